This design comes from an exercise in tuning for small area, a short achievable clock period and few clock cycles per item on the open sky130 flow, not from production work.
The RTL was checked by simulation tests, not by an equivalence proof against the original design.
Order is by start time. A run may have started before the one above it ended, and the first run may already hold edits.
Not every run is shown, and edits may drop behaviour that the tests do not exercise.
Power figures rest on the tool's default switching activity, not on a simulated workload.

File: config.mk
export PLATFORM = sky130hd
export DESIGN_NAME = scrypt_pbkdf2
export DESIGN_NICKNAME = scrypt_pbkdf2
export VERILOG_FILES = /design/flow/design.v
export SDC_FILE = /design/flow/constraint.sdc
export NUM_CORES = 4
export LEC_CHECK = 0
export CAP_MARGIN = 20
export CORE_MARGIN = 2
export CORE_UTILIZATION = 30
export PLACE_DENSITY = 0.4
export SLEW_MARGIN = 20
File: constraint.sdc
create_clock -name core_clock -period 24.0 [get_ports {clk}]
set_input_delay 4.8000 -clock core_clock [delete_from_list [all_inputs] [get_ports {clk}]]
set_output_delay 4.8000 -clock core_clock [all_outputs]
set_load 0.01 [all_outputs]
File: design.v
module sha256_k (
    input  wire [5:0]  t_i,
    output reg  [31:0] k_o
);
    always @(*) begin
        case (t_i)
            6'd0:  k_o = 32'h428a2f98; 6'd1:  k_o = 32'h71374491; 6'd2:  k_o = 32'hb5c0fbcf; 6'd3:  k_o = 32'he9b5dba5;
            6'd4:  k_o = 32'h3956c25b; 6'd5:  k_o = 32'h59f111f1; 6'd6:  k_o = 32'h923f82a4; 6'd7:  k_o = 32'hab1c5ed5;
            6'd8:  k_o = 32'hd807aa98; 6'd9:  k_o = 32'h12835b01; 6'd10: k_o = 32'h243185be; 6'd11: k_o = 32'h550c7dc3;
            6'd12: k_o = 32'h72be5d74; 6'd13: k_o = 32'h80deb1fe; 6'd14: k_o = 32'h9bdc06a7; 6'd15: k_o = 32'hc19bf174;
            6'd16: k_o = 32'he49b69c1; 6'd17: k_o = 32'hefbe4786; 6'd18: k_o = 32'h0fc19dc6; 6'd19: k_o = 32'h240ca1cc;
            6'd20: k_o = 32'h2de92c6f; 6'd21: k_o = 32'h4a7484aa; 6'd22: k_o = 32'h5cb0a9dc; 6'd23: k_o = 32'h76f988da;
            6'd24: k_o = 32'h983e5152; 6'd25: k_o = 32'ha831c66d; 6'd26: k_o = 32'hb00327c8; 6'd27: k_o = 32'hbf597fc7;
            6'd28: k_o = 32'hc6e00bf3; 6'd29: k_o = 32'hd5a79147; 6'd30: k_o = 32'h06ca6351; 6'd31: k_o = 32'h14292967;
            6'd32: k_o = 32'h27b70a85; 6'd33: k_o = 32'h2e1b2138; 6'd34: k_o = 32'h4d2c6dfc; 6'd35: k_o = 32'h53380d13;
            6'd36: k_o = 32'h650a7354; 6'd37: k_o = 32'h766a0abb; 6'd38: k_o = 32'h81c2c92e; 6'd39: k_o = 32'h92722c85;
            6'd40: k_o = 32'ha2bfe8a1; 6'd41: k_o = 32'ha81a664b; 6'd42: k_o = 32'hc24b8b70; 6'd43: k_o = 32'hc76c51a3;
            6'd44: k_o = 32'hd192e819; 6'd45: k_o = 32'hd6990624; 6'd46: k_o = 32'hf40e3585; 6'd47: k_o = 32'h106aa070;
            6'd48: k_o = 32'h19a4c116; 6'd49: k_o = 32'h1e376c08; 6'd50: k_o = 32'h2748774c; 6'd51: k_o = 32'h34b0bcb5;
            6'd52: k_o = 32'h391c0cb3; 6'd53: k_o = 32'h4ed8aa4a; 6'd54: k_o = 32'h5b9cca4f; 6'd55: k_o = 32'h682e6ff3;
            6'd56: k_o = 32'h748f82ee; 6'd57: k_o = 32'h78a5636f; 6'd58: k_o = 32'h84c87814; 6'd59: k_o = 32'h8cc70208;
            6'd60: k_o = 32'h90befffa; 6'd61: k_o = 32'ha4506ceb; 6'd62: k_o = 32'hbef9a3f7; default: k_o = 32'hc67178f2;
        endcase
    end
endmodule
module sha256_round (
    input  wire [255:0] s_i,
    input  wire [31:0]  k_i,
    input  wire [31:0]  w_i,
    output wire [255:0] s_o
);
    wire [31:0] a = s_i[255:224];
    wire [31:0] b = s_i[223:192];
    wire [31:0] c = s_i[191:160];
    wire [31:0] d = s_i[159:128];
    wire [31:0] e = s_i[127:96];
    wire [31:0] f = s_i[95:64];
    wire [31:0] g = s_i[63:32];
    wire [31:0] h = s_i[31:0];
    wire [31:0] bs1 = {e[5:0], e[31:6]} ^ {e[10:0], e[31:11]} ^ {e[24:0], e[31:25]};
    wire [31:0] ch  = (e & f) ^ (~e & g);
    wire [31:0] bs0 = {a[1:0], a[31:2]} ^ {a[12:0], a[31:13]} ^ {a[21:0], a[31:22]};
    wire [31:0] maj = (a & b) ^ (a & c) ^ (b & c);
    wire [31:0] t1  = h + bs1 + ch + k_i + w_i;
    wire [31:0] t2  = bs0 + maj;
    assign s_o = {t1 + t2, a, b, c, d + t1, e, f, g};
endmodule
module scrypt_pbkdf2 (
    input  wire          clk,
    input  wire          rst,         
    input  wire          in_valid,
    output wire          in_ready,
    input  wire          in_mode,     
    input  wire [639:0]  in_hdr,
    input  wire [1023:0] in_b,
    output wire          out_valid,
    input  wire          out_ready,
    output wire [1023:0] out_data
);
    localparam [2:0] S_IDLE  = 3'd0,
                     S_LOAD  = 3'd1,
                     S_ROUND = 3'd2,
                     S_FIN   = 3'd3,
                     S_DONE  = 3'd4;
    localparam [255:0] H0 = {32'h6a09e667, 32'hbb67ae85, 32'h3c6ef372, 32'ha54ff53a,
                             32'h510e527f, 32'h9b05688c, 32'h1f83d9ab, 32'h5be0cd19};
    localparam [1:0] SRC_H0 = 2'd0, SRC_TMP = 2'd1, SRC_IST = 2'd2, SRC_OST = 2'd3;
    localparam [2:0] DST_TMP = 3'd0, DST_INR = 3'd1, DST_IST = 3'd2, DST_OST = 3'd3,
                     DST_OUT = 3'd4;
    localparam [2:0] BLK_P0   = 3'd0,    
                     BLK_P1   = 3'd1,    
                     BLK_KIP  = 3'd2,    
                     BLK_KOP  = 3'd3,    
                     BLK_INR  = 3'd4,    
                     BLK_S0   = 3'd5,    
                     BLK_S1   = 3'd6,    
                     BLK_S2   = 3'd7;    
    reg  [2:0]    state;
    reg  [3:0]    step;
    reg  [5:0]    t;
    reg           mode_q;
    reg  [639:0]  hdr_q;
    reg  [1023:0] b_q;
    reg  [255:0]  hin_q;      
    reg  [255:0]  st_q;       
    reg  [511:0]  w_q;        
    reg  [255:0]  tmp_q;      
    reg  [255:0]  inr_q;      
    reg  [255:0]  ist_q;      
    reg  [255:0]  ost_q;      
    reg  [1023:0] out_q;
    function [31:0] bswap(input [31:0] x);
        bswap = {x[7:0], x[15:8], x[23:16], x[31:24]};
    endfunction
    reg  [1:0] src;
    reg  [2:0] blk;
    reg  [2:0] dst;
    reg  [1:0] oslot;         
    reg  [2:0] ctr;           
    reg        last;
    always @(*) begin
        src   = SRC_H0;
        blk   = BLK_P0;
        dst   = DST_TMP;
        oslot = 2'd0;
        ctr   = 3'd0;
        last  = 1'b0;
        case (step)
            4'd0: begin src = SRC_H0;  blk = BLK_P0;  dst = DST_TMP; end
            4'd1: begin src = SRC_TMP; blk = BLK_P1;  dst = DST_INR; end
            4'd2: begin src = SRC_H0;  blk = BLK_KIP; dst = DST_IST; end
            4'd3: begin src = SRC_H0;  blk = BLK_KOP; dst = DST_OST; end
            default: begin
                if (!mode_q) begin
                    case (step)
                        4'd4, 4'd7, 4'd10, 4'd13: begin
                            src = SRC_IST; blk = BLK_P0; dst = DST_TMP;
                        end
                        4'd5, 4'd8, 4'd11, 4'd14: begin
                            src = SRC_TMP; blk = BLK_P1; dst = DST_INR;
                            ctr = (step == 4'd5) ? 3'd1 : (step == 4'd8) ? 3'd2 :
                                  (step == 4'd11) ? 3'd3 : 3'd4;
                        end
                        default: begin
                            src = SRC_OST; blk = BLK_INR; dst = DST_OUT;
                            oslot = (step == 4'd6) ? 2'd0 : (step == 4'd9) ? 2'd1 :
                                    (step == 4'd12) ? 2'd2 : 2'd3;
                            last  = (step == 4'd15);
                        end
                    endcase
                end else begin
                    case (step)
                        4'd4: begin src = SRC_IST; blk = BLK_S0;  dst = DST_TMP; end
                        4'd5: begin src = SRC_TMP; blk = BLK_S1;  dst = DST_TMP; end
                        4'd6: begin src = SRC_TMP; blk = BLK_S2;  dst = DST_INR; end
                        default: begin
                            src = SRC_OST; blk = BLK_INR; dst = DST_OUT;
                            oslot = 2'd0; last = 1'b1;
                        end
                    endcase
                end
            end
        endcase
    end
    reg  [511:0] m;
    integer k;
    always @(*) begin
        m = 512'd0;
        case (blk)
            BLK_P0: begin
                for (k = 0; k < 16; k = k + 1) m[32*k +: 32] = bswap(hdr_q[32*k +: 32]);
            end
            BLK_P1: begin
                for (k = 0; k < 4; k = k + 1) m[32*k +: 32] = bswap(hdr_q[32*(16+k) +: 32]);
                if (ctr != 3'd0) begin
                    m[32*4 +: 32]  = {29'd0, ctr};
                    m[32*5 +: 32]  = 32'h80000000;
                    m[32*15 +: 32] = 32'd1184;       
                end else begin
                    m[32*4 +: 32]  = 32'h80000000;
                    m[32*15 +: 32] = 32'd640;        
                end
            end
            BLK_KIP: begin
                for (k = 0; k < 8; k = k + 1) m[32*k +: 32] = inr_q[255-32*k -: 32] ^ 32'h36363636;
                for (k = 8; k < 16; k = k + 1) m[32*k +: 32] = 32'h36363636;
            end
            BLK_KOP: begin
                for (k = 0; k < 8; k = k + 1) m[32*k +: 32] = inr_q[255-32*k -: 32] ^ 32'h5c5c5c5c;
                for (k = 8; k < 16; k = k + 1) m[32*k +: 32] = 32'h5c5c5c5c;
            end
            BLK_INR: begin
                for (k = 0; k < 8; k = k + 1) m[32*k +: 32] = inr_q[255-32*k -: 32];
                m[32*8 +: 32]  = 32'h80000000;
                m[32*15 +: 32] = 32'd768;            
            end
            BLK_S0: begin
                for (k = 0; k < 16; k = k + 1) m[32*k +: 32] = bswap(b_q[32*k +: 32]);
            end
            BLK_S1: begin
                for (k = 0; k < 16; k = k + 1) m[32*k +: 32] = bswap(b_q[32*(16+k) +: 32]);
            end
            default: begin   
                m[32*0 +: 32]  = 32'd1;
                m[32*1 +: 32]  = 32'h80000000;
                m[32*15 +: 32] = 32'd1568;           
            end
        endcase
    end
    reg [255:0] src_v;
    always @(*) begin
        case (src)
            SRC_H0:  src_v = H0;
            SRC_TMP: src_v = tmp_q;
            SRC_IST: src_v = ist_q;
            default: src_v = ost_q;
        endcase
    end
    wire [31:0] k_t;
    sha256_k u_k (.t_i(t), .k_o(k_t));
    wire [255:0] st_next;
    sha256_round u_round (.s_i(st_q), .k_i(k_t), .w_i(w_q[31:0]), .s_o(st_next));
    wire [31:0] w1  = w_q[63:32];
    wire [31:0] w9  = w_q[319:288];
    wire [31:0] w14 = w_q[479:448];
    wire [31:0] sg0 = {w1[6:0], w1[31:7]} ^ {w1[17:0], w1[31:18]} ^ {3'd0, w1[31:3]};
    wire [31:0] sg1 = {w14[16:0], w14[31:17]} ^ {w14[18:0], w14[31:19]} ^ {10'd0, w14[31:10]};
    wire [31:0] w_new = sg1 + w9 + sg0 + w_q[31:0];
    wire [255:0] res;
    genvar g;
    generate
        for (g = 0; g < 8; g = g + 1) begin : g_res
            assign res[32*g +: 32] = hin_q[32*g +: 32] + st_q[32*g +: 32];
        end
    endgenerate
    wire [255:0] res_le;
    generate
        for (g = 0; g < 8; g = g + 1) begin : g_le
            assign res_le[32*g +: 32] = bswap(res[255-32*g -: 32]);
        end
    endgenerate
    assign in_ready  = (state == S_IDLE);
    assign out_valid = (state == S_DONE);
    assign out_data  = out_q;
    always @(posedge clk) begin
        if (rst) begin
            state <= S_IDLE;
            step  <= 4'd0;
            t     <= 6'd0;
        end else begin
            case (state)
                S_IDLE: begin
                    if (in_valid) begin
                        state <= S_LOAD;
                        step  <= 4'd0;
                    end
                end
                S_LOAD: begin
                    state <= S_ROUND;
                    t     <= 6'd0;
                end
                S_ROUND: begin
                    t <= t + 6'd1;
                    if (t == 6'd63) state <= S_FIN;
                end
                S_FIN: begin
                    if (last) begin
                        state <= S_DONE;
                    end else begin
                        state <= S_LOAD;
                        step  <= step + 4'd1;
                    end
                end
                S_DONE: begin
                    if (out_ready) state <= S_IDLE;
                end
                default: state <= S_IDLE;
            endcase
        end
    end
    always @(posedge clk) begin
        case (state)
            S_IDLE: begin
                if (in_valid) begin
                    mode_q <= in_mode;
                    hdr_q  <= in_hdr;
                    b_q    <= in_b;
                    out_q  <= 1024'd0;
                end
            end
            S_LOAD: begin
                hin_q <= src_v;
                st_q  <= src_v;
                w_q   <= m;
            end
            S_ROUND: begin
                st_q <= st_next;
                w_q  <= {w_new, w_q[511:32]};
            end
            S_FIN: begin
                case (dst)
                    DST_TMP: tmp_q <= res;
                    DST_INR: inr_q <= res;
                    DST_IST: ist_q <= res;
                    DST_OST: ost_q <= res;
                    default: out_q[256*oslot +: 256] <= res_le;
                endcase
            end
            default: ;
        endcase
    end
endmodule
File: run.sh
#!/bin/bash
# synth_recipe.tcl (not shown) runs the flow's synth.tcl, then flattens the netlist and writes it again
# the make line also repeats each setting of config.mk as NAME=value (left out here)
make -C /OpenROAD-flow-scripts/flow DESIGN_CONFIG=/design/flow/config.mk WORK_HOME=/design/flow/orfs CLKGATE_MAP_FILE= SYNTH_SCRIPT=/design/flow/synth_recipe.tcl finish
==> results.sh, run 1 <==
export IMPL_cts_hold_buf=0
export IMPL_cts_max_path_buffers=4
export IMPL_drtIter0Drc=24620
export IMPL_path_common_cell="buf_4"
export IMPL_use_met2_pct=53.17
export IMPL_synthTopCellsByArea="edfxtp_1 68%, a22oi_1 2.7%, o21ai_0 2.5%, ha_1 2.4%, nand2_1 2.3%"
export IMPL_period_needed_ns=9.984
export IMPL_fin_skew_ns=0.05092
export IMPL_rsz0062_at_grt="false"
export IMPL_die_x_um=841.1
export IMPL_wl_per_cell_um=45.72
export IMPL_cts_buffers=588
export IMPL_synth_edf_count=4737
export IMPL_p_leak_nw=93.45
export IMPL_viasPerCell=5.695
export IMPL_worstSetupStartpointType="primary input"
export IMPL_synth_largest_area_cell="edfxtp_1"
export IMPL_area_delta_synth_final_pct=29.19
export IMPL_grt_ovfl_total=0
export IMPL_dpl_hpwl_mm=987.7
export IMPL_vias=161000
export IMPL_cts_resized_gates=0
export IMPL_ant_nets=0
export IMPL_h_tree_depth=6
export IMPL_cts_tree="built"
export IMPL_drv_slew=0
export IMPL_synth_top_area_share_pct=67.67
export IMPL_multi_input_comb_area_um2=64060
export IMPL_portBuffers=2694
export IMPL_register_area_um2=143100
export IMPL_drc=0
export IMPL_yosys_warnings=2
export IMPL_gr_max_usage_layer="met2"
export IMPL_synth_main_ff_cell="edfxtp_1"
export IMPL_worstMarginPinSlew_ns=1.364
export IMPL_cp_num_buf_inv=7
export IMPL_grt_usage_pct=35.11
export IMPL_fillers=66680
export IMPL_core_region_area_um2=698700
export IMPL_powerDensity_nw_per_um2=163.0
export IMPL_worst_slack_ns=14.02
export IMPL_fin_nets=20480
export IMPL_crit_arrival_ns=10.72
export IMPL_synth_seq_area_share_pct=68.10
export IMPL_synth_area_per_cell_um2=13.64
export IMPL_setup_violations=0
export IMPL_cts_root_buf="clkbuf_16"
export IMPL_critPathMaxFanout=139
export IMPL_grt_use_met3_pct=8.757
export IMPL_rows=307
export IMPL_ys_ff_latch=4782
export IMPL_synth_most_common_cell="edfxtp_1"
export IMPL_critPathCaptureType="register"
export IMPL_die_height_um=841.1
export IMPL_cpLargestDelayFamily="buffers and inverters"
export IMPL_tns_ns=0
export IMPL_drive_gt1_share_pct=9.957
export IMPL_gp_congestion=0.9608
export IMPL_use_met1_pct=48.28
export IMPL_drt_total_wl_mm=1293
export IMPL_clock_latency_ns=1.13
export IMPL_synth_distinct_cells=99
export IMPL_clock_sinks=4782
export IMPL_initial_utilization_pct=30.08
export IMPL_grt_pass1_vias=147400
export IMPL_antenna_found_initial=706
export IMPL_critPathMaxStageDelay_ns=0.86
export IMPL_dr_pass1_iters=7
export IMPL_synth_cell_area_um2=210200
export IMPL_async_reset_ff_share_pct=0
export IMPL_cts_setup_buffers=0
export IMPL_pre_cts_slack_ns=13.06
export IMPL_critPathRequiredTime_ns=24.74
export IMPL_relSlewSlack_pct=9.062
export IMPL_min_path_type="register to register"
export IMPL_critPathKind="primary input to register"
export IMPL_synth_commonest_cells="4737 x edfxtp_1, 1310 x nand2_1, 1273 x nor2_1, 1029 x o21ai_0, 851 x a21oi_1"
export IMPL_grt_pass1_wl_mm=1619
export IMPL_max_cap_viol_count=0
export IMPL_hold_viol_final=0
export IMPL_io_pins=2695
export IMPL_slowest_stage="buf_4"
export IMPL_status="timing/DRC/antenna clean"
export IMPL_path_clk_slew_ns=0.06
export IMPL_irDropWorstVdd_v=0.0005180
export IMPL_fmax_mhz=100.2
export IMPL_syn_inst=15410
export IMPL_die_area_um2=707400
export IMPL_critical_path_cell_chain="clkdlybuf4s50_1, and2_4, buf_4, buf_4, buf_12, buf_4, buf_4, buf_4"
export IMPL_grt_max_degree=165
export IMPL_period_share_pct=41.60
[registers in the layout, summed over array words and instances, names as in the netlist]
name	cells
b_q	1024
out_q	1024
hdr_q	640
w_q	512
hin_q	256
inr_q	256
ist_q	256
ost_q	256
st_q	256
tmp_q	256
u_round.k_i	32
t	6
step	4
state	3
mode_q	1
[cell families (layout without fill, tap and decap cells)]
family | Yosys count | count (layout) | share of synthesized area (%)
xor gates and xnor gates | 593 | 593 | 2.474
muxes | 365 | 365 | 1.870
other | 0 | 316 | 0
adders and majority gates | 594 | 594 | 4.230
buffers and inverters | 1528 | 4798 | 2.817
DFF | 4782 | 4782 | 68.10
and+or+nand+nor | 3003 | 3003 | 5.806
AOI/OAI and AO/OA | 4546 | 4546 | 14.70
[cells in the final DEF, fill, tap and decap left out, types with 165 or more instances in the layout]
cell type	instances
a21o_1	232
a21oi_1	844
a222oi_1	165
a22o_1	461
a22oi_1	759
a31oi_1	187
buf_4	473
clkbuf_16	601
clkdlybuf4s50_1	2694
diode_2	316
edfxtp_1	4737
fa_1	192
ha_1	393
inv_1	532
mux2_2	211
nand2_1	1298
nor2_1	1246
o21ai_0	1019
xnor2_1	228
[area by class of cell]
class / instances / share of cell area [%]
Antenna cell: 316 / 0.2912
Clock buffer: 751 / 5.753
Clock inverter: 302 / 1.147
Inverter: 545 / 0.7602
Multi-Input combinational cell: 9101 / 23.59
Sequential cell: 4782 / 52.71
Tap cell: 9270 / 4.271
Timing Repair Buffer: 3200 / 11.47
[worst min-delay path, stage by stage (launching register included)]
cell      delay [ns]
edfxtp_1        0.32
nand2_1         0.04
o21ai_0         0.06
[final timing paths]
path / from / to / slack (ns) / cells after the start
setup / recovery: in_valid / hdr_q[360] / 14.02 / 8
hold / removal: w_q[403] / w_q[371] / 0.51 / 2
setup reg to reg: st_q[96] / st_q[254] / 14.87 / 32
hold reg to reg: w_q[403] / w_q[371] / 0.51 / 2
[report_power, final]
group	internal (mW)	switching [mW]	total (mW)
logic	8.30	15.5	23.8
registers	10.7	0.728	11.4
clock network	5.10	3.91	9.01
total	24.1	20.2	44.3
[stage by stage]
step | hold slack [ns] | total power [mW] | instance area [µm²] | utilization, % | instances
6_report | 0.5146 | 44.27 | 271600 | 38.87 | 28270
5_1_grt | 0.5308 | 46.38 | 271100 | 38.79 | 28070
4_1_cts | 0.5169 | 44.01 | 270700 | 38.75 | 27950
3_5_place_dp | 0.5034 | 34.83 | 252000 | 36.06 | 26900
3_3_place_gp | 0.4997 | 34.93 | 251800 | 36.04 | 26890
2_1_floorplan | 0.4773 | 25.51 | 210200 | - | 15410
[per-layer routing]
layer | wire, µm | share of wire [%]
met4 | 59140 | 4.6
met1 | 539400 | 42
met2 | 569100 | 44
met3 | 123400 | 9.5
met5 | 1432 | 0.11
Testbench counts, summed over its fixed seeds: cycles 101,632, items 128.
==> inputs of run 2 (changes only) <==
==> design.v (replaced) <==
module sha256_k (
    input  wire [4:0]  m_i,
    output reg  [31:0] k0_o,
    output reg  [31:0] k1_o
);
    always @(*) begin
        case (m_i)
            5'd0:  begin k0_o = 32'h428a2f98; k1_o = 32'h71374491; end
            5'd1:  begin k0_o = 32'hb5c0fbcf; k1_o = 32'he9b5dba5; end
            5'd2:  begin k0_o = 32'h3956c25b; k1_o = 32'h59f111f1; end
            5'd3:  begin k0_o = 32'h923f82a4; k1_o = 32'hab1c5ed5; end
            5'd4:  begin k0_o = 32'hd807aa98; k1_o = 32'h12835b01; end
            5'd5:  begin k0_o = 32'h243185be; k1_o = 32'h550c7dc3; end
            5'd6:  begin k0_o = 32'h72be5d74; k1_o = 32'h80deb1fe; end
            5'd7:  begin k0_o = 32'h9bdc06a7; k1_o = 32'hc19bf174; end
            5'd8:  begin k0_o = 32'he49b69c1; k1_o = 32'hefbe4786; end
            5'd9:  begin k0_o = 32'h0fc19dc6; k1_o = 32'h240ca1cc; end
            5'd10: begin k0_o = 32'h2de92c6f; k1_o = 32'h4a7484aa; end
            5'd11: begin k0_o = 32'h5cb0a9dc; k1_o = 32'h76f988da; end
            5'd12: begin k0_o = 32'h983e5152; k1_o = 32'ha831c66d; end
            5'd13: begin k0_o = 32'hb00327c8; k1_o = 32'hbf597fc7; end
            5'd14: begin k0_o = 32'hc6e00bf3; k1_o = 32'hd5a79147; end
            5'd15: begin k0_o = 32'h06ca6351; k1_o = 32'h14292967; end
            5'd16: begin k0_o = 32'h27b70a85; k1_o = 32'h2e1b2138; end
            5'd17: begin k0_o = 32'h4d2c6dfc; k1_o = 32'h53380d13; end
            5'd18: begin k0_o = 32'h650a7354; k1_o = 32'h766a0abb; end
            5'd19: begin k0_o = 32'h81c2c92e; k1_o = 32'h92722c85; end
            5'd20: begin k0_o = 32'ha2bfe8a1; k1_o = 32'ha81a664b; end
            5'd21: begin k0_o = 32'hc24b8b70; k1_o = 32'hc76c51a3; end
            5'd22: begin k0_o = 32'hd192e819; k1_o = 32'hd6990624; end
            5'd23: begin k0_o = 32'hf40e3585; k1_o = 32'h106aa070; end
            5'd24: begin k0_o = 32'h19a4c116; k1_o = 32'h1e376c08; end
            5'd25: begin k0_o = 32'h2748774c; k1_o = 32'h34b0bcb5; end
            5'd26: begin k0_o = 32'h391c0cb3; k1_o = 32'h4ed8aa4a; end
            5'd27: begin k0_o = 32'h5b9cca4f; k1_o = 32'h682e6ff3; end
            5'd28: begin k0_o = 32'h748f82ee; k1_o = 32'h78a5636f; end
            5'd29: begin k0_o = 32'h84c87814; k1_o = 32'h8cc70208; end
            5'd30: begin k0_o = 32'h90befffa; k1_o = 32'ha4506ceb; end
            default: begin k0_o = 32'hbef9a3f7; k1_o = 32'hc67178f2; end
        endcase
    end
endmodule
module sha256_round (
    input  wire [31:0] a_i, b_i, c_i, d_i, e_i, f_i, g_i,
    input  wire [31:0] p0_i,
    input  wire [31:0] p1_i,
    output wire [255:0] s_o           
);
    function [31:0] bsig0(input [31:0] x);
        bsig0 = {x[1:0], x[31:2]} ^ {x[12:0], x[31:13]} ^ {x[21:0], x[31:22]};
    endfunction
    function [31:0] bsig1(input [31:0] x);
        bsig1 = {x[5:0], x[31:6]} ^ {x[10:0], x[31:11]} ^ {x[24:0], x[31:25]};
    endfunction
    function [31:0] ch(input [31:0] x, input [31:0] y, input [31:0] z);
        ch = (x & y) ^ (~x & z);
    endfunction
    function [31:0] maj(input [31:0] x, input [31:0] y, input [31:0] z);
        maj = (x & y) | (x & z) | (y & z);
    endfunction
    function [63:0] csa(input [31:0] x, input [31:0] y, input [31:0] z);
        csa = {((x & y) | (x & z) | (y & z)) << 1, x ^ y ^ z};
    endfunction
    wire [63:0] ta  = csa(p0_i, bsig1(e_i), ch(e_i, f_i, g_i));           
    wire [63:0] ea  = csa(d_i, ta[31:0], ta[63:32]);                     
    wire [31:0] e1  = ea[31:0] + ea[63:32];
    wire [63:0] aa0 = csa(bsig0(a_i), maj(a_i, b_i, c_i), ta[31:0]);
    wire [63:0] aa1 = csa(aa0[31:0], aa0[63:32], ta[63:32]);            
    wire [31:0] a1  = aa1[31:0] + aa1[63:32];
    wire [63:0] tb  = csa(p1_i, bsig1(e1), ch(e1, e_i, f_i));
    wire [63:0] eb  = csa(c_i, tb[31:0], tb[63:32]);
    wire [31:0] e2  = eb[31:0] + eb[63:32];
    wire [63:0] ab0 = csa(bsig0(a1), maj(a1, a_i, b_i), tb[31:0]);
    wire [63:0] ab1 = csa(ab0[31:0], ab0[63:32], tb[63:32]);
    wire [31:0] a2  = ab1[31:0] + ab1[63:32];
    assign s_o = {a2, a1, a_i, b_i, e2, e1, e_i, f_i};
endmodule
module scrypt_pbkdf2 (
    input  wire          clk,
    input  wire          rst,         
    input  wire          in_valid,
    output wire          in_ready,
    input  wire          in_mode,     
    input  wire [639:0]  in_hdr,
    input  wire [1023:0] in_b,
    output wire          out_valid,
    input  wire          out_ready,
    output wire [1023:0] out_data
);
    localparam [1:0] S_IDLE = 2'd0, S_RUN = 2'd1, S_DONE = 2'd2;
    localparam [255:0] H0 = {32'h6a09e667, 32'hbb67ae85, 32'h3c6ef372, 32'ha54ff53a,
                             32'h510e527f, 32'h9b05688c, 32'h1f83d9ab, 32'h5be0cd19};
    localparam [1:0] C_H0 = 2'd0, C_X = 2'd1, C_O1 = 2'd2, C_O3 = 2'd3;
    localparam [2:0] D_X = 3'd0, D_O0 = 3'd1, D_O1 = 3'd2, D_O2 = 3'd3, D_O3 = 3'd4;
    localparam [3:0] M_P0 = 4'd0, M_P1K = 4'd1, M_P1C = 4'd2, M_KIP = 4'd3, M_KOP = 4'd4,
                     M_INR = 4'd5, M_S0 = 4'd6, M_S1 = 4'd7, M_S2 = 4'd8;
    reg  [1:0]    state;
    reg  [5:0]    u;
    reg  [3:0]    step;
    reg           mode_q;
    reg  [31:0]   a, b, c, d, e, f, g, h;
    reg  [31:0]   p0, p1;         
    reg  [511:0]  win;            
    reg  [255:0]  o0, o1, o2, o3, x;
    function [31:0] bswap(input [31:0] v);
        bswap = {v[7:0], v[15:8], v[23:16], v[31:24]};
    endfunction
    function [255:0] slot2h(input [255:0] s);
        integer i;
        for (i = 0; i < 8; i = i + 1) slot2h[255-32*i -: 32] = bswap(s[32*i +: 32]);
    endfunction
    function [255:0] h2slot(input [255:0] v);
        integer i;
        for (i = 0; i < 8; i = i + 1) h2slot[32*i +: 32] = bswap(v[255-32*i -: 32]);
    endfunction
    wire run   = (state == S_RUN);
    wire cyc_i = run && (u == 6'd0);
    wire cyc_f = run && (u == 6'd33);
    reg  [1:0] csel;
    reg  [2:0] dst;
    reg        last;
    always @(*) begin
        csel = C_H0;
        dst  = D_X;
        last = 1'b0;
        case (step)
            4'd0: begin csel = C_H0; dst = D_X;  end
            4'd1: begin csel = C_X;  dst = D_O2; end
            4'd2: begin csel = C_H0; dst = D_O1; end
            4'd3: begin csel = C_H0; dst = D_O3; end
            4'd4: begin csel = C_O1; dst = D_X;  end
            default: begin
                if (!mode_q) begin
                    case (step)
                        4'd5, 4'd7, 4'd9: begin csel = C_X;  dst = D_O2; end
                        4'd6:             begin csel = C_O3; dst = D_O0; end
                        4'd8:             begin csel = C_O3; dst = D_O1; end
                        4'd10:            begin csel = C_O3; dst = D_O2; end
                        4'd11:            begin csel = C_X;  dst = D_X;  end
                        default:          begin csel = C_O3; dst = D_O3; last = 1'b1; end
                    endcase
                end else begin
                    case (step)
                        4'd5:    begin csel = C_X;  dst = D_X;  end
                        4'd6:    begin csel = C_X;  dst = D_O2; end
                        default: begin csel = C_O3; dst = D_O0; last = 1'b1; end
                    endcase
                end
            end
        endcase
    end
    reg [255:0] hin;
    always @(*) begin
        case (csel)
            C_H0:    hin = H0;
            C_X:     hin = slot2h(x);
            C_O1:    hin = slot2h(o1);
            default: hin = slot2h(o3);
        endcase
    end
    wire [255:0] sv = {a, b, c, d, e, f, g, h};
    wire [255:0] res;
    genvar gi;
    generate
        for (gi = 0; gi < 8; gi = gi + 1) begin : g_res
            assign res[32*gi +: 32] = hin[32*gi +: 32] + sv[32*gi +: 32];
        end
    endgenerate
    wire [255:0] res_le = h2slot(res);
    wire [3:0] ls = cyc_f ? step + 4'd1 : step;
    wire [3:0] mp = (!run || cyc_f) ? 4'd0 : (u < 6'd7) ? u[3:0] + 4'd1 : 4'd8;
    reg  [3:0] mk;
    reg  [2:0] ctr;
    reg        inr_x;
    always @(*) begin
        mk    = M_P0;
        ctr   = 3'd0;
        inr_x = 1'b0;
        case (ls)
            4'd0: mk = M_P0;
            4'd1: mk = M_P1K;
            4'd2: mk = M_KIP;
            4'd3: mk = M_KOP;
            4'd4: mk = mode_q ? M_S0 : M_P0;
            default: begin
                if (!mode_q) begin
                    case (ls)
                        4'd5:  begin mk = M_P1C; ctr = 3'd1; end
                        4'd7:  begin mk = M_P1C; ctr = 3'd2; end
                        4'd9:  begin mk = M_P1C; ctr = 3'd3; end
                        4'd11: begin mk = M_P1C; ctr = 3'd4; end
                        4'd12: begin mk = M_INR; inr_x = 1'b1; end
                        default: mk = M_INR;
                    endcase
                end else begin
                    case (ls)
                        4'd5:    mk = M_S1;
                        4'd6:    mk = M_S2;
                        default: mk = M_INR;
                    endcase
                end
            end
        endcase
    end
    wire [31:0] hw_e [0:9];
    wire [31:0] hw_o [0:9];
    wire [31:0] bw_e [0:15];
    wire [31:0] bw_o [0:15];
    generate
        for (gi = 0; gi < 10; gi = gi + 1) begin : g_hw
            assign hw_e[gi] = bswap(in_hdr[64*gi +: 32]);
            assign hw_o[gi] = bswap(in_hdr[64*gi+32 +: 32]);
        end
        for (gi = 0; gi < 16; gi = gi + 1) begin : g_bw
            assign bw_e[gi] = bswap(in_b[64*gi +: 32]);
            assign bw_o[gi] = bswap(in_b[64*gi+32 +: 32]);
        end
    endgenerate
    wire [255:0] ms = (mp == 4'd0 && mk != M_KOP) ? res : slot2h(inr_x ? x : o2);
    wire [2:0]   mq = mp[2:0];
    wire [31:0]  ms_e = ms[255-64*mq[1:0] -: 32];
    wire [31:0]  ms_o = ms[223-64*mq[1:0] -: 32];
    reg [31:0] m_e, m_o;
    always @(*) begin
        m_e = 32'd0;
        m_o = 32'd0;
        case (mk)
            M_P0: begin m_e = hw_e[mq]; m_o = hw_o[mq]; end
            M_P1K, M_P1C: begin
                if (mq == 3'd0)      begin m_e = hw_e[8]; m_o = hw_o[8]; end
                else if (mq == 3'd1) begin m_e = hw_e[9]; m_o = hw_o[9]; end
                else if (mq == 3'd2) begin
                    if (mk == M_P1K) begin m_e = 32'h80000000; m_o = 32'd0; end
                    else             begin m_e = {29'd0, ctr};  m_o = 32'h80000000; end
                end else if (mq == 3'd7) m_o = (mk == M_P1K) ? 32'd640 : 32'd1184;
            end
            M_KIP: begin
                m_e = 32'h36363636; m_o = 32'h36363636;
                if (!mq[2]) begin m_e = ms_e ^ 32'h36363636; m_o = ms_o ^ 32'h36363636; end
            end
            M_KOP: begin
                m_e = 32'h5c5c5c5c; m_o = 32'h5c5c5c5c;
                if (!mq[2]) begin m_e = ms_e ^ 32'h5c5c5c5c; m_o = ms_o ^ 32'h5c5c5c5c; end
            end
            M_INR: begin
                if (!mq[2])          begin m_e = ms_e; m_o = ms_o; end
                else if (mq == 3'd4) m_e = 32'h80000000;
                else if (mq == 3'd7) m_o = 32'd768;
            end
            M_S0: begin m_e = bw_e[mq];     m_o = bw_o[mq]; end
            M_S1: begin m_e = bw_e[8 + mq]; m_o = bw_o[8 + mq]; end
            default: begin   
                if (mq == 3'd0)      begin m_e = 32'd1; m_o = 32'h80000000; end
                else if (mq == 3'd7) m_o = 32'd1568;
            end
        endcase
    end
    function [31:0] ssig0(input [31:0] v);
        ssig0 = {v[6:0], v[31:7]} ^ {v[17:0], v[31:18]} ^ {3'd0, v[31:3]};
    endfunction
    function [31:0] ssig1(input [31:0] v);
        ssig1 = {v[16:0], v[31:17]} ^ {v[18:0], v[31:19]} ^ {10'd0, v[31:10]};
    endfunction
    wire [31:0] w0  = win[0 +: 32];
    wire [31:0] w1  = win[32 +: 32];
    wire [31:0] w2  = win[64 +: 32];
    wire [31:0] w9  = win[288 +: 32];
    wire [31:0] w10 = win[320 +: 32];
    wire [31:0] w14 = win[448 +: 32];
    wire [31:0] w15 = win[480 +: 32];
    wire [31:0] sch_e = ssig1(w14) + w9  + ssig0(w1) + w0;
    wire [31:0] sch_o = ssig1(w15) + w10 + ssig0(w2) + w1;
    wire        use_m = !mp[3];
    wire [31:0]  k_e, k_o;
    sha256_k u_k (.m_i(u[4:0]), .k0_o(k_e), .k1_o(k_o));
    wire [255:0] st2;
    sha256_round u_round (.a_i(a), .b_i(b), .c_i(c), .d_i(d), .e_i(e), .f_i(f), .g_i(g),
                          .p0_i(p0), .p1_i(p1), .s_o(st2));
    wire [31:0] ph0 = cyc_i ? hin[31:0]  : f;    
    wire [31:0] ph1 = cyc_i ? hin[63:32] : e;    
    assign in_ready  = cyc_f && last;
    assign out_valid = (state == S_DONE);
    assign out_data  = {o3, o2, o1, o0};
    always @(posedge clk) begin
        if (rst) begin
            state <= S_IDLE;
            step  <= 4'd0;
            u     <= 6'd0;
        end else begin
            case (state)
                S_IDLE: begin
                    if (in_valid) begin
                        state  <= S_RUN;
                        step   <= 4'd0;
                        u      <= 6'd0;
                        mode_q <= in_mode;
                    end
                end
                S_RUN: begin
                    if (u == 6'd33) begin
                        u <= 6'd0;
                        if (last) begin
                            state <= S_DONE;
                            step  <= 4'd0;
                        end else begin
                            step  <= step + 4'd1;
                        end
                    end else begin
                        u <= u + 6'd1;
                    end
                end
                default: begin
                    if (out_ready) begin
                        if (in_valid) begin
                            state  <= S_RUN;
                            step   <= 4'd0;
                            u      <= 6'd0;
                            mode_q <= in_mode;
                        end else begin
                            state  <= S_IDLE;
                        end
                    end
                end
            endcase
        end
    end
    always @(posedge clk) begin
        win <= {use_m ? m_o : sch_o, use_m ? m_e : sch_e, win[511:64]};
        p0  <= ph0 + k_e + w14;
        p1  <= ph1 + k_o + w15;
        if (cyc_i) {a, b, c, d, e, f, g, h} <= hin;
        else       {a, b, c, d, e, f, g, h} <= st2;
        if (cyc_f) begin
            if (dst == D_X)  x  <= res_le;
            if (dst == D_O0) o0 <= res_le;
            if (dst == D_O1 || (last && mode_q)) o1 <= (dst == D_O1) ? res_le : 256'd0;
            if (dst == D_O2 || (last && mode_q)) o2 <= (dst == D_O2) ? res_le : 256'd0;
            if (dst == D_O3 || (last && mode_q)) o3 <= (dst == D_O3) ? res_le : 256'd0;
        end
    end
endmodule
==> run 2 against run 1 <==
- the flow now stops in I/O pin placement
- synthesized cell count shrank 1.4%
- area after synthesis shrank 36%
==> results.sh, run 2 <==
export IMPL_synth_cell_area_um2=134800
export IMPL_ys_ff_latch=2189
export IMPL_yosys_warnings=3
export IMPL_error_line="[ERROR PPL-0024] Number of IO pins (2695) exceeds maximum number of available positions (2446). Increase the die perimeter from 2697.34um to 3665.20um."
export IMPL_rows=246
export IMPL_synth_commonest_cells="3107 x nand2_1, 1508 x nor2_1, 1281 x edfxtp_1, 1216 x inv_1, 908 x dfxtp_1"
export IMPL_synth_area_per_cell_um2=8.875
export IMPL_synth_seq_area_share_pct=42.02
export IMPL_synth_most_common_cell="nand2_1"
export IMPL_die_x_um=674.3
export IMPL_synth_top_area_share_pct=28.54
export IMPL_status="stopped before the end"
export IMPL_syn_inst=15190
export IMPL_synth_main_ff_cell="edfxtp_1"
export IMPL_synth_largest_area_cell="edfxtp_1"
export IMPL_synthTopCellsByArea="edfxtp_1 29%, dfxtp_1 13%, nand2_1 8.7%, fa_1 6.3%, ha_1 4.9%"
export IMPL_synth_distinct_cells=96
export IMPL_synth_edf_count=1281
export IMPL_async_reset_ff_share_pct=0
export IMPL_initial_utilization_pct=30.08
export IMPL_die_height_um=674.3
export IMPL_failed_stage="I/O pin placement"
run 2: changes by cell type after synthesis, moves of 139 or more:
cell | before | now
dfxtp_1 | 45 | 908
fa_1 | 195 | 427
edfxtp_1 | 4737 | 1281
o22ai_1 | 69 | 276
a22o_1 | 461 | 8
nor2_1 | 1273 | 1508
xnor2_1 | 375 | 674
o21ai_0 | 1029 | 491
nand2_1 | 1310 | 3107
a22oi_1 | 759 | 252
nand3_1 | 78 | 217
inv_1 | 539 | 1216
run 2: logic make-up after synthesis:
kind of cell	Yosys count	synth area share (%)
fa+ha+maj	989	11.50
xor+xnor	963	6.273
mux	190	1.514
compound gates	3263	15.95
simple gates	5513	16.80
buf+inv	2082	5.939
flops	2189	42.02
Testbench counts for the RTL of run 2, summed over its fixed seeds: cycles 45,832, items 128.
==> inputs of run 3 (changes only) <==
--- a/design.v
+++ b/design.v
@@ -91,5 +91,5 @@
     localparam [255:0] H0 = {32'h6a09e667, 32'hbb67ae85, 32'h3c6ef372, 32'ha54ff53a,
                              32'h510e527f, 32'h9b05688c, 32'h1f83d9ab, 32'h5be0cd19};
-    localparam [1:0] C_H0 = 2'd0, C_X = 2'd1, C_O1 = 2'd2, C_O3 = 2'd3;
+    localparam [1:0] C_H0 = 2'd0, C_X = 2'd1, C_O0 = 2'd2;
     localparam [2:0] D_X = 3'd0, D_O0 = 3'd1, D_O1 = 3'd2, D_O2 = 3'd3, D_O3 = 3'd4;
     localparam [3:0] M_P0 = 4'd0, M_P1K = 4'd1, M_P1C = 4'd2, M_KIP = 4'd3, M_KOP = 4'd4,
@@ -114,93 +114,232 @@
         for (i = 0; i < 8; i = i + 1) h2slot[32*i +: 32] = bswap(v[255-32*i -: 32]);
     endfunction
-    wire run   = (state == S_RUN);
-    wire cyc_i = run && (u == 6'd0);
-    wire cyc_f = run && (u == 6'd33);
-    reg  [1:0] csel;
-    reg  [2:0] dst;
-    reg        last;
-    always @(*) begin
-        csel = C_H0;
-        dst  = D_X;
-        last = 1'b0;
-        case (step)
-            4'd0: begin csel = C_H0; dst = D_X;  end
-            4'd1: begin csel = C_X;  dst = D_O2; end
-            4'd2: begin csel = C_H0; dst = D_O1; end
-            4'd3: begin csel = C_H0; dst = D_O3; end
-            4'd4: begin csel = C_O1; dst = D_X;  end
-            default: begin
-                if (!mode_q) begin
-                    case (step)
-                        4'd5, 4'd7, 4'd9: begin csel = C_X;  dst = D_O2; end
-                        4'd6:             begin csel = C_O3; dst = D_O0; end
-                        4'd8:             begin csel = C_O3; dst = D_O1; end
-                        4'd10:            begin csel = C_O3; dst = D_O2; end
-                        4'd11:            begin csel = C_X;  dst = D_X;  end
-                        default:          begin csel = C_O3; dst = D_O3; last = 1'b1; end
-                    endcase
-                end else begin
-                    case (step)
-                        4'd5:    begin csel = C_X;  dst = D_X;  end
-                        4'd6:    begin csel = C_X;  dst = D_O2; end
-                        default: begin csel = C_O3; dst = D_O0; last = 1'b1; end
-                    endcase
-                end
+    function [31:0] add_bk(input [31:0] p, input [31:0] q);
+        reg [31:0] gg, pp, G, P;
+        integer i, l, dd;
+        begin
+            gg = p & q;
+            pp = p ^ q;
+            G  = gg;
+            P  = pp;
+            for (l = 0; l < 5; l = l + 1) begin
+                dd = 1 << l;
+                for (i = 0; i < 32; i = i + 1)
+                    if ((i % (2*dd)) == (2*dd - 1)) begin
+                        G[i] = G[i] | (P[i] & G[i-dd]);
+                        P[i] = P[i] & P[i-dd];
+                    end
             end
-        endcase
-    end
-    reg [255:0] hin;
+            for (l = 3; l >= 0; l = l - 1) begin
+                dd = 1 << l;
+                for (i = 0; i < 32; i = i + 1)
+                    if ((i % (2*dd)) == (dd - 1) && i >= 2*dd) begin
+                        G[i] = G[i] | (P[i] & G[i-dd]);
+                        P[i] = P[i] & P[i-dd];
+                    end
+            end
+            add_bk = pp ^ {G[30:0], 1'b0};
+        end
+    endfunction
+    function [63:0] csa(input [31:0] xx, input [31:0] yy, input [31:0] zz);
+        csa = {((xx & yy) | (xx & zz) | (yy & zz)) << 1, xx ^ yy ^ zz};
+    endfunction
+    function [31:0] add3(input [31:0] xx, input [31:0] yy, input [31:0] zz);
+        reg [63:0] t;
+        begin
+            t = csa(xx, yy, zz);
+            add3 = add_bk(t[31:0], t[63:32]);
+        end
+    endfunction
+    function [31:0] add4(input [31:0] xx, input [31:0] yy, input [31:0] zz, input [31:0] vv);
+        reg [63:0] t, t2;
+        begin
+            t  = csa(xx, yy, zz);
+            t2 = csa(t[31:0], t[63:32], vv);
+            add4 = add_bk(t2[31:0], t2[63:32]);
+        end
+    endfunction
+    reg  [1:0] n_state;
+    reg  [3:0] n_step;
+    reg  [5:0] n_u;
+    reg        n_mode;
+    reg        last;          
     always @(*) begin
-        case (csel)
-            C_H0:    hin = H0;
-            C_X:     hin = slot2h(x);
-            C_O1:    hin = slot2h(o1);
-            default: hin = slot2h(o3);
-        endcase
+        n_state = state;
+        n_step  = step;
+        n_u     = u;
+        n_mode  = mode_q;
+        if (rst) begin
+            n_state = S_IDLE;
+            n_step  = 4'd0;
+            n_u     = 6'd0;
+        end else begin
+            case (state)
+                S_IDLE: begin
+                    if (in_valid) begin
+                        n_state = S_RUN;
+                        n_mode  = in_mode;
+                    end
+                end
+                S_RUN: begin
+                    if (u == 6'd33) begin
+                        n_u = 6'd0;
+                        if (last) begin
+                            n_state = S_DONE;
+                            n_step  = 4'd0;
+                        end else begin
+                            n_step  = step + 4'd1;
+                        end
+                    end else begin
+                        n_u = u + 6'd1;
+                    end
+                end
+                default: begin
+                    if (out_ready) begin
+                        if (in_valid) begin
+                            n_state = S_RUN;
+                            n_mode  = in_mode;
+                        end else begin
+                            n_state = S_IDLE;
+                        end
+                    end
+                end
+            endcase
+        end
     end
-    wire [255:0] sv = {a, b, c, d, e, f, g, h};
-    wire [255:0] res;
-    genvar gi;
-    generate
-        for (gi = 0; gi < 8; gi = gi + 1) begin : g_res
-            assign res[32*gi +: 32] = hin[32*gi +: 32] + sv[32*gi +: 32];
+    function [5:0] step_dec(input [3:0] st, input md);
+        reg [1:0] cs;
+        reg [2:0] ds;
+        reg       ls_;
+        begin
+            cs  = C_H0;
+            ds  = D_X;
+            ls_ = 1'b0;
+            case (st)
+                4'd0: begin cs = C_H0; ds = D_X;  end
+                4'd1: begin cs = C_X;  ds = D_X;  end
+                4'd2: begin cs = C_H0; ds = D_O0; end
+                4'd3: begin cs = C_H0; ds = D_X;  end
+                4'd4: begin cs = C_X;  ds = D_X;  end
+                default: begin
+                    if (!md) begin
+                        case (st)
+                            4'd5, 4'd7, 4'd9: begin cs = C_X;  ds = D_O3; end
+                            4'd6:             begin cs = C_O0; ds = D_O1; end
+                            4'd8:             begin cs = C_O0; ds = D_O2; end
+                            4'd10:            begin cs = C_O0; ds = D_O3; end
+                            4'd11:            begin cs = C_X;  ds = D_X;  end
+                            default:          begin cs = C_O0; ds = D_O0; ls_ = 1'b1; end
+                        endcase
+                    end else begin
+                        case (st)
+                            4'd5, 4'd6: begin cs = C_X;  ds = D_X;  end
+                            default:    begin cs = C_O0; ds = D_O0; ls_ = 1'b1; end
+                        endcase
+                    end
+                end
+            endcase
+            step_dec = {ls_, ds, cs};
         end
-    endgenerate
-    wire [255:0] res_le = h2slot(res);
-    wire [3:0] ls = cyc_f ? step + 4'd1 : step;
-    wire [3:0] mp = (!run || cyc_f) ? 4'd0 : (u < 6'd7) ? u[3:0] + 4'd1 : 4'd8;
+    endfunction
+    function [7:0] msg_dec(input [3:0] st, input md);
+        reg [3:0] k;
+        reg [2:0] c;
+        reg       ix;
+        begin
+            k  = M_P0;
+            c  = 3'd0;
+            ix = 1'b1;
+            case (st)
+                4'd0: k = M_P0;
+                4'd1: k = M_P1K;
+                4'd2: k = M_KOP;
+                4'd3: k = M_KIP;
+                4'd4: k = md ? M_S0 : M_P0;
+                default: begin
+                    if (!md) begin
+                        case (st)
+                            4'd5:  begin k = M_P1C; c = 3'd2; end
+                            4'd7:  begin k = M_P1C; c = 3'd3; end
+                            4'd9:  begin k = M_P1C; c = 3'd4; end
+                            4'd11: begin k = M_P1C; c = 3'd1; end
+                            4'd12: k = M_INR;
+                            default: begin k = M_INR; ix = 1'b0; end
+                        endcase
+                    end else begin
+                        case (st)
+                            4'd5:    k = M_S1;
+                            4'd6:    k = M_S2;
+                            default: k = M_INR;
+                        endcase
+                    end
+                end
+            endcase
+            msg_dec = {ix, c, k};
+        end
+    endfunction
+    wire [5:0] sd_c = step_dec(step, mode_q);
+    always @(*) last = sd_c[5];
+    wire       n_run   = (n_state == S_RUN);
+    wire       n_cyc_i = n_run && (n_u == 6'd0);
+    wire       n_cyc_f = n_run && (n_u == 6'd33);
+    wire       n_lo    = n_run && (n_u == 6'd32);
+    wire       n_zcyc  = n_run && n_mode && (n_step == 4'd0) && (n_u == 6'd1 || n_u == 6'd2);
+    wire [5:0] n_sd    = step_dec(n_step, n_mode);
+    wire       n_wr    = n_cyc_f || n_lo;
+    wire [7:0] n_md    = msg_dec(n_cyc_f ? n_step + 4'd1 : n_step, n_mode);
+    wire [3:0] n_mp    = (!n_run || n_cyc_f) ? 4'd0 : (n_u < 6'd7) ? n_u[3:0] + 4'd1 : 4'd8;
+    reg        run, cyc_i, cyc_f, fin_lo, zcyc, wlo, rdy;
+    reg        hs_x, hs_o0;
+    reg        we_x, we_o0, we_o1, we_o2, we_o3;
     reg  [3:0] mk;
     reg  [2:0] ctr;
     reg        inr_x;
+    reg  [2:0] mq;
+    reg        use_m;
+    reg        ms_res;
+    always @(posedge clk) begin
+        run    <= n_run;
+        cyc_i  <= n_cyc_i;
+        cyc_f  <= n_cyc_f;
+        fin_lo <= n_lo;
+        zcyc   <= n_zcyc;
+        wlo    <= n_lo || n_zcyc && (n_u == 6'd1);
+        rdy    <= n_cyc_f && n_sd[5];
+        hs_x   <= (n_sd[1:0] == C_X);
+        hs_o0  <= (n_sd[1:0] == C_O0);
+        we_x   <= n_wr && (n_sd[4:2] == D_X);
+        we_o0  <= n_wr && (n_sd[4:2] == D_O0);
+        we_o1  <= n_wr && (n_sd[4:2] == D_O1) || n_zcyc;
+        we_o2  <= n_wr && (n_sd[4:2] == D_O2) || n_zcyc;
+        we_o3  <= n_wr && (n_sd[4:2] == D_O3) || n_zcyc;
+        mk     <= n_md[3:0];
+        ctr    <= n_md[6:4];
+        inr_x  <= n_md[7];
+        mq     <= n_mp[2:0];
+        use_m  <= !n_mp[3];
+        ms_res <= (n_mp == 4'd0) && (n_md[3:0] != M_KIP);
+    end
+    reg [255:0] hin;
     always @(*) begin
-        mk    = M_P0;
-        ctr   = 3'd0;
-        inr_x = 1'b0;
-        case (ls)
-            4'd0: mk = M_P0;
-            4'd1: mk = M_P1K;
-            4'd2: mk = M_KIP;
-            4'd3: mk = M_KOP;
-            4'd4: mk = mode_q ? M_S0 : M_P0;
-            default: begin
-                if (!mode_q) begin
-                    case (ls)
-                        4'd5:  begin mk = M_P1C; ctr = 3'd1; end
-                        4'd7:  begin mk = M_P1C; ctr = 3'd2; end
-                        4'd9:  begin mk = M_P1C; ctr = 3'd3; end
-                        4'd11: begin mk = M_P1C; ctr = 3'd4; end
-                        4'd12: begin mk = M_INR; inr_x = 1'b1; end
-                        default: mk = M_INR;
-                    endcase
-                end else begin
-                    case (ls)
-                        4'd5:    mk = M_S1;
-                        4'd6:    mk = M_S2;
-                        default: mk = M_INR;
-                    endcase
-                end
-            end
-        endcase
+        if (hs_x)       hin = slot2h(x);
+        else if (hs_o0) hin = slot2h(o0);
+        else            hin = H0;
     end
+    wire [127:0] hh = fin_lo ? {hin[191:128], hin[63:0]} : {hin[255:192], hin[127:64]};
+    wire [31:0]  r0 = add_bk(hh[127:96], a);
+    wire [31:0]  r1 = add_bk(hh[95:64],  b);
+    wire [31:0]  r2 = add_bk(hh[63:32],  e);
+    wire [31:0]  r3 = add_bk(hh[31:0],   f);
+    wire [255:0] res = {r0, r1, 64'd0, r2, r3, 64'd0};
+    wire [63:0]  rw01 = zcyc ? 64'd0 : {bswap(r1), bswap(r0)};
+    wire [63:0]  rw45 = zcyc ? 64'd0 : {bswap(r3), bswap(r2)};
+    function [255:0] wr_half(input [255:0] s, input lo, input [63:0] w01, input [63:0] w45);
+        begin
+            wr_half = s;
+            if (lo) begin wr_half[127:64] = w01; wr_half[255:192] = w45; end
+            else    begin wr_half[63:0]   = w01; wr_half[191:128] = w45; end
+        end
+    endfunction
+    genvar gi;
     wire [31:0] hw_e [0:9];
     wire [31:0] hw_o [0:9];
@@ -217,6 +356,5 @@
         end
     endgenerate
-    wire [255:0] ms = (mp == 4'd0 && mk != M_KOP) ? res : slot2h(inr_x ? x : o2);
-    wire [2:0]   mq = mp[2:0];
+    wire [255:0] ms = ms_res ? res : slot2h(inr_x ? x : o3);
     wire [31:0]  ms_e = ms[255-64*mq[1:0] -: 32];
     wire [31:0]  ms_o = ms[223-64*mq[1:0] -: 32];
@@ -269,7 +407,6 @@
     wire [31:0] w14 = win[448 +: 32];
     wire [31:0] w15 = win[480 +: 32];
-    wire [31:0] sch_e = ssig1(w14) + w9  + ssig0(w1) + w0;
-    wire [31:0] sch_o = ssig1(w15) + w10 + ssig0(w2) + w1;
-    wire        use_m = !mp[3];
+    wire [31:0] sch_e = add4(ssig1(w14), w9,  ssig0(w1), w0);
+    wire [31:0] sch_o = add4(ssig1(w15), w10, ssig0(w2), w1);
     wire [31:0]  k_e, k_o;
     sha256_k u_k (.m_i(u[4:0]), .k0_o(k_e), .k1_o(k_o));
@@ -279,63 +416,24 @@
     wire [31:0] ph0 = cyc_i ? hin[31:0]  : f;    
     wire [31:0] ph1 = cyc_i ? hin[63:32] : e;    
-    assign in_ready  = cyc_f && last;
+    assign in_ready  = rdy;
     assign out_valid = (state == S_DONE);
     assign out_data  = {o3, o2, o1, o0};
     always @(posedge clk) begin
-        if (rst) begin
-            state <= S_IDLE;
-            step  <= 4'd0;
-            u     <= 6'd0;
-        end else begin
-            case (state)
-                S_IDLE: begin
-                    if (in_valid) begin
-                        state  <= S_RUN;
-                        step   <= 4'd0;
-                        u      <= 6'd0;
-                        mode_q <= in_mode;
-                    end
-                end
-                S_RUN: begin
-                    if (u == 6'd33) begin
-                        u <= 6'd0;
-                        if (last) begin
-                            state <= S_DONE;
-                            step  <= 4'd0;
-                        end else begin
-                            step  <= step + 4'd1;
-                        end
-                    end else begin
-                        u <= u + 6'd1;
-                    end
-                end
-                default: begin
-                    if (out_ready) begin
-                        if (in_valid) begin
-                            state  <= S_RUN;
-                            step   <= 4'd0;
-                            u      <= 6'd0;
-                            mode_q <= in_mode;
-                        end else begin
-                            state  <= S_IDLE;
-                        end
-                    end
-                end
-            endcase
-        end
+        state  <= n_state;
+        step   <= n_step;
+        u      <= n_u;
+        mode_q <= n_mode;
     end
     always @(posedge clk) begin
         win <= {use_m ? m_o : sch_o, use_m ? m_e : sch_e, win[511:64]};
-        p0  <= ph0 + k_e + w14;
-        p1  <= ph1 + k_o + w15;
+        p0  <= add3(ph0, k_e, w14);
+        p1  <= add3(ph1, k_o, w15);
         if (cyc_i) {a, b, c, d, e, f, g, h} <= hin;
         else       {a, b, c, d, e, f, g, h} <= st2;
-        if (cyc_f) begin
-            if (dst == D_X)  x  <= res_le;
-            if (dst == D_O0) o0 <= res_le;
-            if (dst == D_O1 || (last && mode_q)) o1 <= (dst == D_O1) ? res_le : 256'd0;
-            if (dst == D_O2 || (last && mode_q)) o2 <= (dst == D_O2) ? res_le : 256'd0;
-            if (dst == D_O3 || (last && mode_q)) o3 <= (dst == D_O3) ? res_le : 256'd0;
-        end
+        if (we_x)  x  <= wr_half(x,  wlo, rw01, rw45);
+        if (we_o0) o0 <= wr_half(o0, wlo, rw01, rw45);
+        if (we_o1) o1 <= wr_half(o1, wlo, rw01, rw45);
+        if (we_o2) o2 <= wr_half(o2, wlo, rw01, rw45);
+        if (we_o3) o3 <= wr_half(o3, wlo, rw01, rw45);
     end
 endmodule
--- a/config.mk
+++ b/config.mk
@@ -7,6 +7,6 @@
 export LEC_CHECK = 0
 export CAP_MARGIN = 20
-export CORE_MARGIN = 2
-export CORE_UTILIZATION = 30
-export PLACE_DENSITY = 0.4
+export CORE_AREA = 5 5 995 995
+export DIE_AREA = 0 0 1000 1000
+export PLACE_DENSITY = 0.5
 export SLEW_MARGIN = 20
==> run 3 against run 2 <==
- now fails the layout checks on antenna rules, capacitance limit, slew limit
- synthesized cell count is 32% lower
- area after synthesis is 12% lower
==> results.sh, run 3 <==
export IMPL_grt_pass1_wl_mm=1597
export IMPL_wl_per_cell_um=50.22
export IMPL_register_area_um2=56530
export IMPL_multi_input_comb_area_um2=58960
export IMPL_synth_commonest_cells="1280 x edfxtp_1, 902 x dfxtp_1, 729 x inv_1, 682 x a21oi_1, 562 x xnor2_1"
export IMPL_grt_ovfl_total=0
export IMPL_ys_ff_latch=2182
export IMPL_grt_usage_pct=26.01
export IMPL_synth_top_area_share_pct=32.43
export IMPL_critPathMaxStageDelay_ns=0.59
export IMPL_fin_nets=15890
export IMPL_fin_skew_ns=0.1041
export IMPL_setup_violations=0
export IMPL_clock_sinks=2182
export IMPL_so_faults="antenna rules, capacitance limit, slew limit"
export IMPL_worstSetupStartpointType="register"
export IMPL_h_tree_depth=4
export IMPL_synth_seq_area_share_pct=47.67
export IMPL_viasPerCell=4.182
export IMPL_cts_resized_gates=0
export IMPL_synth_adder_area_share_pct=13.72
export IMPL_synth_most_common_cell="edfxtp_1"
export IMPL_ant_nets=8
export IMPL_worstMarginPinSlew_ns=1.514
export IMPL_final_common_cell="clkdlybuf4s50_1"
export IMPL_drv_slew=2
export IMPL_syn_inst=10350
export IMPL_timing_hold_ws_ns=0.2741
export IMPL_async_reset_ff_share_pct=0
export IMPL_slowest_stage="fa_1"
export IMPL_drt_total_wl_mm=1364
export IMPL_status="complete, but fails checks"
export IMPL_min_path_type="register to register"
export IMPL_yosys_warnings=3
export IMPL_critPathRequiredTime_ns=24.83
export IMPL_drive_gt1_share_pct=14.10
export IMPL_area_delta_synth_final_pct=48.90
export IMPL_synth_compound_area_share_pct=15.46
export IMPL_portBuffers=2694
export IMPL_relSlewSlack_pct=-1.967
export IMPL_pre_cts_slack_ns=12.35
export IMPL_synth_largest_area_cell="edfxtp_1"
export IMPL_synth_main_ff_cell="edfxtp_1"
export IMPL_cts_tree="built"
export IMPL_die_height_mm=1.000
export IMPL_synthTopCellsByArea="edfxtp_1 32%, dfxtp_1 15%, fa_1 9.4%, xnor2_1 4.2%, ha_1 4.1%"
export IMPL_largest_register_ffs=512
export IMPL_fillers=107700
export IMPL_worst_slack_ns=12.17
export IMPL_muxShareOfSynthArea_pct=7.426
export IMPL_regMostFlops="win"
export IMPL_dr_pass1_iters=9
export IMPL_cts_hold_buf=0
export IMPL_io_pins=2695
export IMPL_hold_viol_final=0
export IMPL_synth_distinct_cells=88
export IMPL_period_needed_ns=11.83
export IMPL_drtIter0Drc=16610
export IMPL_synth_area_per_cell_um2=11.45
export IMPL_die_x_mm=1.000
export IMPL_initial_utilization_pct=12.12
export IMPL_critPathCaptureType="register"
export IMPL_synth_xor_area_share_pct=5.652
export IMPL_rows=363
export IMPL_cts_max_path_buffers=4
export IMPL_synth_comb_area_leader="compound AO/OA/AOI/OAI gates"
export IMPL_period_share_pct=49.31
export IMPL_cts_root_buf="clkbuf_16"
export IMPL_synth_edf_count=1280
export IMPL_layout_common_cells="2684 x clkdlybuf4s50_1, 1280 x edfxtp_1, 891 x dfxtp_1, 725 x inv_1, 637 x a21oi_1"
export IMPL_die_area_um2=1000000
export IMPL_grt_max_degree=104
export IMPL_dpl_hpwl_mm=1185
export IMPL_tns_ns=0
export IMPL_grt_pass1_vias=106900
export IMPL_drc=0
export IMPL_vias=113600
export IMPL_core_region_area_um2=977400
export IMPL_rsz0062_at_grt="false"
export IMPL_path_common_cell="fa_1"
export IMPL_fmax_mhz=84.50
export IMPL_critPathMaxFanout=5
export IMPL_path_clk_slew_ns=0.07
export IMPL_gp_congestion=1.067
export IMPL_synth_cell_area_um2=118500
export IMPL_antenna_found_initial=559
export IMPL_synth_simple_area_share_pct=5.794
export IMPL_critPathKind="register to register"
export IMPL_cts_buffers=244
export IMPL_clock_latency_ns=1.02
export IMPL_cts_setup_buffers=0
export IMPL_crit_arrival_ns=12.66
export IMPL_max_cap_viol_count=1
-- run 3: changes by cell type after synthesis, moves of 181 or more --
cell | before | now
inv_1 | 1216 | 729
mux2_2 | 91 | 415
nor2_1 | 1508 | 557
a22oi_1 | 252 | 452
clkbuf_1 | 688 | 507
nand2_1 | 3107 | 519
a21oi_1 | 887 | 682
-- run 3: worst paths after layout --
kind	slack [ns]	cells past startpoint	end	from
max	12.17	35	a[30]	e[12]
min	0.27	0	win[62]	win[126]
max reg2reg	12.17	35	a[30]	e[12]
min reg2reg	0.27	0	win[62]	win[126]
-- run 3: layout make-up --
| class | count | share of cell area (%) |
|---|---|---|
| inverter | 735 | 1.571 |
| tap | 12960 | 9.188 |
| multi-input combinational | 6820 | 33.42 |
| clock inverter | 154 | 1.084 |
| timing repair buffer | 3294 | 17.94 |
| antenna | 707 | 1.003 |
| clock buffer | 306 | 3.762 |
| sequential | 2182 | 32.04 |
-- run 3: worst max-delay path, delay by kind of cell (launching register included) --
kind            cells  cell delay, ns
compound gates     19            5.29
xor+xnor            3            1.06
fa+ha+maj           8            3.58
buf+inv             3            0.54
flops               1            0.49
simple gates        2            0.66
-- run 3: routing by layer --
layer	vias up	track usage (%)	share of wire, %
met5	-	0	0.070
met1	59000	28.87	35
met3	2037	7.285	9.0
met2	8090	42.87	47
met4	130	18.63	8.7
li1	44320	-	-
-- run 3: cells by family after synthesis --
family,Yosys count
buffers and inverters,1350
and+or+nand+nor,1552
AOI/OAI and AO/OA,2794
muxes,743
xor gates and xnor gates,760
adders and majority gates,971
DFF,2182
-- run 3: stage by stage --
| step | util, % | cells | cell area (µm²) |
|---|---|---|---|
| after floorplan | - | 10350 | 118500 |
| after global placement | 16.96 | 25970 | 165800 |
| after detailed placement | 16.98 | 25980 | 166000 |
| after CTS | 17.86 | 26440 | 174600 |
| after global routing | 17.96 | 26810 | 175600 |
| final | 18.05 | 27160 | 176400 |
Testbench counts for the RTL of run 3, summed over its fixed seeds: cycles 45,832, items 128.
Power of run 3 is left out: the tool's default activity adds up to more than one toggle a clock period on the data nets, which glitch-free logic cannot reach.
==> inputs of run 4 (changes only) <==
==> flow/run.sh (new file) <==
#!/bin/bash
# The standard layout (standard.sh: standard synthesis, floorplan,
# placement, CTS, routing) with two changes to how it is made:
#  - the resizer's timing repair aims at a setup slack margin, so that it
#    sizes and buffers the critical paths for a shorter achieved period;
#  - every input and output port still gets its buffer, but a plain buf_1
#    instead of the delay-buffer cell buffer_ports picks by default.
# The clock period and the constraints are the design's own (constraint.sdc
# is used unchanged). make's full output goes to run_make.log, each step's to
# orfs/logs/.
set -euo pipefail
bash standard.sh SETUP_SLACK_MARGIN=15 'BUFFER_PORTS_ARGS=-buffer_cell sky130_fd_sc_hd__buf_1' finish > run_make.log 2>&1
==> standard.sh (new file) <==
#!/bin/bash
# synth_recipe.tcl (not shown) runs the flow's synth.tcl, then flattens the netlist and writes it again
# the make line also repeats each setting of config.mk as NAME=value (left out here)
make -C /OpenROAD-flow-scripts/flow DESIGN_CONFIG=/design/flow/config.mk WORK_HOME=/design/flow/orfs CLKGATE_MAP_FILE= SYNTH_SCRIPT=/design/flow/synth_recipe.tcl "${@:-finish}"
removed: run.sh
==> run 4 against run 3 <==
- the run now finishes clean
- non-clock buffer count up 124
- synthesized cell count unchanged
- critical path type unchanged
- sequential share of layout area up 2.7 points
- first-iteration DRC count down 5.2%
- die area unchanged
- via count up 1.9%
- cell area down 7.5%
- critical endpoint unchanged
- wire length up 1.2%
- hold slack worse by 0.070 ns
- fmax up 23%
- sequential cell count unchanged
- largest cell class unchanged
- register-to-register slack better by 2.2 ns
==> results.sh, run 4 <==
export IMPL_synth_commonest_cells="1280 x edfxtp_1, 902 x dfxtp_1, 729 x inv_1, 682 x a21oi_1, 562 x xnor2_1"
export IMPL_timing_rr_start="e[3]"
export IMPL_status="timing/DRC/antenna clean"
export IMPL_viasPerCell=4.218
export IMPL_final_core_util_pct=16.70
export IMPL_synth_seq_area_share_pct=47.67
export IMPL_use_met2_pct=43.09
export IMPL_wl_per_cell_um=50.31
export IMPL_fin_cells=27430
export IMPL_pre_cts_slack_ns=12.32
export IMPL_dpl_hpwl_mm=1198
export IMPL_cp_num_buf_inv=4
export IMPL_critPathRequiredTime_ns=24.87
export IMPL_layout_common_cells="2661 x buf_1, 1280 x edfxtp_1, 862 x dfxtp_1, 712 x inv_1, 707 x buf_4"
export IMPL_min_path_type="register to register"
export IMPL_regMostFlops="win"
export IMPL_fillers=109600
export IMPL_synth_top_area_share_pct=32.43
export IMPL_max_cap_viol_count=0
export IMPL_drtIter0Drc=15760
export IMPL_synth_most_common_cell="edfxtp_1"
export IMPL_synthTopCellsByArea="edfxtp_1 32%, dfxtp_1 15%, fa_1 9.4%, xnor2_1 4.2%, ha_1 4.1%"
export IMPL_grt_max_degree=95
export IMPL_period_share_pct=40.21
export IMPL_reg2reg_depth=33
export IMPL_vias=115700
export IMPL_relSlewSlack_pct=9.057
export IMPL_synth_distinct_cells=88
export IMPL_gr_max_usage_layer="met2"
export IMPL_slowest_stage="fa_1"
export IMPL_grt_ovfl_total=0
export IMPL_fin_nets=16010
export IMPL_final_common_cell="buf_1"
export IMPL_io_pins=2695
export IMPL_cts_root_buf="clkbuf_16"
export IMPL_syn_inst=10350
export IMPL_rsz0062_at_grt="true"
export IMPL_ys_ff_latch=2182
export IMPL_die_area_um2=1000000
export IMPL_critPathMaxFanout=7
export IMPL_setup_violations=0
export IMPL_period_needed_ns=9.651
export IMPL_clock_sinks=2182
export IMPL_cts_max_path_buffers=4
export IMPL_area_delta_synth_final_pct=37.70
export IMPL_cts_hold_buf=0
export IMPL_synth_area_per_cell_um2=11.45
export IMPL_synth_edf_count=1280
export IMPL_antenna_found_initial=655
export IMPL_critPathMaxStageDelay_ns=0.55
export IMPL_worstSetupStartpointType="register"
export IMPL_async_reset_ff_share_pct=0
export IMPL_h_tree_depth=4
export IMPL_placed_cells=26010
export IMPL_r2r_setup_slack_ns=14.35
export IMPL_largest_register_ffs=512
export IMPL_rr_endpoint="a[30]"
export IMPL_min_to="win[142]"
export IMPL_initial_utilization_pct=12.12
export IMPL_register_area_um2=56620
export IMPL_grt_pass1_wl_mm=1605
export IMPL_rows=363
export IMPL_ant_nets=0
export IMPL_yosys_warnings=3
export IMPL_worst_slack_ns=14.35
export IMPL_use_met1_pct=28.97
export IMPL_worstMarginPinSlew_ns=1.364
export IMPL_core_region_area_um2=977400
export IMPL_critPathCaptureType="register"
export IMPL_drt_total_wl_mm=1380
export IMPL_drc=0
export IMPL_fmax_mhz=103.6
export IMPL_path_clk_slew_ns=0.09
export IMPL_grt_use_met3_pct=7.288
export IMPL_dr_pass1_iters=8
export IMPL_synth_cell_area_um2=118500
export IMPL_cts_tree="built"
export IMPL_synth_main_ff_cell="edfxtp_1"
export IMPL_hold_viol_final=0
export IMPL_die_x_mm=1.000
export IMPL_drv_slew=0
export IMPL_path_common_cell="fa_1"
export IMPL_min_path_cells=0
export IMPL_grt_usage_pct=26.25
export IMPL_holdCritStartpoint="win[206]"
export IMPL_multi_input_comb_area_um2=61030
export IMPL_drive_gt1_share_pct=17.29
export IMPL_critPathKind="register to register"
export IMPL_clock_latency_ns=1.04
export IMPL_fin_skew_ns=0.1870
export IMPL_synth_largest_area_cell="edfxtp_1"
export IMPL_die_height_mm=1.000
export IMPL_portBuffers=2694
export IMPL_crit_arrival_ns=10.52
export IMPL_cts_buffers=244
export IMPL_grt_pass1_vias=106700
export IMPL_gp_congestion=1.053
export IMPL_cpLargestDelayFamily="compound AO/OA/AOI/OAI gates"
export IMPL_tns_ns=0
## run 4: cell types whose count changed in the layout (fill, tap and decap cells not counted), sizes merged
cell           before   now
diode             707   861
inv               755   766
buf               610  3410
clkinvlp           29    21
clkdlybuf4s50    2684     0
clkinv             75   100
bufinv             30    22
clkbuf            306   293
## run 4: timing repair
item	4_1_cts	5_1_grt
setup buffers	67	35
setup endpoints to repair	113	37
pin swaps	97	126
resized for setup	309	146
## run 4: stage by stage
step | hold WS, ns | instance area (µm²)
after CTS | 0.2154 | 159900
after global placement | 0.3096 | 149200
after floorplan | 0.3096 | 118500
final | 0.2044 | 163200
after global routing | 0.2332 | 162200
after detailed placement | 0.3121 | 149500
## run 4: cell type report
| cell class | instances | area share (%) |
|---|---|---|
| clock buffers | 285 | 3.968 |
| inverters | 735 | 1.709 |
| well taps | 12960 | 9.935 |
| repair buffers | 3418 | 9.810 |
| flip-flops and latches | 2182 | 34.70 |
| multi-input cells | 6820 | 37.40 |
| clock inverters | 174 | 1.159 |
| diodes | 861 | 1.320 |
## run 4: cells by family after synthesis
logic type | after synthesis | synth area share (%)
compound gates | 2794 | 15.46
flops | 2182 | 47.67
simple gates | 1552 | 5.794
buf+inv | 1350 | 4.286
fa+ha+maj | 971 | 13.72
xor+xnor | 760 | 5.652
mux | 743 | 7.426
## run 4: how the worst max path moves through the flow
| stage | startpoint | to | slack (ns) | cells after the start |
|---|---|---|---|---|
| after floorplan | e[27] | a[30] | 15.00 | 37 |
| after global placement | e[12] | a[31] | 12.20 | 38 |
| after detailed placement | e[12] | a[31] | 12.32 | 36 |
| after CTS | e[27] | a[30] | 14.44 | 36 |
| after global routing | e[28] | a[30] | 14.25 | 37 |
| final | e[3] | a[30] | 14.35 | 33 |
## run 4: per-layer routing
metal / share of wire [%] / up-vias
met5: 0.058 / -
met4: 8.7 / 108
met3: 8.4 / 2275
met2: 47 / 8753
met1: 36 / 59870
li1: - / 44710
Power of run 4 is left out for the same reason.
==> inputs of run 5 (changes only) <==
--- a/design.v
+++ b/design.v
@@ -64,16 +64,27 @@
     wire [63:0] ta  = csa(p0_i, bsig1(e_i), ch(e_i, f_i, g_i));           
     wire [63:0] ea  = csa(d_i, ta[31:0], ta[63:32]);                     
-    wire [31:0] e1  = ea[31:0] + ea[63:32];
+    wire [31:0] e1;
+    add32 u_e1 (.x_i(ea[31:0]), .y_i(ea[63:32]), .s_o(e1));
     wire [63:0] aa0 = csa(bsig0(a_i), maj(a_i, b_i, c_i), ta[31:0]);
     wire [63:0] aa1 = csa(aa0[31:0], aa0[63:32], ta[63:32]);            
-    wire [31:0] a1  = aa1[31:0] + aa1[63:32];
+    wire [31:0] a1;
+    add32 u_a1 (.x_i(aa1[31:0]), .y_i(aa1[63:32]), .s_o(a1));
     wire [63:0] tb  = csa(p1_i, bsig1(e1), ch(e1, e_i, f_i));
     wire [63:0] eb  = csa(c_i, tb[31:0], tb[63:32]);
-    wire [31:0] e2  = eb[31:0] + eb[63:32];
+    wire [31:0] e2;
+    add32 u_e2 (.x_i(eb[31:0]), .y_i(eb[63:32]), .s_o(e2));
     wire [63:0] ab0 = csa(bsig0(a1), maj(a1, a_i, b_i), tb[31:0]);
     wire [63:0] ab1 = csa(ab0[31:0], ab0[63:32], tb[63:32]);
-    wire [31:0] a2  = ab1[31:0] + ab1[63:32];
+    wire [31:0] a2;
+    add32 u_a2 (.x_i(ab1[31:0]), .y_i(ab1[63:32]), .s_o(a2));
     assign s_o = {a2, a1, a_i, b_i, e2, e1, e_i, f_i};
 endmodule
+module add32 (
+    input  wire [31:0] x_i,
+    input  wire [31:0] y_i,
+    output wire [31:0] s_o
+);
+    assign s_o = x_i + y_i;
+endmodule
 module scrypt_pbkdf2 (
     input  wire          clk,
==> flow/run.sh (replaced) <==
#!/bin/bash
# The standard layout (standard.sh: standard synthesis, floorplan,
# placement, CTS, routing) with three changes to how it is made:
#  - the resizer's timing repair aims at a setup slack margin, so that it
#    sizes and buffers the critical paths for a shorter achieved period;
#  - every input and output port still gets its buffer, but a plain buf_1
#    instead of the delay-buffer cell buffer_ports picks by default;
#  - after global placement, move_bufs.tcl pulls input port buffers that
#    landed far from their pins back towards them (antenna safety of the
#    undriven pin nets).
# The clock period and the constraints are the design's own (constraint.sdc
# is used unchanged). make's full output goes to run_make.log, each step's to
# orfs/logs/.
set -euo pipefail
bash standard.sh SETUP_SLACK_MARGIN=15 \
  'BUFFER_PORTS_ARGS=-buffer_cell sky130_fd_sc_hd__buf_1' \
  "POST_GLOBAL_PLACE_TCL=$(pwd)/flow/move_bufs.tcl" \
  finish > run_make.log 2>&1
==> flow/move_bufs.tcl (new file) <==
# Sourced after global placement (ORFS hook POST_GLOBAL_PLACE_TCL).
# An input port's net runs from the pin to the port's buffer, with no driver
# cell on it, so a long such net is an antenna risk. Pull each input port
# buffer that global placement left far from its pin to at most MAXD from the
# pin, along the line towards where it was; detailed placement legalizes.
set maxd [expr {350 * 1000}]
set block [ord::get_db_block]
set core [$block getCoreArea]
set cx0 [expr {[$core xMin] + 2000}]
set cy0 [expr {[$core yMin] + 2000}]
set cx1 [expr {[$core xMax] - 6000}]
set cy1 [expr {[$core yMax] - 6000}]
set moved 0
foreach bterm [$block getBTerms] {
  if {[$bterm getIoType] != "INPUT"} { continue }
  set net [$bterm getNet]
  if {$net == "NULL"} { continue }
  set iterms [$net getITerms]
  if {[llength $iterms] != 1} { continue }
  set inst [[lindex $iterms 0] getInst]
  if {[$inst isFixed]} { continue }
  set bb [$bterm getBBox]
  set px [expr {([$bb xMin] + [$bb xMax]) / 2}]
  set py [expr {([$bb yMin] + [$bb yMax]) / 2}]
  set loc [$inst getLocation]
  set ix [lindex $loc 0]
  set iy [lindex $loc 1]
  set d [expr {abs($ix - $px) + abs($iy - $py)}]
  if {$d <= $maxd} { continue }
  set f [expr {double($maxd) / $d}]
  set nx [expr {int($px + ($ix - $px) * $f)}]
  set ny [expr {int($py + ($iy - $py) * $f)}]
  set nx [expr {max($cx0, min($nx, $cx1))}]
  set ny [expr {max($cy0, min($ny, $cy1))}]
  $inst setLocation $nx $ny
  incr moved
}
puts "move_bufs: moved $moved input port buffers to within [expr {$maxd / 1000}] um of their pins"
--- a/config.mk
+++ b/config.mk
@@ -6,7 +6,9 @@
 export NUM_CORES = 4
 export LEC_CHECK = 0
-export CAP_MARGIN = 20
+export CAP_MARGIN = 35
 export CORE_AREA = 5 5 995 995
 export DIE_AREA = 0 0 1000 1000
 export PLACE_DENSITY = 0.5
-export SLEW_MARGIN = 20
+export SLEW_MARGIN = 35
+export SYNTH_HIERARCHICAL = 1
+export SYNTH_MINIMUM_KEEP_SIZE = 0
==> run 5 against run 4 <==
- via count grew 0.16%
- sequential cell count shrank 64
- still clean
- synthesized cell count grew 2.1%
- critical endpoint is now win[476]
- worst setup slack gained 0.63 ns
- clock skew shrank 0.062 ns
- count of clock-buffer cells in the layout grew 1
- critical path type unchanged
==> results.sh, run 5 <==
export IMPL_cts_max_path_buffers=4
export IMPL_use_met1_pct=29.20
export IMPL_syn_inst=10570
export IMPL_drt_total_wl_mm=1411
export IMPL_core_region_area_um2=977400
export IMPL_fmax_mhz=110.9
export IMPL_dpl_hpwl_mm=1241
export IMPL_critPathKind="register to register"
export IMPL_die_x_mm=1.000
export IMPL_vias=115900
export IMPL_grt_usage_pct=26.87
export IMPL_max_cap_viol_count=0
export IMPL_viasPerCell=4.280
export IMPL_fin_skew_ns=0.1246
export IMPL_setup_violations=0
export IMPL_cp_startpoint="hs_o0"
export IMPL_timing_rr_start="hs_o0"
export IMPL_use_met2_pct=46.20
export IMPL_final_common_cell="buf_1"
export IMPL_ant_nets=0
export IMPL_tns_ns=0
export IMPL_worstSetupStartpointType="register"
export IMPL_gr_max_usage_layer="met2"
export IMPL_dr_pass1_iters=7
export IMPL_grt_use_met3_pct=7.565
export IMPL_h_tree_depth=4
export IMPL_hold_viol_final=0
export IMPL_synth_cell_area_um2=120000
export IMPL_grt_pass1_wl_mm=1643
export IMPL_drv_slew=0
export IMPL_die_height_mm=1.000
export IMPL_drtIter0Drc=17590
export IMPL_cts_root_buf="clkbuf_16"
export IMPL_cts_buffers=235
export IMPL_io_pins=2695
export IMPL_r2r_setup_slack_ns=14.98
export IMPL_critPathMaxFanout=41
export IMPL_die_area_um2=1000000
export IMPL_drc=0
export IMPL_area_delta_synth_final_pct=34.60
export IMPL_fin_nets=16040
export IMPL_setup_worst_path_end="win[476]"
export IMPL_wl_per_cell_um=52.12
export IMPL_grt_max_degree=104
export IMPL_status="timing/DRC/antenna clean"
export IMPL_rows=363
export IMPL_clock_latency_ns=1.04
export IMPL_clock_sinks=2118
export IMPL_layout_common_cells="2546 x buf_1, 1280 x edfxtp_1, 847 x inv_1, 805 x dfxtp_1, 683 x a21oi_1"
export IMPL_grt_ovfl_total=0
export IMPL_cts_tree="built"
export IMPL_portBuffers=2694
export IMPL_yosys_warnings=9
export IMPL_critPathCaptureType="register"
export IMPL_grt_pass1_vias=107200
export IMPL_rsz0062_at_grt="true"
export IMPL_rr_endpoint="win[476]"
export IMPL_initial_utilization_pct=12.28
export IMPL_worstMarginPinSlew_ns=1.145
export IMPL_antenna_found_initial=669
export IMPL_path_clk_slew_ns=0.07
export IMPL_crit_arrival_ns=9.81
export IMPL_fillers=109500
export IMPL_period_share_pct=37.57
export IMPL_min_path_type="register to register"
export IMPL_cts_hold_buf=0
export IMPL_synth_area_per_cell_um2=11.35
export IMPL_period_needed_ns=9.018
export IMPL_relSlewSlack_pct=23.10
export IMPL_largest_register_ffs=512
export IMPL_critPathRequiredTime_ns=24.80
export IMPL_regMostFlops="win"
export IMPL_drive_gt1_share_pct=16.14
export IMPL_reg2reg_depth=21
==> run 5: worst min-delay path by stage <==
stage                   from  endpoint  slack [ns]  cells after the start
floorplan           win[164]  win[100]        0.31                      0
global placement    win[271]  win[207]        0.31                      0
detailed placement  win[166]  win[102]        0.31                      0
CTS                 win[189]  win[125]        0.28                      0
global route        win[189]  win[125]        0.32                      0
finish              win[189]  win[125]        0.29                      0
==> run 5: worst max-delay path, cell delays in order, from the launching register on <==
cell and delay, ns:
dfxtp_1 0.73, nand2_4 0.56, buf_4 0.54, o22ai_1 0.61, o21ai_0 0.22, ha_1 0.31
fa_1 0.44, a21o_1 0.25, a22o_1 0.32, o21ai_0 0.31, nor2_1 0.23, nor4_1 0.58
o311a_1 0.27, nor3_1 0.09, fa_1 0.63, nand2_1 0.09, a21oi_1 0.64, nor2_1 0.09
a311oi_1 0.39, a21oi_2 0.24, o41ai_2 1.03, o21ai_0 0.19
==> run 5: final cells by class <==
| type | instances | area, µm² | share of cell area [%] |
|---|---|---|---|
| timing repair buffer | 3357 | 15990 | 9.899 |
| clock buffer | 286 | 6311 | 3.906 |
| inverter | 859 | 3244 | 2.008 |
| tap | 12960 | 16210 | 10.03 |
| multi-input combinational | 6850 | 61410 | 38.01 |
| sequential | 2118 | 55280 | 34.22 |
| antenna | 505 | 1264 | 0.7822 |
| clock inverter | 148 | 1841 | 1.139 |
==> run 5: metrics by stage <==
stage               instances  instance area [µm²]  setup slack (ns)  hold slack (ns)  util, %
floorplan               10580               120100             16.01           0.3096        -
finish                  27080               161600             14.98           0.2906    16.53
CTS                     26550               159700             15.00           0.2790    16.34
global placement        26050               149700             13.72           0.3098    15.31
global route            26860               161000             14.95           0.3168    16.47
detailed placement      26110               151300             14.17           0.3121    15.48
==> run 5: layer usage <==
layer | part of all wire, % | routed length, µm | up-vias
met1 | 35 | 493400 | 60560
li1 | - | - | 45020
met2 | 49 | 697100 | 8270
met5 | 0.074 | 1038 | -
met3 | 8.7 | 122900 | 1903
met4 | 6.9 | 96830 | 158
==> run 5: timing repair <==
| action | 4_1_cts | 5_1_grt |
|---|---|---|
| pin swaps | 4 | 9 |
| hold endpoints to repair | 0 | 0 |
| setup buffers | 9 | 19 |
| setup endpoints to repair | 39 | 22 |
| gates resized for setup | 36 | 70 |
Testbench counts for the RTL of run 5, summed over its fixed seeds: cycles 45,832, items 128.
Power of run 5 is left out for the same reason.
==> inputs of run 6 (changes only) <==
--- a/flow/run.sh
+++ b/flow/run.sh
@@ -13,5 +13,5 @@
 # orfs/logs/.
 set -euo pipefail
-bash standard.sh SETUP_SLACK_MARGIN=15 \
+bash standard.sh SETUP_SLACK_MARGIN=16 \
   'BUFFER_PORTS_ARGS=-buffer_cell sky130_fd_sc_hd__buf_1' \
   "POST_GLOBAL_PLACE_TCL=$(pwd)/flow/move_bufs.tcl" \
--- a/config.mk
+++ b/config.mk
@@ -9,5 +9,5 @@
 export CORE_AREA = 5 5 995 995
 export DIE_AREA = 0 0 1000 1000
-export PLACE_DENSITY = 0.5
+export PLACE_DENSITY = 0.4
 export SLEW_MARGIN = 35
 export SYNTH_HIERARCHICAL = 1
==> run 6 against run 5 <==
- largest cell class unchanged
- critical endpoint is now a[30]
- cell count increased by 0.28%
- non-clock buffer count is 205 higher
- still clean
- fmax rose by 9.8%
- cell area increased by 2.0%
- wire length down 3.0%
- first-iteration DRC count down 11%
==> results.sh, run 6 <==
export IMPL_status="timing/DRC/antenna clean"
export IMPL_worstMarginPinSlew_ns=1.210
export IMPL_portBuffers=2694
export IMPL_cts_buffers=237
export IMPL_fin_skew_ns=0.1514
export IMPL_worstSetupStartpointType="register"
export IMPL_period_needed_ns=8.209
export IMPL_crit_arrival_ns=9.09
export IMPL_cts_hold_buf=0
export IMPL_wl_met1_mm=495.4
export IMPL_grt_usage_pct=26.04
export IMPL_dpl_hpwl_mm=1195
export IMPL_core_region_area_um2=977400
export IMPL_yosys_warnings=9
export IMPL_fin_nets=16250
export IMPL_placed_cells=26160
export IMPL_dr_wl_met3_mm=104.6
export IMPL_setup_violations=0
export IMPL_period_share_pct=34.21
export IMPL_grt_ovfl_total=0
export IMPL_cts_tree="built"
export IMPL_path_common_cell="fa_1"
export IMPL_critPathMaxFanout=8
export IMPL_clock_sinks=2118
export IMPL_syn_inst=10570
export IMPL_wl_per_cell_um=50.39
export IMPL_regMostFlops="win"
export IMPL_cts_max_path_buffers=4
export IMPL_final_common_cell="buf_1"
export IMPL_largest_register_ffs=512
export IMPL_io_pins=2695
export IMPL_h_tree_depth=4
export IMPL_max_cap_viol_count=0
export IMPL_cp_depth=34
export IMPL_fmax_mhz=121.8
export IMPL_drive_gt1_share_pct=19.30
export IMPL_grt_pass1_vias=108100
export IMPL_wl_met2_mm=680.9
export IMPL_vias=115400
export IMPL_slowest_stage="fa_1"
export IMPL_viasPerCell=4.250
export IMPL_drc=0
export IMPL_area_delta_synth_final_pct=37.34
export IMPL_clock_latency_ns=1.05
export IMPL_grt_pass1_wl_mm=1601
export IMPL_antenna_found_initial=628
export IMPL_layout_common_cells="2564 x buf_1, 1280 x edfxtp_1, 840 x buf_4, 805 x inv_1, 786 x dfxtp_1"
export IMPL_synth_cell_area_um2=120000
export IMPL_ant_nets=0
export IMPL_critPathMaxStageDelay_ns=0.55
export IMPL_cpLargestDelayFamily="adder cells"
export IMPL_die_area_um2=1000000
export IMPL_relSlewSlack_pct=19.33
export IMPL_die_height_mm=1.000
export IMPL_cp_num_buf_inv=8
export IMPL_min_path_type="register to register"
export IMPL_reg2reg_depth=34
export IMPL_top_layer="met5"
export IMPL_critPathRequiredTime_ns=24.88
export IMPL_hold_viol_final=0
export IMPL_critPathKind="register to register"
export IMPL_initial_utilization_pct=12.28
export IMPL_min_path_cells=0
export IMPL_fin_cells=27160
export IMPL_drtIter0Drc=15740
export IMPL_dr_pass1_iters=9
export IMPL_path_clk_slew_ns=0.07
export IMPL_cts_root_buf="clkbuf_16"
export IMPL_rows=363
export IMPL_drt_total_wl_mm=1368
export IMPL_tns_ns=0
export IMPL_grt_max_degree=132
export IMPL_rsz0062_at_grt="true"
export IMPL_die_x_mm=1.000
export IMPL_critPathCaptureType="register"
export IMPL_drv_slew=0
export IMPL_synth_area_per_cell_um2=11.35
[run 6: changes by cell type in the layout (fill, tap and decap cells not counted), sizes merged]
cell	before	now
bufinv	29	21
buf	3315	3546
clkinv	77	92
clkbuf	328	320
clkinvlp	22	24
diode	505	367
inv	879	861
[run 6: layout make-up]
type	count	area (µm²)
Multi-Input combinational cell	6850	63250
Fill cell	109400	812600
Sequential cell	2118	55350
Antenna cell	367	918.4
Inverter	859	3266
Timing Repair Buffer	3562	17840
Tap cell	12960	16210
Clock buffer	304	6432
Clock inverter	139	1578
[run 6: what timing repair did]
action | 4_1_cts | 5_1_grt
setup buffers | 117 | 60
resized for setup | 455 | 172
setup endpoints to repair | 66 | 43
gates cloned | 0 | 1
pin swaps | 148 | 73
[run 6: stage by stage]
stage	area [µm²]	hold WS [ns]	util [%]	setup WS (ns)
after global placement	149900	0.3096	15.34	14.10
after detailed placement	151500	0.3121	15.50	14.41
after CTS	162500	0.2278	16.63	15.91
final	164800	0.2126	16.87	15.79
after floorplan	120100	0.3096	-	16.01
after global routing	164500	0.2378	16.83	15.68
[run 6: final timing paths]
check / from / end / slack [ns]
worst max-delay path: e[9] / a[30] / 15.79
worst min-delay path: win[139] / win[75] / 0.21
worst min register to register: win[139] / win[75] / 0.21
worst max register to register: e[9] / a[30] / 15.79
[run 6: metal layers]
layer  vias to the layer above  global-route usage [%]
met2                      7428                   45.85
met4                       142                   13.66
li1                      45240                       -
met1                     60870                   29.17
met3                      1727                   6.087
met5                         -                       0
Power of run 6 is left out for the same reason.

==> afterwards: timing with drivers on the ports <==
The flow's constraints put no driver on any port. The routed layouts listed below were extracted and timed again, unchanged, in two steps. Step 1 assumes that a clkbuf_16 drives the clock port and a buf_2 every other input. Step 2 moves the port delays by t, midway between the first and last clock arrival at a register: inputs arrive t later, outputs are due t later. That takes back most of the time a late clock gives input paths. a / b / c = no drivers / after step 1 / after step 2; a / b = the first two.
run | t, ns | setup WS [ns] | hold slack, ns | worst setup path at the end | worst slew at a driven data input, ns
run 1 | 1.277 | 14.016 / 14.144 / 12.866 | 0.515 / 0.515 / 0.515 | input to register | 0.60
run 3 | 1.089 | 12.165 / 12.165 / 12.165 | 0.274 / 0.274 / 0.274 | register to register | 1.02
run 4 | 1.077 | 14.349 / 14.349 / 14.139 | 0.204 / 0.204 / 0.204 | input to register | 1.04
run 5 | 1.086 | 14.982 / 14.982 / 14.982 | 0.291 / 0.291 / 0.291 | register to register | 0.53
run 6 | 1.079 | 15.791 / 15.791 / 15.651 | 0.213 / 0.213 / 0.213 | input to register | 0.49
The setup slack of run 1, which loses most, moves by +0.128 ns with the drivers and by -1.150 ns with both steps.
